Background: an optimization exercise with open tools, aiming at small area, a short achievable clock period and few clock cycles. Do not read the settings as production practice.
At most, simulation tests tie the RTL to the original design; equivalence was not proved.
Order is by start time. A run may have started before the one above it ended, and the first run may already hold edits.
The series may have gaps, and a smaller design here may also do less where the tests do not look.
Only the layout flow was run in runs 3 to 6 and 9; the RTL was not checked for function there.

==> flow/design.v <==
module gf_mul (
    input  wire [7:0] a,
    input  wire [7:0] b,
    output reg  [7:0] p
);
    reg [7:0] aa;
    integer k;
    always @* begin
        p  = 8'h00;
        aa = a;
        for (k = 0; k < 8; k = k + 1) begin
            if (b[k]) p = p ^ aa;
            aa = {aa[6:0], 1'b0} ^ (aa[7] ? 8'h1d : 8'h00);
        end
    end
endmodule
module gfrs_codec (
    input  wire       clk,
    input  wire       rst,
    input  wire       cmd_valid,
    output wire       cmd_ready,
    input  wire       cmd_op,
    input  wire [7:0] cmd_dlen,
    input  wire [5:0] cmd_nsym,
    input  wire       in_valid,
    output wire       in_ready,
    input  wire [7:0] in_data,
    output wire       out_valid,
    output wire [7:0] out_data,
    output reg        done,
    output reg        err,
    output reg        szero
);
    localparam MAXSYM = 32;
    localparam [2:0] S_IDLE = 3'd0,
                     S_GEN  = 3'd1,
                     S_DIV  = 3'd2,
                     S_SYN  = 3'd3,
                     S_OUT  = 3'd4;
    reg  [2:0] state;
    reg        op;
    reg  [7:0] dlen;
    reg  [5:0] nsym;
    reg  [8:0] cnt;
    reg  [7:0] r;                       
    reg  [7:0] g [0:MAXSYM];            
    reg  [7:0] p [0:MAXSYM-1];          
    reg  [7:0] s [0:MAXSYM-1];          
    wire [8:0] ntot     = {1'b0, dlen} + {3'b000, nsym};
    wire [8:0] cmd_ntot = {1'b0, cmd_dlen} + {3'b000, cmd_nsym};
    wire       cmd_bad  = (cmd_nsym > MAXSYM) || (cmd_ntot > 9'd255);
    assign cmd_ready = (state == S_IDLE) && !done;
    assign in_ready  = (state == S_DIV) || (state == S_SYN);
    assign out_valid = (state == S_OUT) && (nsym != 6'd0);
    assign out_data  = op ? s[cnt[4:0]] : p[cnt[4:0]];
    wire       in_fire = in_valid && in_ready;
    wire [7:0] fb      = in_data ^ p[0];
    wire [7:0] apow [0:MAXSYM-1];
    assign apow[0] = 8'h01;
    genvar i;
    generate
        for (i = 1; i < MAXSYM; i = i + 1) begin : g_apow
            assign apow[i] = {apow[i-1][6:0], 1'b0} ^ (apow[i-1][7] ? 8'h1d : 8'h00);
        end
    endgenerate
    wire [7:0] gen_prod [1:MAXSYM];
    wire [7:0] div_prod [0:MAXSYM-1];
    wire [7:0] syn_prod [0:MAXSYM-1];
    generate
        for (i = 1; i <= MAXSYM; i = i + 1) begin : g_gen
            gf_mul u_mul (.a(g[i-1]), .b(r), .p(gen_prod[i]));
        end
        for (i = 0; i < MAXSYM; i = i + 1) begin : g_div
            gf_mul u_mul (.a(g[i+1]), .b(fb), .p(div_prod[i]));
        end
        for (i = 0; i < MAXSYM; i = i + 1) begin : g_syn
            gf_mul u_mul (.a(s[i]), .b(apow[i]), .p(syn_prod[i]));
        end
    endgenerate
    reg syn_zero;
    integer k;
    always @* begin
        syn_zero = 1'b1;
        for (k = 0; k < MAXSYM; k = k + 1)
            if (k < nsym && s[k] != 8'h00) syn_zero = 1'b0;
    end
    always @(posedge clk) begin
        done <= 1'b0;
        if (rst) begin
            state <= S_IDLE;
            op    <= 1'b0;
            dlen  <= 8'd0;
            nsym  <= 6'd0;
            cnt   <= 9'd0;
            r     <= 8'h01;
            err   <= 1'b0;
            szero <= 1'b0;
            for (k = 0; k <= MAXSYM; k = k + 1) g[k] <= 8'h00;
            for (k = 0; k < MAXSYM; k = k + 1) begin
                p[k] <= 8'h00;
                s[k] <= 8'h00;
            end
        end else begin
            case (state)
            S_IDLE: begin
                if (cmd_valid && cmd_ready) begin
                    op    <= cmd_op;
                    dlen  <= cmd_dlen;
                    nsym  <= cmd_nsym;
                    cnt   <= 9'd0;
                    err   <= 1'b0;
                    szero <= 1'b0;
                    if (cmd_bad) begin
                        err  <= 1'b1;
                        done <= 1'b1;
                    end else if (!cmd_op) begin
                        r    <= 8'h01;
                        g[0] <= 8'h01;
                        for (k = 1; k <= MAXSYM; k = k + 1) g[k] <= 8'h00;
                        for (k = 0; k < MAXSYM; k = k + 1) p[k] <= 8'h00;
                        if (cmd_nsym != 6'd0)      state <= S_GEN;
                        else if (cmd_dlen != 8'd0) state <= S_DIV;
                        else                       state <= S_OUT;
                    end else begin
                        for (k = 0; k < MAXSYM; k = k + 1) s[k] <= 8'h00;
                        if (cmd_ntot != 9'd0) state <= S_SYN;
                        else                  state <= S_OUT;
                    end
                end
            end
            S_GEN: begin
                for (k = 1; k <= MAXSYM; k = k + 1) g[k] <= g[k] ^ gen_prod[k];
                r   <= {r[6:0], 1'b0} ^ (r[7] ? 8'h1d : 8'h00);
                cnt <= cnt + 9'd1;
                if (cnt == {3'b000, nsym} - 9'd1) begin
                    cnt <= 9'd0;
                    state <= (dlen != 8'd0) ? S_DIV : S_OUT;
                end
            end
            S_DIV: begin
                if (in_fire) begin
                    for (k = 0; k < MAXSYM - 1; k = k + 1) p[k] <= p[k+1] ^ div_prod[k];
                    p[MAXSYM-1] <= div_prod[MAXSYM-1];
                    cnt <= cnt + 9'd1;
                    if (cnt == {1'b0, dlen} - 9'd1) begin
                        cnt   <= 9'd0;
                        state <= S_OUT;
                    end
                end
            end
            S_SYN: begin
                if (in_fire) begin
                    for (k = 0; k < MAXSYM; k = k + 1) s[k] <= syn_prod[k] ^ in_data;
                    cnt <= cnt + 9'd1;
                    if (cnt == ntot - 9'd1) begin
                        cnt   <= 9'd0;
                        state <= S_OUT;
                    end
                end
            end
            S_OUT: begin
                cnt <= cnt + 9'd1;
                if (nsym == 6'd0 || cnt == {3'b000, nsym} - 9'd1) begin
                    cnt   <= 9'd0;
                    state <= S_IDLE;
                    done  <= 1'b1;
                    szero <= op && syn_zero;
                end
            end
            default: state <= S_IDLE;
            endcase
        end
    end
endmodule
==> flow/run.sh <==
#!/bin/bash
# synth_recipe.tcl (not shown) runs the flow's synth.tcl, then flattens the netlist and writes it again
# the make line also repeats each setting of config.mk as NAME=value (left out here)
make -C /OpenROAD-flow-scripts/flow DESIGN_CONFIG=/design/flow/config.mk WORK_HOME=/design/flow/orfs CLKGATE_MAP_FILE= SYNTH_SCRIPT=/design/flow/synth_recipe.tcl finish
==> flow/config.mk <==
export PLATFORM = sky130hd
export DESIGN_NAME = gfrs_codec
export DESIGN_NICKNAME = gfrs_codec
export VERILOG_FILES = /design/flow/design.v
export SDC_FILE = /design/flow/constraint.sdc
export NUM_CORES = 4
export LEC_CHECK = 0
export CAP_MARGIN = 20
export CELL_PAD_IN_SITES_DETAIL_PLACEMENT = 1
export CELL_PAD_IN_SITES_GLOBAL_PLACEMENT = 2
export CORE_MARGIN = 2
export CORE_UTILIZATION = 25
export PLACE_DENSITY = 0.35
export SLEW_MARGIN = 20
==> flow/constraint.sdc <==
create_clock -name core_clock -period 10.0 [get_ports {clk}]
set_input_delay 2.0000 -clock core_clock [delete_from_list [all_inputs] [get_ports {clk}]]
set_output_delay 2.0000 -clock core_clock [all_outputs]
set_load 0.01 [all_outputs]
==> flow_summary.yaml, run 1 <==
logic_synthesis:
  syn_area_um2: 109600
  synth_nets: 15610
  yosys.area.top_type: "xnor2_1"
  yosysUniqueCellTypes: 86
  synth_ff_type: "dfxtp_1"
  synth_commonest_cells: "3,664 x xnor2_1, 2,751 x nand2_1, 1,336 x nor2_1, 1,060 x clkbuf_1, 959 x xor2_1"
  syn_inst: 15530
  synth_edf_count: 0
  synth.avg_cell_area_um2: 7.057
  yosys_warnings: 8
  ys_ff_latch: 807
  synth_area_leaders: "xnor2_1 29%, dfxtp_1 15%, nand2_1 9.4%"
  synthArstFlopShare_pct: 0
  ys_seq_area_share_pct: 14.74
  yosysMostFrequentCell: "xnor2_1"
  synth_top_area_share_pct: 29.28
placed_design:
  dp.cells: 20320
  dp_hpwl_um: 537000
  portBuffers: 40
  routabilityCongestion: 0.9191
routing:
  num_vias: 114300
  antenna_left: 0
  dr.first_iter.drc_count: 9806
  drt-total-wl_um: 776500
  drc: 0
  viasPerCell: 5.539
  first_pass_iters: 7
  wire_per_inst_um: 37.61
clock_network:
  clock-root-buffer: "clkbuf_16"
  cts_made_buffers: 144
  cts_setup_buffers: 0
  cts_tree: "done"
  path_clk_slew_ns: 0.06
  htree_levels: 4
  cts.sinks: 807
  clock_path_buffers: 4
  cts_hold_buf: 0
  insertion_delay_ns: 0.97
  cts-resized-gates: 0
layout:
  fillCellCount: 52680
  areaGrowthSynthToFinish_pct: 10.62
  final_layout_size_suffix_gt1_share_pct: 6.623
  final_util_pct: 27.73
  multi_input_area_um2: 87470
  final_nets: 14790
  layout.area.seq_um2: 16190
  fin_cells: 20640
sta:
  slew_viol_final: 0
  tightest_slew_ns: 1.453
  fmax_mhz: 135.7
  period_share_pct: 73.68
  rsz0062_at_grt: "no"
  hold_viol: 0
  skew_ns: 0.08321
  setup_violations: 0
  relSlewSlack_pct: 3.153
  fin_setup_tns_ns: 0
  post-route-min-period_ns: 7.368
  timing.hold.ws_ns: 0.4842
setup_path:
  rr_worst_depth: 10
  critPathKind: "reg2out"
  cp.required_ns: 8.00
  worst_ep_arrival_time_ns: 5.37
  startpoint_type: "flop"
  crit_path_end_kind: "output port"
  worstReg2RegEnd: "g[18][2]"
  worst-r2r-setup-slack_ns: 4.95
  crit_end: "out_data[0]"
  startpoint: "cnt[2]"
  r2r-start: "r[4]"
  crit_path_max_fanout: 16
status:
  status: "timing/DRC/antenna clean"
floorplan:
  die_w_um: 666.1
  ios: 41
  initial_utilization_pct: 25.07
  fp.coreArea_um2: 437200
  rows: 243
  die_area_um2: 443700
  dieHeight_um: 666.1
min_path:
  hp-class: "reg2reg"
global_route:
  grt_pass1_wl_um: 1044000
  grt_antenna_before_repair: 87
  grt_max_degree: 156
  grt_overflow: 0
  grt_pass1_vias: 113600
  track_usage_pct: 33.80
run:
  cap_violations: 0
-- sequential cells by signal, summed over array words and instances, names as in the netlist, 3 cells and up --
| signal | flops |
|---|---|
| nsym | 6 |
| dlen | 8 |
| r | 8 |
| cnt | 9 |
| p | 256 |
| s | 256 |
| state | 3 |
| g | 257 |
-- worst max-delay path, cell delays in order, from the launching register on --
cell             delay [ns]
dfxtp_1                0.62
nand2b_1               0.52
nor2_2                 0.07
buf_4                  0.27
a22oi_1                0.51
nand2_1                0.11
a221oi_1               0.53
nand4_1                0.54
mux4_2                 0.68
clkdlybuf4s50_1        0.51
-- cell type report --
| cell class | instances | share of cell area (%) |
|---|---|---|
| multi-input combinational | 13040 | 72.15 |
| sequential | 807 | 13.35 |
| tap | 5757 | 5.941 |
| timing repair buffer | 584 | 4.085 |
| clock buffer | 206 | 3.439 |
| inverter | 134 | 0.4448 |
| clock inverter | 46 | 0.4427 |
| antenna | 73 | 0.1507 |
-- placed cells by master (no fill, tap or decap), drive strengths merged, types with 57 or more instances in the layout --
master	n
a22o	233
o221ai	57
nand2	2752
diode	73
a221oi	108
a21oi	832
xor2	967
dfxtp	807
a31oi	64
nand3	309
nor4	62
buf	553
a211oi	75
nor3	245
nor2	1336
inv	135
clkbuf	206
xnor3	153
a22oi	453
xnor2	3673
o21ai	752
o22ai	102
or3	196
-- cells by family (layout without fill, tap and decap cells) --
group | Yosys count | in the layout | share of synthesized area [%]
XOR/XNOR | 4832 | 4832 | 41.19
adder cells (fa/ha/maj) | 53 | 53 | 0.6187
AO/OA/AOI/OAI | 3003 | 3003 | 17.57
AND/OR/NAND/NOR | 5084 | 5084 | 19.14
multiplexers | 64 | 64 | 0.6724
flip-flops | 807 | 807 | 14.74
buffers and inverters | 1688 | 970 | 6.072
other | 0 | 73 | 0
-- layer usage --
metal  share of wire (%)  wire [um]  global-route usage [%]  up-vias
li1                    -          -                       -    49790
met1                  43     334000                   42.84    59680
met2                  46     358900                   55.56     3743
met5               0.032        248                       0        -
met4                 5.4      42320                   17.13       32
met3                 5.3      41010                   4.968     1093
-- per-stage QoR --
stage                     instance area [um2]  setup slack (ns)
after CTS                              121000             2.681
after global placement                 116200             3.429
after global routing                   121100             2.475
final                                  121200             2.632
after floorplan                        109600             5.109
after detailed placement               116300             3.379
-- worst min path at each step --
stage,cells past startpoint,from,slack [ns],end
finish,2,g[23][2],0.48,g[23][2]
global placement,2,g[14][6],0.47,g[14][6]
detailed placement,2,g[23][2],0.47,g[23][2]
CTS,2,g[23][2],0.48,g[23][2]
global route,2,g[19][7],0.52,g[19][7]
floorplan,2,s[25][1],0.45,s[25][1]
Testbench counts, summed over its fixed seeds: cycles 38,487.
Power of run 1 is not shown: the default activity estimate is doubtful for this run.
==> run 2, diff against run 1 <==
==> flow/design.v (replaced) <==
module gf_mul (
    input  wire [7:0] a,
    input  wire [7:0] b,
    output reg  [7:0] p
);
    reg [7:0] aa;
    integer k;
    always @* begin
        p  = 8'h00;
        aa = a;
        for (k = 0; k < 8; k = k + 1) begin
            if (b[k]) p = p ^ aa;
            aa = {aa[6:0], 1'b0} ^ (aa[7] ? 8'h1d : 8'h00);
        end
    end
endmodule
module gfrs_codec (
    input  wire       clk,
    input  wire       rst,
    input  wire       cmd_valid,
    output wire       cmd_ready,
    input  wire       cmd_op,
    input  wire [7:0] cmd_dlen,
    input  wire [5:0] cmd_nsym,
    input  wire       in_valid,
    output wire       in_ready,
    input  wire [7:0] in_data,
    output wire       out_valid,
    output wire [7:0] out_data,
    output reg        done,
    output reg        err,
    output reg        szero
);
    localparam [255:0] APOW = 256'hc06030180c06038fc9ea75b45a2d984c261387cde8743a1d8040201008040201;
    localparam [255:0] AINV = 256'h122448903d7af4f5f7f3fbebcb8b0b162c58b07dfae9cf831b366cd8ad478e01;
    localparam [255:0] FIXA = 256'h82cdd05f9d3f42d70ed796ac4a73f19882018e85600522d8481ff083ec3b1c01;
    localparam [255:0] FIXB = 256'h82b53f5284d44ebb851fa9377421d504db0bf3226c20ee96421da21153abf401;
    localparam [1:0] F_IDLE = 2'd0,      
                     F_IN   = 2'd1,      
                     F_WAIT = 2'd2;      
    localparam [2:0] B_IDLE = 3'd0,
                     B_DD   = 3'd1,
                     B_FIX  = 3'd2,
                     B_CONV = 3'd3,
                     B_OUT  = 3'd4,
                     B_CLR  = 3'd5;      
    reg  [255:0] T;                      
    wire [255:0] t_nxt;
    wire [31:0]  t_we;
    reg  [1:0] fst;
    reg        cmd_ready_r, in_ready_r;
    reg        op_r;
    reg  [7:0] dlen_r;
    reg  [5:0] nsym_r;
    reg  [7:0] bc;                       
    reg  [7:0] in_r;                     
    reg        inv_r, last_r;
    reg  [2:0] bst;
    reg        b_op;
    reg  [4:0] k;
    reg  [5:0] ocnt;
    reg        acc;                      
    reg        out_valid_r;
    assign cmd_ready = cmd_ready_r;
    assign in_ready  = in_ready_r;
    assign out_valid = out_valid_r;
    assign out_data  = T[7:0];
    wire [8:0] ntot    = {1'b0, dlen_r} + {3'b000, nsym_r};
    wire       bad     = (nsym_r > 6'd32) || ntot[8];
    wire [7:0] nbytes  = op_r ? ntot[7:0] : dlen_r;
    wire       zero_in = (nbytes == 8'd0);
    wire       is_last = (bc == nbytes - 8'd1);
    wire cmd_fire = cmd_valid && cmd_ready_r;
    wire in_fire  = in_valid && in_ready_r;
    wire nz0      = |T[7:0];
    reg  [1:0] fst_n;
    reg  [7:0] bc_n;
    reg        last_n, start;
    reg  [2:0] bst_n;
    reg  [4:0] k_n;
    reg  [5:0] ocnt_n;
    reg        acc_n, ov_n, done_n, err_n, szero_n, bop_n;
    always @* begin
        fst_n   = fst;
        bc_n    = bc;
        last_n  = 1'b0;
        start   = inv_r && last_r;
        case (fst)
        F_IDLE: if (cmd_fire) begin
                    fst_n = F_IN;
                    bc_n  = 8'd0;
                end
        F_IN:   if (bad || zero_in) fst_n = F_WAIT;
                else if (in_fire) begin
                    bc_n = bc + 8'd1;
                    if (is_last) begin
                        fst_n  = F_IDLE;
                        last_n = 1'b1;
                    end
                end
        F_WAIT: if (bst == B_IDLE && !last_r) begin
                    fst_n = F_IDLE;
                    start = 1'b1;
                end
        default: fst_n = F_IDLE;
        endcase
        bst_n   = bst;
        k_n     = k;
        ocnt_n  = ocnt;
        acc_n   = acc;
        ov_n    = out_valid_r;
        done_n  = 1'b0;
        err_n   = err;
        szero_n = szero;
        bop_n   = b_op;
        case (bst)
        B_IDLE: if (start) begin
                    bop_n = op_r;
                    if (bad) begin
                        done_n = 1'b1; err_n = 1'b1; szero_n = 1'b0;
                    end else if (nsym_r == 6'd0) begin
                        done_n = 1'b1; err_n = 1'b0; szero_n = op_r;
                    end else if (!op_r) begin
                        bst_n = (nsym_r == 6'd1) ? B_FIX : B_DD;
                        k_n   = 5'd1;
                    end else begin
                        bst_n  = B_OUT;
                        ocnt_n = nsym_r;
                        ov_n   = 1'b1;
                        acc_n  = 1'b0;
                    end
                end
        B_DD:   begin
                    k_n = k + 5'd1;
                    if ({1'b0, k} == nsym_r - 6'd1) bst_n = B_FIX;
                end
        B_FIX:  begin
                    bst_n = B_CONV;
                    k_n   = 5'd30;
                end
        B_CONV: begin
                    k_n = k - 5'd1;
                    if (k == 5'd0) begin
                        bst_n  = B_OUT;
                        ocnt_n = nsym_r;
                        ov_n   = 1'b1;
                        acc_n  = 1'b0;
                    end
                end
        B_OUT:  begin
                    ocnt_n = ocnt - 6'd1;
                    acc_n  = acc || nz0;
                    if (ocnt == 6'd1) begin
                        bst_n   = B_IDLE;
                        ov_n    = 1'b0;
                        done_n  = 1'b1;
                        err_n   = 1'b0;
                        szero_n = b_op && !(acc || nz0);
                    end
                end
        B_CLR:  begin
                    ocnt_n = ocnt - 6'd1;
                    if (ocnt == 6'd1) bst_n = B_IDLE;
                end
        default: bst_n = B_IDLE;
        endcase
    end
    wire cmd_ready_n = (fst_n == F_IDLE) &&
                       ((bst_n == B_IDLE && !last_n) ||
                        ((bst_n == B_OUT || bst_n == B_CLR) && ocnt_n <= 6'd2));
    always @(posedge clk) begin
        in_r <= in_data;
        if (rst) begin
            fst         <= F_IDLE;
            cmd_ready_r <= 1'b0;
            in_ready_r  <= 1'b0;
            inv_r       <= 1'b0;
            last_r      <= 1'b0;
            bst         <= B_CLR;
            ocnt        <= 6'd32;
            out_valid_r <= 1'b0;
            done        <= 1'b0;
            err         <= 1'b0;
            szero       <= 1'b0;
        end else begin
            fst         <= fst_n;
            cmd_ready_r <= cmd_ready_n;
            in_ready_r  <= (fst_n == F_IN);
            inv_r       <= in_fire;
            last_r      <= last_n;
            bst         <= bst_n;
            ocnt        <= ocnt_n;
            out_valid_r <= ov_n;
            done        <= done_n;
            err         <= err_n;
            szero       <= szero_n;
        end
        if (cmd_fire) begin
            op_r   <= cmd_op;
            dlen_r <= cmd_dlen;
            nsym_r <= cmd_nsym;
        end
        bc   <= bc_n;
        k    <= k_n;
        acc  <= acc_n;
        b_op <= bop_n;
    end
    wire mH = inv_r;
    wire mD = (bst == B_DD);
    wire mF = (bst == B_FIX);
    wire mC = (bst == B_CONV);
    wire mO = (bst == B_OUT) || (bst == B_CLR);
    genvar j;
    generate
        for (j = 0; j < 32; j = j + 1) begin : g_pos
            wire [7:0] t  = T[8*j +: 8];
            wire [7:0] tp = (j < 31) ? T[8*((j + 1) % 32) +: 8] : 8'h00;
            wire [7:0] tm = (j > 0)  ? T[8*((j + 31) % 32) +: 8] : 8'h00;
            wire       ge = (k <= j);
            wire       en = (nsym_r > j);
            wire [7:0] x  = ({8{mH}} & in_r) | ({8{mD}} & tm) | ({8{mC && ge}} & tp);
            wire [7:0] m, f, s;
            gf_mul u_m (.a(t ^ x), .b(APOW[8*j +: 8]), .p(m));
            gf_mul u_f (.a(t),     .b(FIXA[8*j +: 8]), .p(f));
            gf_mul u_s (.a(tp),    .b(AINV[15:8]),     .p(s));
            wire selM = (mH && en) || (mD && ge && en) || mC;
            assign t_we[j] = selM || mF || mO;
            assign t_nxt[8*j +: 8] = ({8{selM}} & m) | ({8{mF}} & f) | ({8{mO}} & s);
        end
    endgenerate
    integer i;
    always @(posedge clk)
        for (i = 0; i < 32; i = i + 1)
            if (t_we[i]) T[8*i +: 8] <= t_nxt[8*i +: 8];
endmodule
==> run 2 against run 1 <==
Effect of this change: critical path depth did not move; global-route usage fell by 13 points; via count fell by 79%; count of clock-buffer cells in the layout fell by 144; register-to-register slack improved by 0.47 ns; synthesized area fell by 72%; synthesized cell count fell by 79%; die area fell by 72%; sequential cell count fell by 494; worst hold slack improved by 0.015 ns; utilization fell by 0.18 points.
==> flow_summary.yaml, run 2 <==
logic_synthesis:
  yosys.area.top_type: "edfxtp_1"
  synthArstFlopShare_pct: 0
  syn_inst: 3276
  synth_ff_type: "edfxtp_1"
  ys_ff_latch: 313
  yosysUniqueCellTypes: 87
  ys_seq_area_share_pct: 30.05
  synth_area_leaders: "edfxtp_1 28%, xnor2_1 23%, xor2_1 11%"
  synth_top_area_share_pct: 28.27
  synth.avg_cell_area_um2: 9.273
  syn_area_um2: 30380
  synth_commonest_cells: "798 x xnor2_1, 387 x xor2_1, 327 x clkbuf_1, 286 x edfxtp_1, 218 x a221oi_1"
  synth_nets: 3323
  yosysMostFrequentCell: "xnor2_1"
  synth_edf_count: 286
  yosys_warnings: 2
setup_path:
  worstReg2RegEnd: "T[143]"
  worst-r2r-setup-slack_ns: 5.42
  r2r-start: "bst[0]"
  cp.required_ns: 10.38
  critPathKind: "reg2reg"
  worst_ep_arrival_time_ns: 4.95
  crit_path_end_kind: "flop"
  startpoint_type: "flop"
  crit_path_max_fanout: 122
  startpoint: "bst[0]"
  rr_worst_depth: 9
floorplan:
  die_w_um: 352.6
  ios: 41
  rows: 127
  initial_utilization_pct: 25.26
  dieHeight_um: 352.6
  die_area_um2: 124300
  fp.coreArea_um2: 120300
run:
  cap_violations: 0
sta:
  period_share_pct: 45.79
  post-route-min-period_ns: 4.579
  fmax_mhz: 218.4
  fin_setup_tns_ns: 0
  setup_violations: 0
  hold_viol: 0
  relSlewSlack_pct: 23.13
  slew_viol_final: 0
  tightest_slew_ns: 1.153
  rsz0062_at_grt: "no"
  skew_ns: 0.02474
routing:
  num_vias: 24470
  dr.first_iter.drc_count: 1664
  viasPerCell: 5.248
  wire_per_inst_um: 28.55
  first_pass_iters: 5
  drc: 0
  drt-total-wl_um: 133100
  antenna_left: 0
global_route:
  grt_max_degree: 161
  grt_overflow: 0
  grt_antenna_before_repair: 3
  grt_pass1_vias: 26200
  track_usage_pct: 21.00
  grt_pass1_wl_um: 195700
clock_network:
  path_clk_slew_ns: 0.06
  cts_tree: "done"
  cts_made_buffers: 49
  cts_hold_buf: 0
  clock-root-buffer: "clkbuf_16"
  cts_setup_buffers: 0
  htree_levels: 2
  cts-resized-gates: 0
  cts.sinks: 313
  clock_path_buffers: 3
  insertion_delay_ns: 0.64
layout:
  n_antenna_cell: 0
  final_cell_mix: "798 x xnor2_1, 387 x xor2_1, 286 x edfxtp_1, 218 x a221oi_1, 201 x o21ai_0"
  areaGrowthSynthToFinish_pct: 9.098
  layout_commonest_cell: "xnor2_1"
  final_layout_size_suffix_gt1_share_pct: 6.195
  largest-register: "T"
  final_nets: 3059
  largest_reg_flops: 256
  design_area_um2: 33140
min_path:
  whs_path_depth: 2
  hold_path_end: "out_valid_r"
  min-delay-start: "out_valid_r"
  hp-class: "reg2reg"
placed_design:
  portBuffers: 40
  dp_hpwl_um: 89150
  routabilityCongestion: 0.7740
  placed_area_um2: 31550
status:
  status: "timing/DRC/antenna clean"
run 2: changes by cell type after synthesis, moves of 225 or more:
cell	delta
nand2_1	-2639
xnor2_1	-2866
edfxtp_1	+286
nor3_1	-225
buf_1	-285
a22oi_1	-266
nor2_1	-1202
a21oi_1	-740
clkbuf_1	-733
xor2_1	-572
nand3_1	-295
dfxtp_1	-780
a22o_1	-233
o21ai_0	-548
run 2: worst max-delay path, cell delays in order, from the launching register on:
cell      delay [ns]
dfxtp_1         0.78
nor3b_2         0.39
buf_12          0.51
buf_4           0.79
a221o_1         0.40
xor2_2          0.29
xnor2_2         0.19
xnor3_1         0.44
a222oi_1        0.32
inv_1           0.08
run 2: cell type report:
class / count / area, um2
Multi-Input combinational cell: 2527 / 19510
Tap cell: 1612 / 2017
Inverter: 41 / 153.9
Fill cell: 13650 / 87150
Sequential cell: 313 / 9130
Timing Repair Buffer: 80 / 738.2
Clock inverter: 28 / 237.7
Clock buffer: 62 / 1358
run 2: worst max-delay path by stage:
| stage | end | slack, ns | depth (start not counted) |
|---|---|---|---|
| 2_1_floorplan | cmd_ready_r | 6.65 | 5 |
| 5_1_grt | T[143] | 5.17 | 9 |
| 4_1_cts | T[143] | 5.44 | 9 |
| 3_3_place_gp | T[143] | 5.45 | 9 |
| 6_report | T[143] | 5.42 | 9 |
| 3_5_place_dp | T[140] | 5.45 | 10 |
run 2: cells by family (layout without fill, tap and decap cells):
logic type | after synthesis | count (layout) | synth area share, %
XOR/XNOR | 1208 | 1208 | 35.48
AO/OA/AOI/OAI | 903 | 903 | 21.45
buffers and inverters | 436 | 211 | 5.865
AND/OR/NAND/NOR | 390 | 390 | 6.100
flip-flops | 313 | 313 | 30.05
adder cells (fa/ha/maj) | 20 | 20 | 0.8484
multiplexers | 6 | 6 | 0.2018
run 2: metal layers:
layer | GRT usage, % | up-vias | part of all wire, %
li1 | - | 11150 | -
met1 | 29.30 | 12700 | 48
met2 | 34.61 | 474 | 47
met3 | 2.272 | 146 | 3.1
met4 | 4.838 | 0 | 2.2
met5 | 0 | - | 0
run 2: stage by stage:
| stage | hold WS, ns | worst slack [ns] | util [%] | cells |
|---|---|---|---|---|
| after floorplan | 0.4244 | 6.655 | - | 3276 |
| after global placement | 0.4814 | 5.451 | 26.23 | 4573 |
| after detailed placement | 0.4894 | 5.452 | 26.23 | 4573 |
| after CTS | 0.5088 | 5.441 | 27.55 | 4663 |
| after global routing | 0.5443 | 5.167 | 27.55 | 4663 |
| final | 0.4995 | 5.421 | 27.55 | 4663 |
Testbench counts for the RTL of run 2, summed over its fixed seeds: cycles 43,016.
Power of run 2 is not shown: the default activity estimate is doubtful for this run.
==> run 3, diff against run 2 <==
--- a/flow/design.v
+++ b/flow/design.v
@@ -61,6 +61,8 @@
     reg  [5:0] ocnt;
     reg        acc;                      
     reg        out_valid_r;
+    reg        mD, mF, mC, mO;           
+    reg [31:0] ge;                       
     assign cmd_ready = cmd_ready_r;
     assign in_ready  = in_ready_r;
     assign out_valid = out_valid_r;
@@ -165,6 +167,14 @@
         default: bst_n = B_IDLE;
         endcase
     end
+    reg [31:0] ge_n;
+    always @* begin
+        ge_n = ge;
+        if (bst == B_IDLE)      ge_n = 32'hffff_fffe;
+        else if (bst == B_DD)   ge_n = {ge[30:0], 1'b0};
+        else if (bst == B_FIX)  ge_n = 32'hc000_0000;
+        else if (bst == B_CONV) ge_n = {1'b1, ge[31:1]};
+    end
     wire cmd_ready_n = (fst_n == F_IDLE) &&
                        ((bst_n == B_IDLE && !last_n) ||
                         ((bst_n == B_OUT || bst_n == B_CLR) && ocnt_n <= 6'd2));
@@ -177,6 +187,10 @@
             inv_r       <= 1'b0;
             last_r      <= 1'b0;
             bst         <= B_CLR;
+            mD          <= 1'b0;
+            mF          <= 1'b0;
+            mC          <= 1'b0;
+            mO          <= 1'b1;
             ocnt        <= 6'd32;
             out_valid_r <= 1'b0;
             done        <= 1'b0;
@@ -189,6 +203,10 @@
             inv_r       <= in_fire;
             last_r      <= last_n;
             bst         <= bst_n;
+            mD          <= (bst_n == B_DD);
+            mF          <= (bst_n == B_FIX);
+            mC          <= (bst_n == B_CONV);
+            mO          <= (bst_n == B_OUT) || (bst_n == B_CLR);
             ocnt        <= ocnt_n;
             out_valid_r <= ov_n;
             done        <= done_n;
@@ -202,28 +220,24 @@
         end
         bc   <= bc_n;
         k    <= k_n;
+        ge   <= ge_n;
         acc  <= acc_n;
         b_op <= bop_n;
     end
     wire mH = inv_r;
-    wire mD = (bst == B_DD);
-    wire mF = (bst == B_FIX);
-    wire mC = (bst == B_CONV);
-    wire mO = (bst == B_OUT) || (bst == B_CLR);
     genvar j;
     generate
         for (j = 0; j < 32; j = j + 1) begin : g_pos
             wire [7:0] t  = T[8*j +: 8];
             wire [7:0] tp = (j < 31) ? T[8*((j + 1) % 32) +: 8] : 8'h00;
             wire [7:0] tm = (j > 0)  ? T[8*((j + 31) % 32) +: 8] : 8'h00;
-            wire       ge = (k <= j);
             wire       en = (nsym_r > j);
-            wire [7:0] x  = ({8{mH}} & in_r) | ({8{mD}} & tm) | ({8{mC && ge}} & tp);
+            wire [7:0] x  = ({8{mH}} & in_r) | ({8{mD}} & tm) | ({8{mC && ge[j]}} & tp);
             wire [7:0] m, f, s;
             gf_mul u_m (.a(t ^ x), .b(APOW[8*j +: 8]), .p(m));
             gf_mul u_f (.a(t),     .b(FIXA[8*j +: 8]), .p(f));
             gf_mul u_s (.a(tp),    .b(AINV[15:8]),     .p(s));
-            wire selM = (mH && en) || (mD && ge && en) || mC;
+            wire selM = (mH && en) || (mD && ge[j] && en) || mC;
             assign t_we[j] = selM || mF || mO;
             assign t_nxt[8*j +: 8] = ({8{selM}} & m) | ({8{mF}} & f) | ({8{mO}} & s);
         end
--- a/flow/config.mk
+++ b/flow/config.mk
@@ -11,4 +11,5 @@
 export CORE_MARGIN = 2
 export CORE_UTILIZATION = 25
 export PLACE_DENSITY = 0.35
+export SETUP_SLACK_MARGIN = 5
 export SLEW_MARGIN = 20
==> run 3 against run 2 <==
Effect of this change: still clean on timing, DRC and antenna; sequential share of layout area is 1.2 points higher; critical path depth stayed put; via count is 2.4% higher; routed wire length is 0.68% higher; highest routed layer unchanged.
==> flow_summary.yaml, run 3 <==
logic_synthesis:
  syn_area_um2: 31270
  synth_commonest_cells: "842 x xnor2_1, 369 x xor2_1, 326 x clkbuf_1, 286 x edfxtp_1, 232 x a221oi_1"
  yosys.area.top_type: "edfxtp_1"
  ys_seq_area_share_pct: 31.50
  synth.avg_cell_area_um2: 9.307
  synth_edf_count: 286
  ys_ff_latch: 349
  synth_ff_type: "edfxtp_1"
  syn_inst: 3360
  yosys_warnings: 2
  synthArstFlopShare_pct: 0
  synth_area_leaders: "edfxtp_1 27%, xnor2_1 24%, xor2_1 10%"
  yosysMostFrequentCell: "xnor2_1"
  synth_top_area_share_pct: 27.46
  synth_nets: 3404
  yosysUniqueCellTypes: 88
run:
  cap_violations: 0
clock_network:
  cts-resized-gates: 0
  cts_setup_buffers: 0
  htree_levels: 2
  cts_tree: "done"
  clock_path_buffers: 3
  clock-root-buffer: "clkbuf_16"
  cts.sinks: 349
  cts_hold_buf: 0
  cts_made_buffers: 54
  insertion_delay_ns: 0.67
  path_clk_slew_ns: 0.06
routing:
  drc: 0
  wire_per_inst_um: 28.16
  viasPerCell: 5.267
  drt-total-wl_um: 134000
  antenna_left: 0
  first_pass_iters: 7
  dr.first_iter.drc_count: 1540
  num_vias: 25070
layout:
  final_nets: 3120
  areaGrowthSynthToFinish_pct: 9.631
  reg_top3: "T: 256 flops, ge: 32 flops"
  largest_reg_flops: 256
  final_cell_mix: "842 x xnor2_1, 369 x xor2_1, 286 x edfxtp_1, 232 x a221oi_1, 210 x a22oi_1"
  n_antenna_cell: 0
  final_layout_size_suffix_gt1_share_pct: 5.862
  layout_commonest_cell: "xnor2_1"
  largest-register: "T"
placed_design:
  portBuffers: 40
  routabilityCongestion: 0.7683
  dp_hpwl_um: 89450
min_path:
  min-delay-start: "ge[31]"
  hp-class: "reg2reg"
global_route:
  track_usage_pct: 20.68
  met1_usage_pct: 28.10
  grt_max_degree: 159
  met2_usage_pct: 34.34
  grt_overflow: 0
  grt_pass1_vias: 27000
  grt_pass1_wl_um: 197000
  met3_usage_pct: 2.774
  top_usage_layer: "met2"
  grt_antenna_before_repair: 2
setup_path:
  worst_ep_arrival_time_ns: 4.26
  startpoint_type: "flop"
  critPathKind: "reg2reg"
  crit_path_end_kind: "flop"
  startpoint: "nsym_r[1]"
  r2r-start: "nsym_r[1]"
  cp.required_ns: 10.28
  crit_path_max_fanout: 14
sta:
  tightest_slew_ns: 1.085
  rsz0062_at_grt: "no"
  period_share_pct: 39.85
  skew_ns: 0.02848
  relSlewSlack_pct: 27.66
  fin_setup_tns_ns: 0
  hold_viol: 0
  post-route-min-period_ns: 3.985
  fmax_mhz: 251.0
  slew_viol_final: 0
  setup_violations: 0
floorplan:
  die_w_um: 357.7
  initial_utilization_pct: 25.23
  die_area_um2: 127900
  dieHeight_um: 357.7
  fp.coreArea_um2: 124000
  ios: 41
  rows: 129
status:
  status: "timing/DRC/antenna clean"
[run 3: cell types whose count changed in the layout (fill, tap and decap cells not counted), sizes merged, moves of 8 or more]
cell / before / now
a222oi: 15 / 0
xnor2: 813 / 846
clkbuf: 62 / 79
nor2: 138 / 77
a22oi: 187 / 210
a21oi: 96 / 138
xor2: 391 / 369
a311oi: 1 / 30
and2: 25 / 49
dfxtp: 27 / 63
inv: 41 / 49
[run 3: stage by stage]
step / setup WS [ns] / utilization, % / hold WS, ns / cell area, um2 / std cells
final: 6.015 / 27.66 / 0.4843 / 34280 / 4759
after global placement: 5.591 / 26.11 / 0.4555 / 32370 / 4656
after detailed placement: 5.522 / 26.13 / 0.4775 / 32390 / 4657
after CTS: 5.899 / 27.66 / 0.4867 / 34280 / 4759
after global routing: 5.674 / 27.66 / 0.5112 / 34280 / 4759
after floorplan: 6.549 / - / 0.4365 / 31270 / 3360
[run 3: cell type report]
class	count	area, um2
Tap cell	1637	2048
Inverter	50	188.9
Timing Repair Buffer	80	725.7
Fill cell	13970	89680
Sequential cell	349	9867
Multi-Input combinational cell	2541	19560
Clock buffer	79	1629
Clock inverter	23	262.8
[run 3: path summary, 6_finish.rpt]
check / slack [ns] / depth (start not counted) / endpoint
hold / removal: 0.48 / 2 / ge[31]
setup reg to reg: 6.02 / 9 / bc[5]
setup / recovery: 6.02 / 9 / bc[5]
hold reg to reg: 0.48 / 2 / ge[31]
[run 3: cell families after synthesis]
family,share of synthesized area (%)
XOR/XNOR,34.16
AO/OA/AOI/OAI,22.22
buffers and inverters,6.006
flip-flops,31.50
AND/OR/NAND/NOR,5.118
adder cells (fa/ha/maj),0.7282
multiplexers,0.2641
[run 3: critical path, cell delays in order (launching register included)]
cell and delay (ns):
edfxtp_1 0.75, inv_1 0.32, fa_1 0.51, and2b_2 0.30, o22ai_2 0.10, xnor2_1 0.40
a2111oi_4 0.17, a311o_1 0.37, o21a_1 0.17, nor2_1 0.53
[run 3: layer usage]
metal,part of all wire [%],wire length (um)
met1,47,62900
met4,2.6,3549
met2,47,62910
met3,3.5,4683
met5,0,0
Power of run 3 is not shown: the default activity estimate is doubtful for this run.
==> run 4, diff against run 3 <==
--- a/flow/design.v
+++ b/flow/design.v
@@ -48,11 +48,15 @@
     wire [255:0] t_nxt;
     wire [31:0]  t_we;
     reg  [1:0] fst;
+    reg        f1;                       
     reg        cmd_ready_r, in_ready_r;
     reg        op_r;
     reg  [7:0] dlen_r;
     reg  [5:0] nsym_r;
-    reg  [7:0] bc;                       
+    reg  [4:0] nm1_r;                    
+    reg        bad_r;                    
+    reg  [7:0] rem_a;                    
+    reg  [5:0] rem_b;                    
     reg  [7:0] in_r;                     
     reg        inv_r, last_r;
     reg  [2:0] bst;
@@ -61,51 +65,59 @@
     reg  [5:0] ocnt;
     reg        acc;                      
     reg        out_valid_r;
+    reg        pend;                     
     reg        mD, mF, mC, mO;           
     reg [31:0] ge;                       
     assign cmd_ready = cmd_ready_r;
     assign in_ready  = in_ready_r;
     assign out_valid = out_valid_r;
     assign out_data  = T[7:0];
-    wire [8:0] ntot    = {1'b0, dlen_r} + {3'b000, nsym_r};
-    wire       bad     = (nsym_r > 6'd32) || ntot[8];
-    wire [7:0] nbytes  = op_r ? ntot[7:0] : dlen_r;
-    wire       zero_in = (nbytes == 8'd0);
-    wire       is_last = (bc == nbytes - 8'd1);
+    wire [8:0] ntot     = {1'b0, dlen_r} + {3'b000, nsym_r};
+    wire       bad      = (nsym_r > 6'd32) || ntot[8];
+    wire       a0       = (rem_a == 8'd0);
+    wire       b0       = (rem_b == 6'd0);
+    wire       is_last  = (rem_a == 8'd1 && b0) || (a0 && rem_b == 6'd1);
+    wire       zero_in  = a0 && b0;
     wire cmd_fire = cmd_valid && cmd_ready_r;
     wire in_fire  = in_valid && in_ready_r;
     wire nz0      = |T[7:0];
     reg  [1:0] fst_n;
-    reg  [7:0] bc_n;
-    reg        last_n, start;
+    reg  [7:0] rem_a_n;
+    reg  [5:0] rem_b_n;
+    reg        last_n, start, start_z;
     reg  [2:0] bst_n;
     reg  [4:0] k_n;
     reg  [5:0] ocnt_n;
-    reg        acc_n, ov_n, done_n, err_n, szero_n, bop_n;
+    reg        acc_n, ov_n, done_n, err_n, szero_n, bop_n, pend_n;
+    reg [31:0] ge_n;
     always @* begin
         fst_n   = fst;
-        bc_n    = bc;
+        rem_a_n = rem_a;
+        rem_b_n = rem_b;
         last_n  = 1'b0;
-        start   = inv_r && last_r;
+        start_z = 1'b0;
         case (fst)
         F_IDLE: if (cmd_fire) begin
-                    fst_n = F_IN;
-                    bc_n  = 8'd0;
-                end
-        F_IN:   if (bad || zero_in) fst_n = F_WAIT;
+                    fst_n   = F_IN;
+                    rem_a_n = cmd_dlen;
+                    rem_b_n = cmd_op ? cmd_nsym : 6'd0;
+                end
+        F_IN:   if (!f1 && (bad_r || zero_in)) fst_n = F_WAIT;
                 else if (in_fire) begin
-                    bc_n = bc + 8'd1;
+                    if (!a0) rem_a_n = rem_a - 8'd1;
+                    else     rem_b_n = rem_b - 6'd1;
                     if (is_last) begin
                         fst_n  = F_IDLE;
                         last_n = 1'b1;
                     end
                 end
-        F_WAIT: if (bst == B_IDLE && !last_r) begin
-                    fst_n = F_IDLE;
-                    start = 1'b1;
+        F_WAIT: if (bst == B_IDLE) begin
+                    fst_n   = F_IDLE;
+                    start_z = 1'b1;
                 end
         default: fst_n = F_IDLE;
         endcase
+        start = (inv_r && last_r) || start_z;
         bst_n   = bst;
         k_n     = k;
         ocnt_n  = ocnt;
@@ -115,33 +127,42 @@
         err_n   = err;
         szero_n = szero;
         bop_n   = b_op;
+        ge_n    = ge;
+        pend_n  = pend || start;
         case (bst)
-        B_IDLE: if (start) begin
-                    bop_n = op_r;
-                    if (bad) begin
-                        done_n = 1'b1; err_n = 1'b1; szero_n = 1'b0;
-                    end else if (nsym_r == 6'd0) begin
-                        done_n = 1'b1; err_n = 1'b0; szero_n = op_r;
-                    end else if (!op_r) begin
-                        bst_n = (nsym_r == 6'd1) ? B_FIX : B_DD;
-                        k_n   = 5'd1;
-                    end else begin
-                        bst_n  = B_OUT;
-                        ocnt_n = nsym_r;
-                        ov_n   = 1'b1;
-                        acc_n  = 1'b0;
+        B_IDLE: begin
+                    ge_n   = 32'hffff_fffe;
+                    pend_n = 1'b0;
+                    if (start || pend) begin
+                        bop_n = op_r;
+                        if (bad_r) begin
+                            done_n = 1'b1; err_n = 1'b1; szero_n = 1'b0;
+                        end else if (nsym_r == 6'd0) begin
+                            done_n = 1'b1; err_n = 1'b0; szero_n = op_r;
+                        end else if (!op_r) begin
+                            bst_n = (nsym_r == 6'd1) ? B_FIX : B_DD;
+                            k_n   = 5'd1;
+                        end else begin
+                            bst_n  = B_OUT;
+                            ocnt_n = nsym_r;
+                            ov_n   = 1'b1;
+                            acc_n  = 1'b0;
+                        end
                     end
                 end
         B_DD:   begin
-                    k_n = k + 5'd1;
-                    if ({1'b0, k} == nsym_r - 6'd1) bst_n = B_FIX;
+                    k_n  = k + 5'd1;
+                    ge_n = {ge[30:0], 1'b0};
+                    if (k == nm1_r) bst_n = B_FIX;
                 end
         B_FIX:  begin
                     bst_n = B_CONV;
                     k_n   = 5'd30;
+                    ge_n  = 32'hc000_0000;
                 end
         B_CONV: begin
-                    k_n = k - 5'd1;
+                    k_n  = k - 5'd1;
+                    ge_n = {1'b1, ge[31:1]};
                     if (k == 5'd0) begin
                         bst_n  = B_OUT;
                         ocnt_n = nsym_r;
@@ -167,17 +188,9 @@
         default: bst_n = B_IDLE;
         endcase
     end
-    reg [31:0] ge_n;
-    always @* begin
-        ge_n = ge;
-        if (bst == B_IDLE)      ge_n = 32'hffff_fffe;
-        else if (bst == B_DD)   ge_n = {ge[30:0], 1'b0};
-        else if (bst == B_FIX)  ge_n = 32'hc000_0000;
-        else if (bst == B_CONV) ge_n = {1'b1, ge[31:1]};
-    end
-    wire cmd_ready_n = (fst_n == F_IDLE) &&
-                       ((bst_n == B_IDLE && !last_n) ||
-                        ((bst_n == B_OUT || bst_n == B_CLR) && ocnt_n <= 6'd2));
+    wire be_ok = (bst_n == B_IDLE && !pend_n) ||
+                 ((bst_n == B_OUT || bst_n == B_CLR) && ocnt_n <= 6'd3);
+    wire cmd_ready_n = ((fst == F_IDLE && !cmd_fire) || start_z) && be_ok;
     always @(posedge clk) begin
         in_r <= in_data;
         if (rst) begin
@@ -186,12 +199,13 @@
             in_ready_r  <= 1'b0;
             inv_r       <= 1'b0;
             last_r      <= 1'b0;
+            pend        <= 1'b0;
             bst         <= B_CLR;
+            ocnt        <= 6'd32;
             mD          <= 1'b0;
             mF          <= 1'b0;
             mC          <= 1'b0;
             mO          <= 1'b1;
-            ocnt        <= 6'd32;
             out_valid_r <= 1'b0;
             done        <= 1'b0;
             err         <= 1'b0;
@@ -202,12 +216,13 @@
             in_ready_r  <= (fst_n == F_IN);
             inv_r       <= in_fire;
             last_r      <= last_n;
+            pend        <= pend_n;
             bst         <= bst_n;
+            ocnt        <= ocnt_n;
             mD          <= (bst_n == B_DD);
             mF          <= (bst_n == B_FIX);
             mC          <= (bst_n == B_CONV);
             mO          <= (bst_n == B_OUT) || (bst_n == B_CLR);
-            ocnt        <= ocnt_n;
             out_valid_r <= ov_n;
             done        <= done_n;
             err         <= err_n;
@@ -217,12 +232,16 @@
             op_r   <= cmd_op;
             dlen_r <= cmd_dlen;
             nsym_r <= cmd_nsym;
-        end
-        bc   <= bc_n;
-        k    <= k_n;
-        ge   <= ge_n;
-        acc  <= acc_n;
-        b_op <= bop_n;
+            nm1_r  <= cmd_nsym[4:0] - 5'd1;
+        end
+        f1    <= cmd_fire;
+        bad_r <= bad;
+        rem_a <= rem_a_n;
+        rem_b <= rem_b_n;
+        k     <= k_n;
+        ge    <= ge_n;
+        acc   <= acc_n;
+        b_op  <= bop_n;
     end
     wire mH = inv_r;
     genvar j;
@@ -231,12 +250,13 @@
             wire [7:0] t  = T[8*j +: 8];
             wire [7:0] tp = (j < 31) ? T[8*((j + 1) % 32) +: 8] : 8'h00;
             wire [7:0] tm = (j > 0)  ? T[8*((j + 31) % 32) +: 8] : 8'h00;
+            wire [7:0] th = (j == 0) ? (t & {8{!mO}}) : t;
             wire       en = (nsym_r > j);
             wire [7:0] x  = ({8{mH}} & in_r) | ({8{mD}} & tm) | ({8{mC && ge[j]}} & tp);
             wire [7:0] m, f, s;
-            gf_mul u_m (.a(t ^ x), .b(APOW[8*j +: 8]), .p(m));
-            gf_mul u_f (.a(t),     .b(FIXA[8*j +: 8]), .p(f));
-            gf_mul u_s (.a(tp),    .b(AINV[15:8]),     .p(s));
+            gf_mul u_m (.a(th ^ x), .b(APOW[8*j +: 8]), .p(m));
+            gf_mul u_f (.a(t),      .b(FIXA[8*j +: 8]), .p(f));
+            gf_mul u_s (.a(tp),     .b(AINV[15:8]),     .p(s));
             wire selM = (mH && en) || (mD && ge[j] && en) || mC;
             assign t_we[j] = selM || mF || mO;
             assign t_nxt[8*j +: 8] = ({8{selM}} & m) | ({8{mF}} & f) | ({8{mO}} & s);
==> run 4 against run 3 <==
Effect of this change: worst hold slack gained 0.063 ns; first-iteration DRC count grew 13%; fmax grew 4.8%.
==> flow_summary.yaml, run 4 <==
status:
  status: "timing/DRC/antenna clean"
routing:
  dr.first_iter.drc_count: 1739
  viasPerCell: 5.213
  wire_per_inst_um: 28.47
  drc: 0
  drt-total-wl_um: 135700
  antenna_left: 0
  first_pass_iters: 5
  num_vias: 24860
global_route:
  grt_pass1_wl_um: 198500
  grt_antenna_before_repair: 2
  grt_pass1_vias: 26210
  grt_max_degree: 109
  grt_overflow: 0
  track_usage_pct: 20.42
logic_synthesis:
  ys_seq_area_share_pct: 33.02
  yosys.area.top_type: "edfxtp_1"
  synth_edf_count: 329
  yosysMostFrequentCell: "xnor2_1"
  synth_area_leaders: "edfxtp_1 31%, xnor2_1 22%, xor2_1 10%"
  synth_ff_type: "edfxtp_1"
  synth.avg_cell_area_um2: 9.596
  synth_top_area_share_pct: 30.89
  yosysUniqueCellTypes: 63
  syn_inst: 3333
  syn_area_um2: 31980
  yosys_warnings: 2
  synthArstFlopShare_pct: 0
  synth_commonest_cells: "800 x xnor2_1, 369 x xor2_1, 329 x edfxtp_1, 308 x clkbuf_1, 226 x o21ai_0"
  ys_ff_latch: 363
  synth_nets: 3377
floorplan:
  dieHeight_um: 361.7
  fp.coreArea_um2: 127200
  rows: 131
  die_w_um: 361.7
  die_area_um2: 130800
  ios: 41
  initial_utilization_pct: 25.15
setup_path:
  worstReg2RegEnd: "T[132]"
  cp_slowest_cell: "and2_2"
  crit_path_end_kind: "flop"
  worst-r2r-setup-slack_ns: 6.20
  startpoint_type: "flop"
  crit_path_max_fanout: 35
  cp.required_ns: 10.38
  critPathKind: "reg2reg"
  cp_cell_sequence: "buf_4 > and2_2 > buf_4 > a221oi_2 > xnor2_1 > xnor2_2 > xor2_1 > xnor2_1 > o221ai_1"
  worst_ep_arrival_time_ns: 4.19
  critPathBufInv: 2
  r2r-start: "inv_r"
  worst_path_dominant_cell_family: "XOR/XNOR gates"
  rr_worst_depth: 9
  slowest_delay_ns: 0.57
layout:
  final_layout_size_suffix_gt1_share_pct: 7.118
  layout_commonest_cell: "xnor2_1"
  final_cell_mix: "800 x xnor2_1, 369 x xor2_1, 329 x edfxtp_1, 226 x o21ai_0, 209 x a221oi_1"
  layout.area.seq_um2: 10580
  areaGrowthSynthToFinish_pct: 9.244
  multi_input_area_um2: 19520
  fillCellCount: 14350
  reg_top3: "T: 256 flops, ge: 32 flops"
  final_nets: 3101
  largest_reg_flops: 256
  largest-register: "T"
clock_network:
  cts_hold_buf: 0
  cts_setup_buffers: 0
  htree_levels: 2
  cts_tree: "done"
  cts_made_buffers: 56
  path_clk_slew_ns: 0.06
  clock_path_buffers: 3
  cts.sinks: 363
  clock-root-buffer: "clkbuf_16"
  insertion_delay_ns: 0.69
  cts-resized-gates: 0
sta:
  skew_ns: 0.02411
  setup_violations: 0
  slew_viol_final: 0
  period_share_pct: 38.03
  tightest_slew_ns: 1.096
  post-route-min-period_ns: 3.803
  fmax_mhz: 263.0
  rsz0062_at_grt: "no"
  hold_viol: 0
  relSlewSlack_pct: 26.92
  fin_setup_tns_ns: 0
min_path:
  hold_path_end: "szero"
  hp-class: "reg2reg"
  whs_path_depth: 2
  min-delay-start: "szero"
placed_design:
  dp_hpwl_um: 90860
  portBuffers: 40
  routabilityCongestion: 0.7793
run:
  cap_violations: 0
[run 4: cell count changes after synthesis, moves of 28 or more]
cell	change
nand2_1	+70
inv_1	-28
dfxtp_1	-29
xnor2_2	+33
xnor2_1	-42
buf_1	-29
a21oi_1	-49
edfxtp_1	+43
a311oi_1	-30
[run 4: layer usage]
metal,GRT usage [%],wire length (um),vias up
met5,0,0,-
met4,4.208,2691,0
met3,1.976,3909,134
met2,33.53,63350,466
met1,28.96,65770,12970
li1,-,-,11290
[run 4: cell type report]
type / instances / area share (%)
Multi-Input combinational cell: 2533 / 55.86
Tap cell: 1662 / 5.952
Antenna cell: 1 / 0.007162
Clock inverter: 35 / 1.404
Timing Repair Buffer: 81 / 2.063
Sequential cell: 363 / 30.27
Inverter: 22 / 0.2399
Clock buffer: 71 / 4.201
[run 4: worst register-to-register path: stages (launching register included)]
cell      delay (ns)
dfxtp_2         0.55
buf_4           0.49
and2_2          0.59
buf_4           0.55
a221oi_2        0.08
xnor2_1         0.52
xnor2_2         0.23
xor2_1          0.21
xnor2_1         0.14
o221ai_1        0.14
[run 4: cells by family (layout without fill, tap and decap cells)]
logic type	Yosys count	after routing	synth area share (%)
AOI/OAI and AO/OA	900	900	20.14
other	0	1	0
adders and majority gates	17	17	0.6885
muxes	4	4	0.1330
DFF	363	363	33.02
and+or+nand+nor	400	400	5.708
buffers and inverters	437	209	6.017
xor gates and xnor gates	1212	1212	34.30
[run 4: stage by stage]
stage / util (%) / setup WS (ns) / hold WS (ns) / cell area (um2) / cells
2_1_floorplan: - / 6.726 / 0.4906 / 31980 / 3333
3_5_place_dp: 25.93 / 5.960 / 0.5433 / 32980 / 4661
6_report: 27.47 / 6.197 / 0.5476 / 34940 / 4768
4_1_cts: 27.47 / 6.116 / 0.5536 / 34930 / 4767
5_1_grt: 27.47 / 6.000 / 0.5655 / 34940 / 4767
3_3_place_gp: 25.93 / 5.996 / 0.5372 / 32980 / 4661
[run 4: how the worst max path moves through the flow]
stage | start | end | slack, ns | cells after the start
2_1_floorplan | cmd_valid | rem_a[0] | 6.73 | 4
3_3_place_gp | cmd_valid | rem_a[2] | 6.00 | 5
3_5_place_dp | cmd_valid | rem_a[3] | 5.96 | 5
4_1_cts | T[0] | out_data[0] | 6.12 | 1
5_1_grt | inv_r | T[132] | 6.00 | 9
6_report | inv_r | T[132] | 6.20 | 9
Power of run 4 is not shown: the default activity estimate is doubtful for this run.
==> run 5, diff against run 4 <==
==> flow/flow/run.sh (new file) <==
#!/bin/bash
set -euo pipefail
bash standard.sh SETUP_SLACK_MARGIN=7 finish > standard_flow.log 2>&1
==> flow/standard.sh (new file) <==
#!/bin/bash
# synth_recipe.tcl (not shown) runs the flow's synth.tcl, then flattens the netlist and writes it again
# the make line also repeats each setting of config.mk as NAME=value (left out here)
make -C /OpenROAD-flow-scripts/flow DESIGN_CONFIG=/design/flow/config.mk WORK_HOME=/design/flow/orfs CLKGATE_MAP_FILE= SYNTH_SCRIPT=/design/flow/synth_recipe.tcl "${@:-finish}"
--- a/flow/config.mk
+++ b/flow/config.mk
@@ -11,5 +11,4 @@
 export CORE_MARGIN = 2
 export CORE_UTILIZATION = 25
 export PLACE_DENSITY = 0.35
-export SETUP_SLACK_MARGIN = 5
 export SLEW_MARGIN = 20
removed: flow/run.sh
==> run 5 against run 4 <==
Effect of this change: worst hold slack lost 0.022 ns; clock skew shrank 0.0016 ns; synthesized cell count is the same; still clean; cell count grew 0.44%; synthesized area is the same; global-route usage grew 0.27 points; first-iteration DRC count shrank 9.0%.
==> flow_summary.yaml, run 5 <==
logic_synthesis:
  synth_commonest_cells: "800 x xnor2_1, 369 x xor2_1, 329 x edfxtp_1, 308 x clkbuf_1, 226 x o21ai_0"
  synth_edf_count: 329
  synth_top_area_share_pct: 30.89
  ys_seq_area_share_pct: 33.02
  yosysUniqueCellTypes: 63
  ys_ff_latch: 363
  synth_ff_type: "edfxtp_1"
  synth_nets: 3377
  synth_area_leaders: "edfxtp_1 31%, xnor2_1 22%, xor2_1 10%"
  yosys.area.top_type: "edfxtp_1"
  synth.avg_cell_area_um2: 9.596
  yosys_warnings: 2
  syn_area_um2: 31980
  yosysMostFrequentCell: "xnor2_1"
  synthArstFlopShare_pct: 0
  syn_inst: 3333
routing:
  drt-total-wl_um: 138700
  num_vias: 24780
  first_pass_iters: 8
  drc: 0
  dr.first_iter.drc_count: 1582
  antenna_left: 0
  viasPerCell: 5.175
  wire_per_inst_um: 28.96
setup_path:
  r2r-start: "inv_r"
  crit_path_end_kind: "output port"
  worst_ep_arrival_time_ns: 1.25
  crit_path_max_fanout: 2
  cp.required_ns: 8.00
  slowest_delay_ns: 0.42
  worstReg2RegEnd: "T[132]"
  critPathKind: "reg2out"
  critPathBufInv: 1
  rr_worst_depth: 8
  startpoint_type: "flop"
  worst-r2r-setup-slack_ns: 7.09
  cp_slowest_cell: "edfxtp_1"
  worst_path_dominant_cell_family: "flip-flops"
  cp_cell_sequence: "buf_2"
sta:
  rsz0062_at_grt: "yes"
  skew_ns: 0.02255
  setup_violations: 0
  hold_viol: 0
  timing.hold.ws_ns: 0.5261
  post-route-min-period_ns: 3.247
  slew_viol_final: 0
  period_share_pct: 32.47
  fin_setup_tns_ns: 0
  relSlewSlack_pct: 20.03
  tightest_slew_ns: 1.187
  fmax_mhz: 308.0
global_route:
  grt_max_degree: 76
  grt_pass1_wl_um: 200500
  grt_antenna_before_repair: 2
  track_usage_pct: 20.69
  grt_pass1_vias: 26790
  grt_overflow: 0
floorplan:
  fp.coreArea_um2: 127200
  initial_utilization_pct: 25.15
  die_area_um2: 130800
  rows: 131
  die_w_um: 361.7
  dieHeight_um: 361.7
  ios: 41
layout:
  final_util_pct: 27.70
  final_nets: 3127
  reg_top3: "T: 256 flops, ge: 32 flops"
  design_area_um2: 35230
  largest-register: "T"
  final_cell_mix: "794 x xnor2_1, 369 x xor2_1, 329 x edfxtp_1, 225 x o21ai_0, 209 x a221oi_1"
  n_antenna_cell: 0
  areaGrowthSynthToFinish_pct: 10.16
  largest_reg_flops: 256
  final_layout_size_suffix_gt1_share_pct: 9.178
  layout_commonest_cell: "xnor2_1"
clock_network:
  htree_levels: 2
  cts.sinks: 363
  clock-root-buffer: "clkbuf_16"
  path_clk_slew_ns: 0.06
  clock_path_buffers: 3
  insertion_delay_ns: 0.67
  cts_tree: "done"
  cts_made_buffers: 53
placed_design:
  routabilityCongestion: 0.7741
  portBuffers: 40
  placed_area_um2: 32990
  dp_hpwl_um: 90170
min_path:
  whs_path_depth: 2
  min-delay-start: "out_valid_r"
  hold_path_end: "out_valid_r"
  hp-class: "reg2reg"
run:
  cap_violations: 0
status:
  status: "timing/DRC/antenna clean"
run 5: cell counts after synthesis:
No cell type changed its count.
run 5: final cells by class:
type | instances | area (um2)
clock buffers | 69 | 1416
clock inverters | 30 | 265.3
fillers | 14290 | 91960
inverters | 22 | 83.83
multi-input cells | 2534 | 19670
flip-flops and latches | 363 | 10590
well taps | 1662 | 2079
repair buffers | 109 | 1124
run 5: logic make-up after synthesis:
family / synth area share, %
simple gates: 5.708
flops: 33.02
mux: 0.1330
xor+xnor: 34.30
buf+inv: 6.017
compound gates: 20.14
fa+ha+maj: 0.6885
run 5: through the flow:
stage / std cells / setup WS, ns
2_1_floorplan: 3333 / 6.969
3_3_place_gp: 4660 / 5.556
3_5_place_dp: 4660 / 5.713
4_1_cts: 4776 / 6.671
5_1_grt: 4789 / 6.671
6_report: 4789 / 6.753
run 5: worst max path at each step:
stage / startpoint / to / slack [ns] / cells after the start
after floorplan: cmd_valid / rem_a[0] / 6.97 / 4
after global placement: rst / cmd_ready_r / 5.56 / 5
after detailed placement: rst / cmd_ready_r / 5.71 / 5
after CTS: T[2] / out_data[2] / 6.67 / 1
after global routing: T[2] / out_data[2] / 6.67 / 1
final: T[2] / out_data[2] / 6.75 / 1
run 5: repair_timing:
item,in CTS,in global routing
gates cloned,2,2
setup endpoints to repair,339,79
pin swaps,3,4
hold buffers,0,0
setup buffers,15,11
gates resized for setup,108,24
run 5: routing by layer:
metal  global-route usage [%]  wire length [um]
met1                    28.22             66010
met2                    34.90             65150
met3                    2.183              4157
met4                    4.935              3381
met5                        0                13
Power of run 5 is not shown: the default activity estimate is doubtful for this run.
==> run 6, diff against run 5 <==
==> flow/flow/run.sh (replaced) <==
#!/bin/bash
set -euo pipefail
bash standard.sh SETUP_SLACK_MARGIN=7.5 finish > standard_flow.log 2>&1
--- a/flow/config.mk
+++ b/flow/config.mk
@@ -9,6 +9,6 @@
 export CELL_PAD_IN_SITES_DETAIL_PLACEMENT = 1
 export CELL_PAD_IN_SITES_GLOBAL_PLACEMENT = 2
 export CORE_MARGIN = 2
-export CORE_UTILIZATION = 25
-export PLACE_DENSITY = 0.35
+export CORE_UTILIZATION = 50
+export PLACE_DENSITY = 0.6
 export SLEW_MARGIN = 20
==> run 6 against run 5 <==
Effect of this change: non-clock buffer count increased by 99; first-iteration DRC count increased by 65%; sequential cell count unchanged; sequential share of layout area decreased by 0.89 points; synthesized cell count unchanged; die area decreased by 50%; global-route usage increased by 13 points; critical path type unchanged; clock skew increased by 0.0043 ns; fmax increased by 2.9%; synthesized area unchanged; via count increased by 7.2%.
==> flow_summary.yaml, run 6 <==
status:
  status: "timing/DRC/antenna clean"
floorplan:
  initial_utilization_pct: 50.61
  rows: 92
  ios: 41
  die_w_um: 256.9
  dieHeight_um: 256.9
  die_area_um2: 66010
  fp.coreArea_um2: 63200
routing:
  antenna_left: 0
  first_pass_iters: 5
  drt-total-wl_um: 116200
  viasPerCell: 6.549
  drc: 0
  num_vias: 26570
  wire_per_inst_um: 28.65
  dr.first_iter.drc_count: 2615
setup_path:
  r2r-start: "inv_r"
  critPathBufInv: 1
  cp_cell_sequence: "buf_2"
  critPathKind: "reg2out"
  worstReg2RegEnd: "T[122]"
  crit_path_end_kind: "output port"
  worst-r2r-setup-slack_ns: 7.44
  cp.depth: 1
  worst_path_dominant_cell_family: "flip-flops"
  cp_slowest_cell: "edfxtp_1"
  crit_path_max_fanout: 2
  crit_end: "out_data[4]"
  startpoint: "T[4]"
  rr_worst_depth: 10
  cp.required_ns: 8.00
  worst_ep_arrival_time_ns: 1.16
  startpoint_type: "flop"
  slowest_delay_ns: 0.40
sta:
  rsz0062_at_grt: "yes"
  slew_viol_final: 0
  hold_viol: 0
  post-route-min-period_ns: 3.155
  setup_violations: 0
  period_share_pct: 31.55
  tightest_slew_ns: 1.134
  skew_ns: 0.02688
  fin_setup_tns_ns: 0
  fmax_mhz: 317.0
  relSlewSlack_pct: 24.38
logic_synthesis:
  yosys.area.top_type: "edfxtp_1"
  synthArstFlopShare_pct: 0
  ys_ff_latch: 363
  yosysUniqueCellTypes: 63
  yosys_warnings: 2
  yosysMostFrequentCell: "xnor2_1"
  synth_edf_count: 329
  ys_seq_area_share_pct: 33.02
  synth_top_area_share_pct: 30.89
  syn_area_um2: 31980
  synth_commonest_cells: "800 x xnor2_1, 369 x xor2_1, 329 x edfxtp_1, 308 x clkbuf_1, 226 x o21ai_0"
  synth_nets: 3377
  synth_area_leaders: "edfxtp_1 31%, xnor2_1 22%, xor2_1 10%"
  synth.avg_cell_area_um2: 9.596
  synth_ff_type: "edfxtp_1"
  syn_inst: 3333
clock_network:
  clock_path_buffers: 3
  cts.sinks: 363
  insertion_delay_ns: 0.61
  htree_levels: 2
  clock-root-buffer: "clkbuf_16"
  cts_made_buffers: 46
  cts_hold_buf: 0
  cts_tree: "done"
  path_clk_slew_ns: 0.07
global_route:
  grt_overflow: 0
  grt_pass1_wl_um: 172600
  grt_antenna_before_repair: 0
  track_usage_pct: 33.57
  grt_max_degree: 160
  grt_pass1_vias: 27260
placed_design:
  portBuffers: 40
  dp_hpwl_um: 69850
  routabilityCongestion: 0.9363
layout:
  n_antenna_cell: 0
  largest_reg_flops: 256
  areaGrowthSynthToFinish_pct: 13.49
  layout_commonest_cell: "xnor2_1"
  reg_top3: "T: 256 flops, ge: 32 flops"
  largest-register: "T"
  final_layout_size_suffix_gt1_share_pct: 16.75
  final_cell_mix: "740 x xnor2_1, 361 x xor2_1, 329 x edfxtp_1, 219 x o21ai_0, 204 x a22oi_1"
  final_nets: 3218
min_path:
  hp-class: "reg2reg"
run:
  cap_violations: 0
-- run 6: layer usage --
metal	up-vias	track usage [%]	share of wire, %
met5	-	0	0
met2	1158	55.35	47
li1	11530	-	-
met3	290	3.940	6.7
met4	0	13.84	4.2
met1	13590	44.79	42
-- run 6: how the worst min path moves through the flow --
| stage | startpoint | depth (start not counted) | end | slack [ns] |
|---|---|---|---|---|
| 6_report | szero | 2 | szero | 0.50 |
| 5_1_grt | szero | 2 | szero | 0.54 |
| 4_1_cts | szero | 2 | szero | 0.50 |
| 3_5_place_dp | szero | 2 | szero | 0.49 |
| 3_3_place_gp | szero | 2 | szero | 0.48 |
| 2_1_floorplan | ocnt[4] | 2 | ocnt[4] | 0.49 |
-- run 6: cell families after synthesis --
family | synth area share (%)
xor gates and xnor gates | 34.30
AOI/OAI and AO/OA | 20.14
buffers and inverters | 6.017
and+or+nand+nor | 5.708
DFF | 33.02
adders and majority gates | 0.6885
muxes | 0.1330
-- run 6: per-stage QoR --
step	std cells	utilization, %	instance area [um2]	setup WS, ns	hold WS [ns]
2_1_floorplan	3333	-	32130	6.969	0.4866
3_3_place_gp	3835	50.60	31980	5.963	0.4838
3_5_place_dp	3835	50.60	31980	5.852	0.4864
4_1_cts	3991	55.22	34900	6.820	0.5044
5_1_grt	4057	57.44	36300	6.800	0.5359
6_report	4057	57.44	36300	6.845	0.4994
-- run 6: what timing repair did --
action,in CTS,in global routing
resized for setup,210,137
endpoints found under the setup margin,596,332
gates cloned,9,7
pin swaps,39,44
setup buffers,62,59
-- run 6: cell type report --
type	count	area (um2)
Clock buffer	58	1246
Clock inverter	27	276.5
Fill cell	6719	26900
Inverter	22	111.4
Multi-Input combinational cell	2533	20690
Sequential cell	363	10590
Tap cell	846	1059
Timing Repair Buffer	208	2323
Power of run 6 is not shown: the default activity estimate is doubtful for this run.
==> run 7, diff against run 6 <==
--- a/flow/design.v
+++ b/flow/design.v
@@ -42,8 +42,7 @@
                      B_DD   = 3'd1,
                      B_FIX  = 3'd2,
                      B_CONV = 3'd3,
-                     B_OUT  = 3'd4,
-                     B_CLR  = 3'd5;      
+                     B_OUT  = 3'd4;
     reg  [255:0] T;                      
     wire [255:0] t_nxt;
     wire [31:0]  t_we;
@@ -57,7 +56,7 @@
     reg        bad_r;                    
     reg  [7:0] rem_a;                    
     reg  [5:0] rem_b;                    
-    reg  [7:0] in_r;                     
+    reg  [7:0] in_g;                     
     reg        inv_r, last_r;
     reg  [2:0] bst;
     reg        b_op;
@@ -66,8 +65,10 @@
     reg        acc;                      
     reg        out_valid_r;
     reg        pend;                     
-    reg        mD, mF, mC, mO;           
-    reg [31:0] ge;                       
+    reg        mF, mC, mO;               
+    reg        clr;                      
+    reg [31:0] aD;                       
+    reg [31:0] xC;                       
     assign cmd_ready = cmd_ready_r;
     assign in_ready  = in_ready_r;
     assign out_valid = out_valid_r;
@@ -89,7 +90,7 @@
     reg  [4:0] k_n;
     reg  [5:0] ocnt_n;
     reg        acc_n, ov_n, done_n, err_n, szero_n, bop_n, pend_n;
-    reg [31:0] ge_n;
+    reg [31:0] aD_n, xC_n;
     always @* begin
         fst_n   = fst;
         rem_a_n = rem_a;
@@ -127,11 +128,9 @@
         err_n   = err;
         szero_n = szero;
         bop_n   = b_op;
-        ge_n    = ge;
         pend_n  = pend || start;
         case (bst)
         B_IDLE: begin
-                    ge_n   = 32'hffff_fffe;
                     pend_n = 1'b0;
                     if (start || pend) begin
                         bop_n = op_r;
@@ -152,17 +151,14 @@
                 end
         B_DD:   begin
                     k_n  = k + 5'd1;
-                    ge_n = {ge[30:0], 1'b0};
                     if (k == nm1_r) bst_n = B_FIX;
                 end
         B_FIX:  begin
                     bst_n = B_CONV;
                     k_n   = 5'd30;
-                    ge_n  = 32'hc000_0000;
                 end
         B_CONV: begin
                     k_n  = k - 5'd1;
-                    ge_n = {1'b1, ge[31:1]};
                     if (k == 5'd0) begin
                         bst_n  = B_OUT;
                         ocnt_n = nsym_r;
@@ -181,18 +177,29 @@
                         szero_n = b_op && !(acc || nz0);
                     end
                 end
-        B_CLR:  begin
-                    ocnt_n = ocnt - 6'd1;
-                    if (ocnt == 6'd1) bst_n = B_IDLE;
-                end
         default: bst_n = B_IDLE;
         endcase
     end
+    wire [31:0] en;                      
+    genvar j;
+    generate
+        for (j = 0; j < 32; j = j + 1) begin : g_en
+            assign en[j] = (nsym_r > j);
+        end
+    endgenerate
+    always @* begin
+        aD_n = 32'h0;
+        xC_n = 32'h0;
+        if (bst_n == B_DD)
+            aD_n = (bst == B_DD) ? ({aD[30:0], 1'b0} & en) : (32'hffff_fffe & en);
+        if (bst_n == B_CONV)
+            xC_n = (bst == B_CONV) ? {1'b1, xC[31:1]} : 32'hc000_0000;
+    end
     wire be_ok = (bst_n == B_IDLE && !pend_n) ||
-                 ((bst_n == B_OUT || bst_n == B_CLR) && ocnt_n <= 6'd3);
+                 (bst_n == B_OUT && ocnt_n <= 6'd3);
     wire cmd_ready_n = ((fst == F_IDLE && !cmd_fire) || start_z) && be_ok;
     always @(posedge clk) begin
-        in_r <= in_data;
+        in_g <= in_fire ? in_data : 8'h00;
         if (rst) begin
             fst         <= F_IDLE;
             cmd_ready_r <= 1'b0;
@@ -200,12 +207,13 @@
             inv_r       <= 1'b0;
             last_r      <= 1'b0;
             pend        <= 1'b0;
-            bst         <= B_CLR;
-            ocnt        <= 6'd32;
-            mD          <= 1'b0;
+            bst         <= B_IDLE;
+            clr         <= 1'b1;
             mF          <= 1'b0;
+            aD          <= 32'h0;
+            xC          <= 32'h0;
             mC          <= 1'b0;
-            mO          <= 1'b1;
+            mO          <= 1'b0;
             out_valid_r <= 1'b0;
             done        <= 1'b0;
             err         <= 1'b0;
@@ -218,11 +226,13 @@
             last_r      <= last_n;
             pend        <= pend_n;
             bst         <= bst_n;
+            clr         <= 1'b0;
             ocnt        <= ocnt_n;
-            mD          <= (bst_n == B_DD);
             mF          <= (bst_n == B_FIX);
+            aD          <= aD_n;
+            xC          <= xC_n;
             mC          <= (bst_n == B_CONV);
-            mO          <= (bst_n == B_OUT) || (bst_n == B_CLR);
+            mO          <= (bst_n == B_OUT);
             out_valid_r <= ov_n;
             done        <= done_n;
             err         <= err_n;
@@ -239,26 +249,23 @@
         rem_a <= rem_a_n;
         rem_b <= rem_b_n;
         k     <= k_n;
-        ge    <= ge_n;
         acc   <= acc_n;
         b_op  <= bop_n;
     end
     wire mH = inv_r;
-    genvar j;
     generate
         for (j = 0; j < 32; j = j + 1) begin : g_pos
             wire [7:0] t  = T[8*j +: 8];
             wire [7:0] tp = (j < 31) ? T[8*((j + 1) % 32) +: 8] : 8'h00;
             wire [7:0] tm = (j > 0)  ? T[8*((j + 31) % 32) +: 8] : 8'h00;
             wire [7:0] th = (j == 0) ? (t & {8{!mO}}) : t;
-            wire       en = (nsym_r > j);
-            wire [7:0] x  = ({8{mH}} & in_r) | ({8{mD}} & tm) | ({8{mC && ge[j]}} & tp);
+            wire [7:0] x  = in_g | ({8{aD[j]}} & tm) | ({8{xC[j]}} & tp);
             wire [7:0] m, f, s;
             gf_mul u_m (.a(th ^ x), .b(APOW[8*j +: 8]), .p(m));
             gf_mul u_f (.a(t),      .b(FIXA[8*j +: 8]), .p(f));
             gf_mul u_s (.a(tp),     .b(AINV[15:8]),     .p(s));
-            wire selM = (mH && en) || (mD && ge[j] && en) || mC;
-            assign t_we[j] = selM || mF || mO;
+            wire selM = (mH && en[j]) || aD[j] || mC;
+            assign t_we[j] = selM || mF || mO || clr;
             assign t_nxt[8*j +: 8] = ({8{selM}} & m) | ({8{mF}} & f) | ({8{mO}} & s);
         end
     endgenerate
==> flow/flow/run.sh (replaced) <==
#!/bin/bash
set -euo pipefail
bash standard.sh SETUP_SLACK_MARGIN=7 finish > standard_flow.log 2>&1
==> flow/config.mk (replaced) <==
export PLATFORM = sky130hd
export DESIGN_NAME = gfrs_codec
export DESIGN_NICKNAME = gfrs_codec
export VERILOG_FILES = /design/flow/design.v
export SDC_FILE = /design/flow/constraint.sdc
export NUM_CORES = 4
export LEC_CHECK = 0
export CAP_MARGIN = 20
export CELL_PAD_IN_SITES_DETAIL_PLACEMENT = 0
export CELL_PAD_IN_SITES_GLOBAL_PLACEMENT = 1
export CORE_MARGIN = 2
export CORE_UTILIZATION = 60
export PLACE_DENSITY = 0.7
export SLEW_MARGIN = 20
==> run 7 against run 6 <==
Effect of this change: sequential cell count is 31 higher; worst setup slack worse by 0.0034 ns; critical endpoint is now in_ready; highest routed layer unchanged; count of clock-buffer cells in the layout stayed put; synthesized cell count is 3.1% lower; design area is 9.7% lower; still clean on timing, DRC and antenna; fmax is 0.11% lower.
==> flow_summary.yaml, run 7 <==
min_path:
  hold_path_end: "xC[30]"
  whs_path_depth: 1
  hp-class: "reg2reg"
  min-delay-start: "xC[31]"
layout:
  areaGrowthSynthToFinish_pct: 5.925
  largest_reg_flops: 256
  layout_commonest_cell: "xnor2_1"
  final_nets: 3023
  fillCellCount: 4214
  final_layout_size_suffix_gt1_share_pct: 6.530
  largest-register: "T"
  final_cell_mix: "850 x xnor2_1, 348 x xor2_1, 303 x edfxtp_1, 260 x o21ai_0, 241 x a221oi_1"
  n_antenna_cell: 0
  reg_top3: "T: 256 flops, xC: 32 flops, aD: 31 flops"
setup_path:
  cp_slowest_cell: "dfxtp_4"
  worst-r2r-setup-slack_ns: 7.06
  critPathBufInv: 1
  worst_path_dominant_cell_family: "flip-flops"
  crit_path_end_kind: "output port"
  critPathKind: "reg2out"
  r2r-start: "nsym_r[1]"
  crit_path_max_fanout: 11
  cp_cell_sequence: "clkbuf_2"
  startpoint_type: "flop"
  worstReg2RegEnd: "T[160]"
  slowest_delay_ns: 0.40
  cp.required_ns: 8.00
  rr_worst_depth: 7
  worst_ep_arrival_time_ns: 1.16
floorplan:
  fp.coreArea_um2: 51200
  die_w_um: 231.1
  die_area_um2: 53430
  rows: 83
  initial_utilization_pct: 60.47
  dieHeight_um: 231.1
  ios: 41
run:
  cap_violations: 0
logic_synthesis:
  synth_compound_area_share_pct: 19.68
  synth_top_area_share_pct: 29.39
  synth_edf_count: 303
  ys_ff_latch: 394
  yosysUniqueCellTypes: 53
  synthAdderAreaFrac_pct: 0.7113
  yosys_warnings: 2
  synth-xor-area-share_pct: 33.89
  ys_seq_area_share_pct: 35.28
  syn_area_um2: 30960
  synth_mux_area_share_pct: 0.03233
  syn_inst: 3229
  synth_nets: 3273
  synthArstFlopShare_pct: 0
  synth_commonest_cells: "850 x xnor2_1, 377 x clkbuf_1, 348 x xor2_1, 303 x edfxtp_1, 260 x o21ai_0"
  synth_ff_type: "edfxtp_1"
  synth.avg_cell_area_um2: 9.587
  synth_comb_area_leader: "XOR/XNOR gates"
  yosys.area.top_type: "edfxtp_1"
  synth_area_leaders: "edfxtp_1 29%, xnor2_1 24%, xor2_1 9.8%"
  synth-simple-area-share_pct: 5.149
  yosysMostFrequentCell: "xnor2_1"
routing:
  wire_per_inst_um: 25.81
  drc: 0
  drt-total-wl_um: 95420
  first_pass_iters: 6
  viasPerCell: 6.709
  dr.first_iter.drc_count: 2765
  antenna_left: 0
  num_vias: 24800
placed_design:
  dp_hpwl_um: 62030
  portBuffers: 40
  routabilityCongestion: 0.9383
sta:
  slew_viol_final: 0
  relSlewSlack_pct: 24.43
  hold_viol: 0
  post-route-min-period_ns: 3.158
  setup_violations: 0
  rsz0062_at_grt: "yes"
  tightest_slew_ns: 1.134
  fmax_mhz: 316.6
  period_share_pct: 31.58
  fin_setup_tns_ns: 0
  skew_ns: 0.01279
clock_network:
  path_clk_slew_ns: 0.06
  cts_hold_buf: 0
  cts.sinks: 394
  insertion_delay_ns: 0.61
  clock_path_buffers: 3
  cts_tree: "done"
  clock-root-buffer: "clkbuf_16"
  htree_levels: 2
  cts_made_buffers: 46
global_route:
  grt_antenna_before_repair: 0
  grt_max_degree: 100
  track_usage_pct: 35.10
  grt_pass1_vias: 24420
  grt_pass1_wl_um: 146300
  grt_overflow: 0
status:
  status: "timing/DRC/antenna clean"
==> run 7: cell types whose count changed after synthesis, moves of 26 or more <==
| cell | delta |
|---|---|
| clkbuf_1 | +69 |
| a21oi_1 | -52 |
| and3_1 | +36 |
| buf_2 | -58 |
| and2_1 | -32 |
| edfxtp_1 | -26 |
| a221oi_1 | +32 |
| o21ai_1 | -32 |
| o21ai_0 | +34 |
| a211oi_1 | +35 |
| dfxtp_1 | +57 |
| nand2_1 | -48 |
| xnor2_1 | +50 |
| xnor2_2 | -36 |
==> run 7: kinds of logic after synthesis <==
logic type / after synthesis
and+or+nand+nor: 339
DFF: 394
xor gates and xnor gates: 1198
muxes: 1
buffers and inverters: 422
AOI/OAI and AO/OA: 858
adders and majority gates: 17
==> run 7: how the worst max path moves through the flow <==
| stage | to | slack (ns) | cells past startpoint | start |
|---|---|---|---|---|
| CTS | in_ready | 6.68 | 1 | in_ready_r |
| global route | out_data[5] | 6.82 | 1 | T[5] |
| global placement | xC[11] | 5.97 | 5 | rst |
| detailed placement | xC[14] | 5.92 | 5 | rst |
| floorplan | aD[10] | 6.99 | 5 | rst |
| finish | in_ready | 6.84 | 1 | in_ready_r |
==> run 7: per-stage QoR <==
stage               cells  utilization (%)  hold WS, ns  worst slack, ns  cell area [um2]
floorplan            3229                -       0.4178            6.986            30990
global placement     3593            60.63       0.4278            5.969            31040
detailed placement   3593            60.64       0.4274            5.925            31050
CTS                  3690            63.77       0.4516            6.684            32650
global route         3697            64.05       0.4817            6.817            32790
finish               3697            64.05       0.4549            6.842            32790
==> run 7: final cells by class <==
| cell class | count | area (um2) | share of cell area [%] |
|---|---|---|---|
| repair buffers | 99 | 828.3 | 2.526 |
| clock inverters | 28 | 192.7 | 0.5876 |
| inverters | 24 | 90.09 | 0.2747 |
| clock buffers | 58 | 1300 | 3.964 |
| well taps | 680 | 850.8 | 2.595 |
| multi-input cells | 2414 | 18580 | 56.66 |
| flip-flops and latches | 394 | 10950 | 33.39 |
==> run 7: metal layers <==
| layer | global-route usage (%) | vias up | routed length, um |
|---|---|---|---|
| li1 | - | 11010 | - |
| met1 | 46.70 | 12160 | 38010 |
| met2 | 57.63 | 1400 | 44840 |
| met3 | 4.909 | 233 | 9057 |
| met4 | 14.35 | 0 | 3521 |
| met5 | 0 | - | 0 |
==> run 7: timing repair <==
item                                    4_1_cts  5_1_grt
cloned                                        0        1
setup buffers                                11        6
pin swaps                                     0        2
resized for setup                            78       20
endpoints found under the setup margin      274      123
Testbench counts for the RTL of run 7, summed over its fixed seeds: cycles 42,556.
Power of run 7 is not shown: the default activity estimate is doubtful for this run.
==> run 8, diff against run 7 <==
==> flow/config.mk (replaced) <==
export PLATFORM = sky130hd
export DESIGN_NAME = gfrs_codec
export DESIGN_NICKNAME = gfrs_codec
export VERILOG_FILES = /design/flow/design.v
export SDC_FILE = /design/flow/constraint.sdc
export NUM_CORES = 4
export LEC_CHECK = 0
export CAP_MARGIN = 20
export CELL_PAD_IN_SITES_DETAIL_PLACEMENT = 1
export CELL_PAD_IN_SITES_GLOBAL_PLACEMENT = 2
export CORE_MARGIN = 2
export CORE_UTILIZATION = 50
export PLACE_DENSITY = 0.6
export SLEW_MARGIN = 20
==> run 8 against run 7 <==
Effect of this change: die area grew 20%; design area rose by 0.84%; worst hold slack improved by 0.015 ns; global-route usage fell by 2.7 points; register-to-register slack about the same; still clean on timing, DRC and antenna; synthesized cell count unchanged; via count about the same; clock skew up 0.0083 ns; count of clock-buffer cells in the layout rose by 13; fmax down 1.8%; sequential cell count did not move; synthesized area unchanged.
==> flow_summary.yaml, run 8 <==
layout:
  final_util_pct: 53.78
  final_cell_mix: "850 x xnor2_1, 348 x xor2_1, 303 x edfxtp_1, 260 x o21ai_0, 241 x a221oi_1"
  n_antenna_cell: 0
  areaGrowthSynthToFinish_pct: 6.814
  final_nets: 3035
  layout_commonest_cell: "xnor2_1"
  largest-register: "T"
  reg_top3: "T: 256 flops, xC: 32 flops, aD: 31 flops"
  final_layout_size_suffix_gt1_share_pct: 6.434
  largest_reg_flops: 256
  fillCellCount: 6717
setup_path:
  cp_cell_sequence: "buf_6"
  critPathBufInv: 1
  critPathKind: "reg2out"
  slowest_delay_ns: 0.45
  startpoint_type: "flop"
  cp_slowest_cell: "edfxtp_1"
  rr_worst_depth: 8
  crit_path_end_kind: "output port"
  worst_path_dominant_cell_family: "flip-flops"
  cp.depth: 1
  cp.required_ns: 8.00
  worst_ep_arrival_time_ns: 1.21
  crit_path_max_fanout: 2
sta:
  slew_viol_final: 0
  fmax_mhz: 311.1
  rsz0062_at_grt: "yes"
  setup_slack_ns: 6.785
  tightest_slew_ns: 0.9745
  post-route-min-period_ns: 3.215
  setup_violations: 0
  hold_viol: 0
  skew_ns: 0.02109
  period_share_pct: 32.15
  fin_setup_tns_ns: 0
  relSlewSlack_pct: 35.03
routing:
  num_vias: 24800
  viasPerCell: 6.490
  first_pass_iters: 5
  drt-total-wl_um: 104700
  wire_per_inst_um: 27.39
  drc: 0
  dr.first_iter.drc_count: 2464
  antenna_left: 0
clock_network:
  cts_made_buffers: 49
  clock-root-buffer: "clkbuf_16"
  insertion_delay_ns: 0.61
  path_clk_slew_ns: 0.06
  clock_path_buffers: 3
  cts_hold_buf: 0
  cts.sinks: 394
  cts_tree: "done"
  htree_levels: 2
logic_synthesis:
  synth_commonest_cells: "850 x xnor2_1, 377 x clkbuf_1, 348 x xor2_1, 303 x edfxtp_1, 260 x o21ai_0"
  ys_seq_area_share_pct: 35.28
  synth_ff_type: "edfxtp_1"
  synth_top_area_share_pct: 29.39
  synth.avg_cell_area_um2: 9.587
  syn_area_um2: 30960
  synth_area_leaders: "edfxtp_1 29%, xnor2_1 24%, xor2_1 9.8%"
  ys_ff_latch: 394
  yosysUniqueCellTypes: 53
  syn_inst: 3229
  synth_nets: 3273
  synth_edf_count: 303
  synthArstFlopShare_pct: 0
  yosys.area.top_type: "edfxtp_1"
  yosysMostFrequentCell: "xnor2_1"
  yosys_warnings: 2
global_route:
  grt_pass1_wl_um: 160700
  track_usage_pct: 32.35
  grt_pass1_vias: 25500
  grt_antenna_before_repair: 0
  grt_overflow: 0
  grt_max_degree: 175
floorplan:
  dieHeight_um: 252.8
  die_w_um: 252.8
  fp.coreArea_um2: 61480
  rows: 91
  initial_utilization_pct: 50.35
  die_area_um2: 63920
  ios: 41
placed_design:
  portBuffers: 40
  dp_slack_ns: 5.690
  dp_hpwl_um: 69300
  routabilityCongestion: 0.8844
min_path:
  hp-class: "reg2reg"
  whs_path_depth: 1
status:
  status: "timing/DRC/antenna clean"
run:
  cap_violations: 0
[run 8: cell counts after synthesis]
No cell type changed its count.
[run 8: cell families (layout without fill, tap and decap cells)]
family                     after synthesis  count (layout)  share of synthesized area (%)
xor gates and xnor gates              1198            1198                          33.89
AOI/OAI and AO/OA                      858             858                          19.68
buffers and inverters                  422             223                          5.258
DFF                                    394             394                          35.28
and+or+nand+nor                        339             340                          5.149
adders and majority gates               17              17                         0.7113
muxes                                    1               1                        0.03233
[run 8: per-layer routing]
layer | vias to the layer above | wire [um] | share of wire (%) | global-route usage (%)
met3 | 172 | 6506 | 6.2 | 3.762
met1 | 12660 | 46630 | 45 | 45.21
met2 | 931 | 48780 | 47 | 52.56
li1 | 11040 | - | - | -
met4 | 0 | 2739 | 2.6 | 9.687
met5 | - | 0 | 0 | 0
[run 8: metrics by stage]
stage	hold WS, ns	cells	area, um2
6_report	0.4704	3821	33070
5_1_grt	0.5007	3821	33070
3_3_place_gp	0.4477	3709	31240
3_5_place_dp	0.4496	3709	31240
4_1_cts	0.4733	3816	32960
2_1_floorplan	0.4178	3229	30990
[run 8: timing repair]
| item | CTS | global route |
|---|---|---|
| setup endpoints to repair | 140 | 108 |
| setup buffers | 16 | 4 |
| pin swaps | 0 | 2 |
| gates cloned | 0 | 1 |
| resized for setup | 79 | 15 |
[run 8: path summary, 6_finish.rpt]
kind | end | slack (ns) | start
max | out_data[1] | 6.79 | T[1]
min | xC[30] | 0.47 | xC[31]
max reg2reg | T[133] | 7.06 | in_g[7]
min reg2reg | xC[30] | 0.47 | xC[31]
[run 8: final cells by class]
type                       instances  area, um2  share of cell area, %
clock buffer                      71       1423                  4.302
clock inverter                    20      148.9                 0.4503
inverter                          24      96.34                 0.2914
multi-input combinational       2414      18540                  56.07
sequential                       394      10950                  33.10
tap                              790      988.4                  2.989
timing repair buffer             108      923.4                  2.792
[run 8: worst register-to-register path, cell delays in order, from the launching register on]
cell and delay, ns:
dfxtp_2 0.31, buf_4 0.56, a221oi_1 0.17, xnor2_1 0.41
xnor2_1 0.25, xnor2_1 0.42, xnor2_1 0.16, nor2b_1 0.16
a221o_1 0.26
Power of run 8 is not shown: the default activity estimate is doubtful for this run.
==> run 9, diff against run 8 <==
--- a/flow/design.v
+++ b/flow/design.v
@@ -40,7 +40,8 @@
                      F_WAIT = 2'd2;      
     localparam [2:0] B_IDLE = 3'd0,
                      B_DD   = 3'd1,
-                     B_FIX  = 3'd2,
+                     B_FX1  = 3'd2,
+                     B_FX2  = 3'd5,
                      B_CONV = 3'd3,
                      B_OUT  = 3'd4;
     reg  [255:0] T;                      
@@ -65,7 +66,8 @@
     reg        acc;                      
     reg        out_valid_r;
     reg        pend;                     
-    reg        mF, mC, mO;               
+    reg        mF1, mF2, mC, mO;         
+    reg  [7:0] fx_t, fx_c;               
     reg        clr;                      
     reg [31:0] aD;                       
     reg [31:0] xC;                       
@@ -139,7 +141,7 @@
                         end else if (nsym_r == 6'd0) begin
                             done_n = 1'b1; err_n = 1'b0; szero_n = op_r;
                         end else if (!op_r) begin
-                            bst_n = (nsym_r == 6'd1) ? B_FIX : B_DD;
+                            bst_n = (nsym_r == 6'd1) ? B_FX1 : B_DD;
                             k_n   = 5'd1;
                         end else begin
                             bst_n  = B_OUT;
@@ -151,9 +153,10 @@
                 end
         B_DD:   begin
                     k_n  = k + 5'd1;
-                    if (k == nm1_r) bst_n = B_FIX;
-                end
-        B_FIX:  begin
+                    if (k == nm1_r) bst_n = B_FX1;
+                end
+        B_FX1:  bst_n = B_FX2;
+        B_FX2:  begin
                     bst_n = B_CONV;
                     k_n   = 5'd30;
                 end
@@ -209,7 +212,8 @@
             pend        <= 1'b0;
             bst         <= B_IDLE;
             clr         <= 1'b1;
-            mF          <= 1'b0;
+            mF1         <= 1'b0;
+            mF2         <= 1'b0;
             aD          <= 32'h0;
             xC          <= 32'h0;
             mC          <= 1'b0;
@@ -228,7 +232,8 @@
             bst         <= bst_n;
             clr         <= 1'b0;
             ocnt        <= ocnt_n;
-            mF          <= (bst_n == B_FIX);
+            mF1         <= (bst_n == B_FX1);
+            mF2         <= (bst_n == B_FX2);
             aD          <= aD_n;
             xC          <= xC_n;
             mC          <= (bst_n == B_CONV);
@@ -253,6 +258,31 @@
         b_op  <= bop_n;
     end
     wire mH = inv_r;
+    wire [33:0] aDx = {2'b00, aD};
+    wire [33:0] enx = {2'b00, en};
+    wire [31:0] rsel, wsel;
+    wire [255:0] rd_t;
+    wire [255:0] rd_c;
+    generate
+        for (j = 0; j < 32; j = j + 1) begin : g_fsel
+            assign rsel[j] = (!aDx[j] && aDx[j+1]) || (mF1 && enx[j] && !enx[j+1]);
+            assign wsel[j] = (!aDx[j+1] && aDx[j+2]) || (mF1 && enx[j+1] && !enx[j+2]) ||
+                             (mF2 && enx[j] && !enx[j+1]);
+            if (j == 0) begin : g_first
+                assign rd_t[7:0] = T[7:0] & {8{rsel[0]}};
+                assign rd_c[7:0] = FIXA[7:0] & {8{rsel[0]}};
+            end else begin : g_rest
+                assign rd_t[8*j +: 8] = rd_t[8*(j-1) +: 8] | (T[8*j +: 8] & {8{rsel[j]}});
+                assign rd_c[8*j +: 8] = rd_c[8*(j-1) +: 8] | (FIXA[8*j +: 8] & {8{rsel[j]}});
+            end
+        end
+    endgenerate
+    always @(posedge clk) begin
+        fx_t <= rd_t[255:248];
+        fx_c <= rd_c[255:248];
+    end
+    wire [7:0] fx;
+    gf_mul u_fx (.a(fx_t), .b(fx_c), .p(fx));
     generate
         for (j = 0; j < 32; j = j + 1) begin : g_pos
             wire [7:0] t  = T[8*j +: 8];
@@ -260,13 +290,12 @@
             wire [7:0] tm = (j > 0)  ? T[8*((j + 31) % 32) +: 8] : 8'h00;
             wire [7:0] th = (j == 0) ? (t & {8{!mO}}) : t;
             wire [7:0] x  = in_g | ({8{aD[j]}} & tm) | ({8{xC[j]}} & tp);
-            wire [7:0] m, f, s;
+            wire [7:0] m, s;
             gf_mul u_m (.a(th ^ x), .b(APOW[8*j +: 8]), .p(m));
-            gf_mul u_f (.a(t),      .b(FIXA[8*j +: 8]), .p(f));
             gf_mul u_s (.a(tp),     .b(AINV[15:8]),     .p(s));
             wire selM = (mH && en[j]) || aD[j] || mC;
-            assign t_we[j] = selM || mF || mO || clr;
-            assign t_nxt[8*j +: 8] = ({8{selM}} & m) | ({8{mF}} & f) | ({8{mO}} & s);
+            assign t_we[j] = selM || wsel[j] || mO || clr;
+            assign t_nxt[8*j +: 8] = ({8{selM}} & m) | ({8{wsel[j]}} & fx) | ({8{mO}} & s);
         end
     endgenerate
     integer i;
==> run 9 against run 8 <==
Effect of this change: non-clock buffer count increased by 45; sequential cell count is 17 higher; via count increased by 17%.
==> flow_summary.yaml, run 9 <==
global_route:
  grt_pass1_vias: 28890
  grt_pass1_wl_um: 203700
  grt_overflow: 0
  track_usage_pct: 43.65
  grt_antenna_before_repair: 8
  grt_max_degree: 89
clock_network:
  cts_tree: "done"
  clock-root-buffer: "clkbuf_16"
  path_clk_slew_ns: 0.07
  clock_path_buffers: 3
  insertion_delay_ns: 0.63
  cts.sinks: 411
  cts_made_buffers: 50
  cts_hold_buf: 0
  htree_levels: 2
floorplan:
  die_area_um2: 63120
  dieHeight_um: 251.2
  initial_utilization_pct: 50.64
  rows: 90
  die_w_um: 251.2
  ios: 41
  fp.coreArea_um2: 60360
layout:
  reg_top3: "T: 256 flops, xC: 32 flops, aD: 31 flops"
  fillCellCount: 6493
  layout_commonest_cell: "xnor2_1"
  areaGrowthSynthToFinish_pct: 12.18
  final_nets: 3095
  final_cell_mix: "614 x xnor2_1, 334 x nand2_1, 303 x edfxtp_1, 277 x a221oi_1, 220 x xor2_1"
  largest-register: "T"
  final_layout_size_suffix_gt1_share_pct: 12.06
  largest_reg_flops: 256
status:
  status: "timing/DRC/antenna clean"
routing:
  viasPerCell: 7.497
  antenna_left: 0
  drc: 0
  first_pass_iters: 6
  drt-total-wl_um: 142300
  dr.first_iter.drc_count: 4254
  num_vias: 29070
  wire_per_inst_um: 36.69
setup_path:
  critPathBufInv: 1
  crit_path_max_fanout: 2
  cp_cell_sequence: "buf_2"
  worst_path_dominant_cell_family: "flip-flops"
  cp.required_ns: 8.00
  crit_path_end_kind: "output port"
  startpoint_type: "flop"
  slowest_delay_ns: 0.44
  cp_slowest_cell: "edfxtp_1"
  worst_ep_arrival_time_ns: 1.22
  critPathKind: "reg2out"
  rr_worst_depth: 7
  cp.depth: 1
logic_synthesis:
  synth_top_area_share_pct: 29.77
  syn_inst: 3117
  synth_edf_count: 303
  syn_area_um2: 30570
  yosysUniqueCellTypes: 70
  synth_area_leaders: "edfxtp_1 30%, xnor2_1 18%, a221oi_1 8.1%"
  synthArstFlopShare_pct: 0
  yosys_warnings: 2
  yosysMostFrequentCell: "xnor2_1"
  synth_commonest_cells: "625 x xnor2_1, 339 x nand2_1, 303 x edfxtp_1, 282 x a221oi_1, 235 x clkbuf_1"
  ys_ff_latch: 411
  synth.avg_cell_area_um2: 9.806
  ys_seq_area_share_pct: 36.84
  synth_ff_type: "edfxtp_1"
  synth_nets: 3161
  yosys.area.top_type: "edfxtp_1"
placed_design:
  dp_hpwl_um: 95350
  portBuffers: 40
  dp_slack_ns: 5.981
  routabilityCongestion: 1.015
sta:
  relSlewSlack_pct: 29.25
  hold_viol: 0
  fin_setup_tns_ns: 0
  skew_ns: 0.02373
  setup_violations: 0
  post-route-min-period_ns: 3.220
  slew_viol_final: 0
  period_share_pct: 32.20
  fmax_mhz: 310.6
  tightest_slew_ns: 1.061
  setup_slack_ns: 6.780
  rsz0062_at_grt: "yes"
min_path:
  whs_path_depth: 1
  hp-class: "reg2reg"
run:
  cap_violations: 0
-- run 9: changes by cell type after synthesis, moves of 40 or more --
| cell | delta |
|---|---|
| nand3_1 | +42 |
| clkbuf_1 | -142 |
| xor2_1 | -127 |
| a21oi_1 | +40 |
| a22o_1 | +43 |
| a22oi_1 | -140 |
| a221oi_1 | +41 |
| nand2_1 | +210 |
| o21ai_0 | -206 |
| xnor2_1 | -225 |
| o221ai_1 | +149 |
-- run 9: what timing repair did --
action / 4_1_cts / 5_1_grt
setup endpoints to repair: 592 / 455
pin swaps: 6 / 8
setup buffers: 22 / 11
gates resized for setup: 148 / 64
cloned: 2 / 2
-- run 9: metrics by stage --
stage	util, %	area (um2)	instances	hold slack, ns
CTS	56.17	33900	3862	0.4613
finish	56.81	34290	3877	0.4598
global route	56.80	34290	3876	0.4872
detailed placement	52.29	31560	3744	0.4374
global placement	52.29	31560	3744	0.4283
floorplan	-	30600	3117	0.4178
-- run 9: cell families (layout without fill, tap and decap cells) --
family / after synthesis / after routing / synth area share (%)
compound gates: 889 / 889 / 23.96
mux: 6 / 6 / 0.2006
xor+xnor: 853 / 853 / 24.71
flops: 411 / 411 / 36.84
fa+ha+maj: 17 / 17 / 0.7205
other cells: 0 / 2 / 0
buf+inv: 314 / 289 / 4.106
simple gates: 627 / 628 / 9.468
-- run 9: final cells by class --
cell class | instances | area, um2 | area share, %
diodes | 2 | 5.005 | 0.01460
clock buffers | 69 | 1456 | 4.248
clock inverters | 25 | 281.5 | 0.8210
inverters | 42 | 160.2 | 0.4671
multi-input cells | 2393 | 18730 | 54.62
flip-flops and latches | 411 | 11300 | 32.94
well taps | 782 | 978.4 | 2.854
repair buffers | 153 | 1383 | 4.032
-- run 9: final timing paths --
check / startpoint / endpoint / slack [ns]
hold / removal: xC[31] / xC[30] / 0.46
hold reg to reg: xC[31] / xC[30] / 0.46
setup reg to reg: nsym_r[0] / T[240] / 6.90
setup / recovery: T[2] / out_data[2] / 6.78
-- run 9: layer usage --
metal  part of all wire (%)  up-vias  GRT usage, %
met5                  0.072        -             0
met2                     43     2172         66.39
li1                       -    11720             -
met1                     38    14620         58.47
met4                    6.3       12         23.49
met3                     12      546         8.811
Power of run 9 is not shown: the default activity estimate is doubtful for this run.
==> run 10, diff against run 9 <==
==> flow/design.v: back to that of run 7 <==
==> flow/config.mk (replaced) <==
export PLATFORM = sky130hd
export DESIGN_NAME = gfrs_codec
export DESIGN_NICKNAME = gfrs_codec
export VERILOG_FILES = /design/flow/design.v
export SDC_FILE = /design/flow/constraint.sdc
export NUM_CORES = 4
export LEC_CHECK = 0
export CAP_MARGIN = 20
export CELL_PAD_IN_SITES_DETAIL_PLACEMENT = 0
export CELL_PAD_IN_SITES_GLOBAL_PLACEMENT = 1
export CORE_MARGIN = 2
export CORE_UTILIZATION = 60
export CTS_CLUSTER_DIAMETER = 60
export CTS_CLUSTER_SIZE = 20
export PLACE_DENSITY = 0.7
export SLEW_MARGIN = 20
==> run 10 against run 9 <==
Effect of this change: sequential share of layout area up 0.53 points; utilization up 7.1 points; count of clock-buffer cells in the layout down 24; worst setup slack better by 0.067 ns; cell count down 5.0%.
==> flow_summary.yaml, run 10 <==
logic_synthesis:
  synth_ff_type: "edfxtp_1"
  syn_area_um2: 30960
  synth_edf_count: 303
  syn_inst: 3229
  synth_area_leaders: "edfxtp_1 29%, xnor2_1 24%, xor2_1 9.8%"
  yosys.area.top_type: "edfxtp_1"
  synth_nets: 3273
  synth_top_area_share_pct: 29.39
  synth_commonest_cells: "850 x xnor2_1, 377 x clkbuf_1, 348 x xor2_1, 303 x edfxtp_1, 260 x o21ai_0"
  yosysUniqueCellTypes: 53
  ys_ff_latch: 394
  synth.avg_cell_area_um2: 9.587
  ys_seq_area_share_pct: 35.28
  yosysMostFrequentCell: "xnor2_1"
  synthArstFlopShare_pct: 0
  yosys_warnings: 2
setup_path:
  startpoint_type: "flop"
  critPathKind: "reg2out"
  crit_path_end_kind: "output port"
  worst_path_dominant_cell_family: "flip-flops"
  critPathBufInv: 1
  cp_slowest_cell: "edfxtp_1"
  slowest_delay_ns: 0.43
  crit_path_max_fanout: 2
  cp.required_ns: 8.00
  worst_ep_arrival_time_ns: 1.15
  cp_cell_sequence: "buf_6"
layout:
  multi_input_area_um2: 18590
  final_nets: 3016
  largest-register: "T"
  reg_top3: "T: 256 flops, xC: 32 flops, aD: 31 flops"
  largest_reg_flops: 256
  fillCellCount: 4228
  final_cell_mix: "850 x xnor2_1, 348 x xor2_1, 303 x edfxtp_1, 260 x o21ai_0, 241 x a221oi_1"
  n_antenna_cell: 0
  final_util_pct: 63.90
  areaGrowthSynthToFinish_pct: 5.679
  final_layout_size_suffix_gt1_share_pct: 6.396
  layout_commonest_cell: "xnor2_1"
  layout.area.seq_um2: 10950
sta:
  skew_ns: 0.01620
  relSlewSlack_pct: 22.24
  period_share_pct: 31.53
  fin_setup_tns_ns: 0
  post-route-min-period_ns: 3.153
  setup_violations: 0
  fmax_mhz: 317.1
  timing.hold.ws_ns: 0.4583
  slew_viol_final: 0
  rsz0062_at_grt: "yes"
  tightest_slew_ns: 1.166
  hold_viol: 0
global_route:
  track_usage_pct: 35.00
  grt_pass1_vias: 24280
  grt_max_degree: 100
  grt_overflow: 0
  grt_antenna_before_repair: 0
  grt_pass1_wl_um: 146000
routing:
  drc: 0
  num_vias: 24720
  viasPerCell: 6.713
  antenna_left: 0
  first_pass_iters: 6
  dr.first_iter.drc_count: 2935
  wire_per_inst_um: 25.90
  drt-total-wl_um: 95370
clock_network:
  insertion_delay_ns: 0.58
  clock-root-buffer: "clkbuf_16"
  cts_tree: "done"
  clock_path_buffers: 3
  cts_made_buffers: 40
  cts.sinks: 394
  cts_hold_buf: 0
  htree_levels: 2
  path_clk_slew_ns: 0.07
floorplan:
  ios: 41
  die_w_um: 231.1
  die_area_um2: 53430
  rows: 83
  fp.coreArea_um2: 51200
  initial_utilization_pct: 60.47
  dieHeight_um: 231.1
placed_design:
  routabilityCongestion: 0.9383
  portBuffers: 40
  dp_hpwl_um: 62030
min_path:
  hp-class: "reg2reg"
status:
  status: "timing/DRC/antenna clean"
run:
  cap_violations: 0
==> run 10: cell families (layout without fill, tap and decap cells) <==
group	Yosys count	after routing	synth area share [%]
simple gates	339	340	5.149
flops	394	394	35.28
buf+inv	422	194	5.258
fa+ha+maj	17	17	0.7113
mux	1	1	0.03233
compound gates	858	858	19.68
xor+xnor	1198	1198	33.89
==> run 10: layer usage <==
metal  GRT usage [%]  up-vias  routed length, um
met5               0        -                  0
met4           13.02        0               3288
met3           5.500      229               8817
met2           57.50     1346              45030
met1           46.64    12130              38240
li1                -    11010                  -
==> run 10: through the flow <==
step	setup WS (ns)	cells	cell area (um2)
floorplan	6.986	3229	30990
global placement	5.969	3593	31040
detailed placement	5.925	3593	31050
CTS	6.704	3676	32580
global route	6.824	3682	32720
finish	6.847	3682	32720
==> run 10: cell type report <==
type                    instances  share of cell area, %
multi-input cells            2414                  56.81
flip-flops and latches        394                  33.48
repair buffers                 98                  2.509
inverters                      24                 0.2754
clock buffers                  45                  3.308
well taps                     680                  2.601
clock inverters                27                  1.017
==> run 10: worst paths after layout <==
kind	start	to	slack, ns	depth (start not counted)
worst min-delay path	xC[31]	xC[30]	0.46	1
worst max-delay path	T[0]	out_data[0]	6.85	1
worst min register to register	xC[31]	xC[30]	0.46	1
worst max register to register	nsym_r[3]	cmd_ready_r	7.08	8
==> run 10: repair_timing <==
action | 4_1_cts | 5_1_grt
cloned | 0 | 1
pin swaps | 0 | 2
setup buffers | 11 | 5
gates resized for setup | 81 | 20
endpoints found under the setup margin | 274 | 124
Testbench counts for the RTL of run 10, summed over its fixed seeds: cycles 42,556.
Power of run 10 is not shown: the default activity estimate is doubtful for this run.
==> run 11, diff against run 10 <==
--- a/flow/config.mk
+++ b/flow/config.mk
@@ -5,12 +5,11 @@
 export SDC_FILE = /design/flow/constraint.sdc
 export NUM_CORES = 4
 export LEC_CHECK = 0
+export ABC_AREA = 1
 export CAP_MARGIN = 20
 export CELL_PAD_IN_SITES_DETAIL_PLACEMENT = 0
 export CELL_PAD_IN_SITES_GLOBAL_PLACEMENT = 1
 export CORE_MARGIN = 2
 export CORE_UTILIZATION = 60
-export CTS_CLUSTER_DIAMETER = 60
-export CTS_CLUSTER_SIZE = 20
 export PLACE_DENSITY = 0.7
 export SLEW_MARGIN = 20
==> run 11 against run 10 <==
Effect of this change: routed wire length up 45%; global-route usage increased by 1.4 points; critical path depth unchanged; worst hold slack got worse by 0.0071 ns; clock skew up 0.0023 ns; sequential cell count stayed put; design area is 40% higher; cell count increased by 89%; sequential share of layout area is 9.6 points lower; utilization rose by 0.25 points; critical endpoint is now out_data[3]; largest cell class unchanged; highest routed layer unchanged.
==> flow_summary.yaml, run 11 <==
run:
  cap_violations: 0
placed_design:
  portBuffers: 40
  dp_hpwl_um: 99530
  routabilityCongestion: 1.003
  placed_area_um2: 43680
  dp.cells: 6845
sta:
  tightest_slew_ns: 1.090
  slew_viol_final: 0
  period_share_pct: 32.29
  setup_violations: 0
  fmax_mhz: 309.7
  fin_setup_tns_ns: 0
  rsz0062_at_grt: "yes"
  relSlewSlack_pct: 27.35
  skew_ns: 0.01846
  timing.hold.ws_ns: 0.4512
  post-route-min-period_ns: 3.229
  hold_viol: 0
logic_synthesis:
  synth_edf_count: 303
  synth_area_leaders: "edfxtp_1 21%, xor2_1 16%, nand2_1 15%"
  synth.avg_cell_area_um2: 7.060
  yosysUniqueCellTypes: 66
  synthArstFlopShare_pct: 0
  yosys.area.top_type: "edfxtp_1"
  synth_nets: 6178
  ys_seq_area_share_pct: 25.22
  syn_area_um2: 43310
  synth_top_area_share_pct: 21.01
  synth_commonest_cells: "1,676 x nand2_1, 795 x xor2_1, 631 x inv_1, 494 x nand3_1, 451 x xnor2_1"
  ys_ff_latch: 394
  yosysMostFrequentCell: "nand2_1"
  synth_ff_type: "edfxtp_1"
  syn_inst: 6134
  yosys_warnings: 2
status:
  status: "timing/DRC/antenna clean"
setup_path:
  crit_path_max_fanout: 2
  crit_path_end_kind: "output port"
  startpoint_type: "flop"
  cp_slowest_cell: "edfxtp_1"
  worst_path_dominant_cell_family: "flip-flops"
  critPathBufInv: 1
  cp_cell_sequence: "buf_2"
  critPathKind: "reg2out"
  cp.required_ns: 8.00
  slowest_delay_ns: 0.43
  worst_ep_arrival_time_ns: 1.23
layout:
  largest_reg_flops: 256
  layout_commonest_cell: "nand2_1"
  reg_top3: "T: 256 flops, xC: 32 flops, aD: 31 flops"
  areaGrowthSynthToFinish_pct: 5.891
  fin_cells: 6960
  design_area_um2: 45860
  n_antenna_cell: 0
  largest-register: "T"
  final_cell_mix: "1,672 x nand2_1, 785 x xor2_1, 627 x inv_1, 493 x nand3_1, 449 x xnor2_1"
  final_nets: 6011
  final_layout_size_suffix_gt1_share_pct: 6.622
min_path:
  hp-class: "reg2reg"
routing:
  wire_per_inst_um: 19.90
  dr.first_iter.drc_count: 4454
  viasPerCell: 5.803
  drc: 0
  antenna_left: 0
  first_pass_iters: 6
  num_vias: 40390
  drt-total-wl_um: 138500
global_route:
  track_usage_pct: 36.44
  grt_antenna_before_repair: 0
  grt_pass1_vias: 37800
  grt_overflow: 0
  grt_pass1_wl_um: 214500
  grt_max_degree: 70
floorplan:
  ios: 41
  initial_utilization_pct: 60.58
  die_w_um: 272.7
  die_area_um2: 74340
  fp.coreArea_um2: 71490
  rows: 98
  dieHeight_um: 272.7
clock_network:
  htree_levels: 2
  clock_path_buffers: 3
  insertion_delay_ns: 0.64
  clock-root-buffer: "clkbuf_16"
  cts_tree: "done"
  path_clk_slew_ns: 0.06
  cts.sinks: 394
  cts_made_buffers: 51
[run 11: cell count changes in the layout (fill, tap and decap cells not counted), sizes merged, moves of 153 or more]
cell    change
nor2      +153
a221oi    -239
xor2      +499
a22oi     -183
a21oi     +232
xnor2     -376
nand3     +513
nand2    +1568
inv       +617
[run 11: kinds of logic (layout without fill, tap and decap cells)]
family	Yosys count	after routing	synth area share (%)
AOI/OAI and AO/OA	831	831	11.29
xor gates and xnor gates	1321	1321	28.22
adders and majority gates	17	17	0.5085
buffers and inverters	956	832	9.037
DFF	394	394	25.22
and+or+nand+nor	2615	2615	25.72
[run 11: final cells by class]
| class | count | area [um2] |
|---|---|---|
| multi-input cells | 4784 | 28730 |
| fillers | 6735 | 25630 |
| flip-flops and latches | 394 | 10940 |
| inverters | 655 | 2507 |
| clock buffers | 70 | 1575 |
| well taps | 950 | 1189 |
| repair buffers | 80 | 700.7 |
| clock inverters | 26 | 207.7 |
| repair inverters | 1 | 5.005 |
[run 11: path summary, 6_finish.rpt]
path                      end    from  depth (start not counted)  slack, ns
setup / recovery  out_data[3]    T[3]                          1       6.77
hold / removal         xC[30]  xC[31]                          1       0.45
setup reg to reg       T[199]      mC                          4       7.01
hold reg to reg        xC[30]  xC[31]                          1       0.45
[run 11: routing by layer]
metal	GRT usage [%]	vias up	wire length (um)
li1	-	19370	-
met1	50.35	18660	57850
met2	57.52	2035	61150
met3	5.588	317	13750
met4	13.69	0	5783
met5	0	-	0
[run 11: per-stage QoR]
step,util (%),worst slack [ns]
3_5_place_dp,61.10,5.745
5_1_grt,64.15,6.768
2_1_floorplan,-,6.988
6_report,64.15,6.771
4_1_cts,63.80,6.758
3_3_place_gp,61.10,5.828
[run 11: what timing repair did]
action,in CTS,in global routing
cloned,1,0
pin swaps,0,0
resized for setup,92,36
setup buffers,8,10
endpoints found under the setup margin,246,218
hold buffers,0,0
Power of run 11 is left out: the tool's default activity adds up to more than one toggle a clock period on the data nets, which glitch-free logic cannot reach.
==> run 12, diff against run 11 <==
--- a/flow/config.mk
+++ b/flow/config.mk
@@ -5,11 +5,12 @@
 export SDC_FILE = /design/flow/constraint.sdc
 export NUM_CORES = 4
 export LEC_CHECK = 0
-export ABC_AREA = 1
 export CAP_MARGIN = 20
 export CELL_PAD_IN_SITES_DETAIL_PLACEMENT = 0
 export CELL_PAD_IN_SITES_GLOBAL_PLACEMENT = 1
 export CORE_MARGIN = 2
 export CORE_UTILIZATION = 60
+export CTS_CLUSTER_DIAMETER = 100
+export CTS_CLUSTER_SIZE = 50
 export PLACE_DENSITY = 0.7
 export SLEW_MARGIN = 20
==> run 12 against run 11 <==
Effect of this change: still clean on timing, DRC and antenna; synthesized cell count down 47%; count of clock-buffer cells in the layout down 48; critical path depth unchanged; worst setup slack better by 0.053 ns; critical endpoint is now out_data[0]; largest cell class unchanged.
==> flow_summary.yaml, run 12 <==
setup_path:
  worstReg2RegEnd: "T[72]"
  startpoint_type: "flop"
  crit_path_max_fanout: 2
  crit_end: "out_data[0]"
  r2r-start: "nsym_r[1]"
  critPathKind: "reg2out"
  worst-r2r-setup-slack_ns: 7.07
  cp.depth: 1
  cp_slowest_cell: "edfxtp_1"
  cp_cell_sequence: "buf_6"
  critPathBufInv: 1
  crit_path_end_kind: "output port"
  startpoint: "T[0]"
  worst_path_dominant_cell_family: "flip-flops"
  cp.required_ns: 8.00
  rr_worst_depth: 4
  worst_ep_arrival_time_ns: 1.18
  slowest_delay_ns: 0.43
sta:
  skew_ns: 0.03993
  fin_setup_tns_ns: 0
  hold_viol: 0
  post-route-min-period_ns: 3.176
  period_share_pct: 31.76
  relSlewSlack_pct: 23.92
  slew_viol_final: 0
  fmax_mhz: 314.9
  tightest_slew_ns: 1.131
  rsz0062_at_grt: "yes"
  setup_violations: 0
global_route:
  grt_antenna_before_repair: 0
  grt_pass1_vias: 24190
  grt_pass1_wl_um: 145500
  grt_max_degree: 100
  track_usage_pct: 34.70
  grt_overflow: 0
floorplan:
  dieHeight_um: 231.1
  ios: 41
  fp.coreArea_um2: 51200
  rows: 83
  initial_utilization_pct: 60.47
  die_area_um2: 53430
  die_w_um: 231.1
clock_network:
  clock_path_buffers: 3
  cts_tree: "done"
  cts_hold_buf: 0
  insertion_delay_ns: 0.61
  cts_made_buffers: 20
  path_clk_slew_ns: 0.12
  htree_levels: 1
  cts.sinks: 394
  clock-root-buffer: "clkbuf_16"
logic_synthesis:
  yosys.area.top_type: "edfxtp_1"
  synth_area_leaders: "edfxtp_1 29%, xnor2_1 24%, xor2_1 9.8%"
  synth_nets: 3273
  syn_inst: 3229
  ys_ff_latch: 394
  synth_ff_type: "edfxtp_1"
  syn_area_um2: 30960
  synth_edf_count: 303
  synth_commonest_cells: "850 x xnor2_1, 377 x clkbuf_1, 348 x xor2_1, 303 x edfxtp_1, 260 x o21ai_0"
  yosysUniqueCellTypes: 53
  yosys_warnings: 2
  synth_top_area_share_pct: 29.39
  synth.avg_cell_area_um2: 9.587
  synthArstFlopShare_pct: 0
  yosysMostFrequentCell: "xnor2_1"
  ys_seq_area_share_pct: 35.28
layout:
  largest-register: "T"
  areaGrowthSynthToFinish_pct: 3.427
  final_cell_mix: "850 x xnor2_1, 348 x xor2_1, 303 x edfxtp_1, 260 x o21ai_0, 241 x a221oi_1"
  multi_input_area_um2: 18580
  layout.area.seq_um2: 10950
  final_nets: 2996
  largest_reg_flops: 256
  n_antenna_cell: 0
  layout_commonest_cell: "xnor2_1"
  reg_top3: "T: 256 flops, xC: 32 flops, aD: 31 flops"
  final_layout_size_suffix_gt1_share_pct: 5.125
  fillCellCount: 4322
placed_design:
  portBuffers: 40
  dp_hpwl_um: 62030
  routabilityCongestion: 0.9383
min_path:
  whs_path_depth: 1
  hp-class: "reg2reg"
routing:
  wire_per_inst_um: 26.02
  viasPerCell: 6.782
  antenna_left: 0
  first_pass_iters: 6
  dr.first_iter.drc_count: 2618
  drt-total-wl_um: 94850
  num_vias: 24730
  drc: 0
status:
  status: "timing/DRC/antenna clean"
run:
  cap_violations: 0
[run 12: changes by cell type after synthesis, moves of 48 or more]
cell / previous run / this run
nand2_1: 1676 / 129
inv_1: 631 / 23
nand3_1: 494 / 12
xor2_1: 795 / 348
xnor2_1: 451 / 850
a221oi_1: 2 / 241
a21oi_1: 270 / 37
clkbuf_1: 155 / 377
a22oi_1: 6 / 189
nor2_1: 233 / 82
buf_2: 93 / 5
o211ai_1: 63 / 0
o221ai_1: 101 / 50
or2_2: 48 / 0
[run 12: layout make-up]
cell class              count  area share [%]
well taps                 680           2.657
flip-flops and latches    394           34.20
clock inverters            14          0.5979
clock buffers              22           1.653
repair buffers             98           2.587
inverters                  24          0.2814
multi-input cells        2414           58.03
[run 12: per-stage QoR]
stage          setup slack, ns  hold slack [ns]  instances  utilization [%]  cell area, um2
4_1_cts                  6.668           0.4646       3640            62.26           31870
3_3_place_gp             5.969           0.4278       3593            60.63           31040
3_5_place_dp             5.925           0.4274       3593            60.64           31050
2_1_floorplan            6.986           0.4178       3229                -           30990
6_report                 6.824           0.4675       3646            62.54           32020
5_1_grt                  6.802           0.4959       3646            62.54           32020
[run 12: per-layer routing]
metal | vias up | share of wire, % | global-route usage (%) | wire length (um)
met5 | - | 0 | 0 | 0
met4 | 0 | 3.3 | 12.40 | 3111
met3 | 232 | 9.5 | 4.528 | 9008
met2 | 1416 | 47 | 57.38 | 44490
met1 | 12130 | 40 | 46.75 | 38240
li1 | 10950 | - | - | -
[run 12: repair_timing]
item	in CTS	in global routing
gates resized for setup	78	23
setup buffers	11	5
gates cloned	0	1
pin swaps	0	2
endpoints found under the setup margin	282	130
endpoints found under the hold margin	0	0
[run 12: cells by family after synthesis]
logic type / after synthesis / share of synthesized area (%)
flops: 394 / 35.28
compound gates: 858 / 19.68
simple gates: 339 / 5.149
xor+xnor: 1198 / 33.89
buf+inv: 422 / 5.258
fa+ha+maj: 17 / 0.7113
mux: 1 / 0.03233
[run 12: worst min-delay path by stage]
| stage | start | end |
|---|---|---|
| floorplan | xC[31] | xC[30] |
| global placement | xC[31] | xC[30] |
| detailed placement | xC[31] | xC[30] |
| CTS | xC[31] | xC[30] |
| global route | xC[31] | xC[30] |
| finish | xC[31] | xC[30] |
Power of run 12 is not shown: the default activity estimate is doubtful for this run.
==> run 13, diff against run 12 <==
--- a/flow/config.mk
+++ b/flow/config.mk
@@ -10,7 +10,7 @@
 export CELL_PAD_IN_SITES_GLOBAL_PLACEMENT = 1
 export CORE_MARGIN = 2
 export CORE_UTILIZATION = 60
-export CTS_CLUSTER_DIAMETER = 100
-export CTS_CLUSTER_SIZE = 50
+export CTS_CLUSTER_DIAMETER = 80
+export CTS_CLUSTER_SIZE = 30
 export PLACE_DENSITY = 0.7
 export SLEW_MARGIN = 20
==> run 13 against run 12 <==
Effect of this change: first-iteration DRC count increased by 1.3%; cell count grew 0.88%; critical path depth did not move; sequential cell count stayed put; fmax grew 0.99%; worst setup slack gained 0.031 ns; synthesized area is the same; utilization is 1.2 points higher; count of clock-buffer cells in the layout increased by 19.
==> flow_summary.yaml, run 13 <==
routing:
  wire_per_inst_um: 25.96
  drc: 0
  first_pass_iters: 7
  num_vias: 24810
  viasPerCell: 6.747
  dr.first_iter.drc_count: 2651
  antenna_left: 0
  drt-total-wl_um: 95470
placed_design:
  placed_area_um2: 31050
  dp_hpwl_um: 62030
  portBuffers: 40
  dp_slack_ns: 5.925
  routabilityCongestion: 0.9383
sta:
  skew_ns: 0.03957
  period_share_pct: 31.45
  relSlewSlack_pct: 21.12
  fin_setup_tns_ns: 0
  fmax_mhz: 318.0
  post-route-min-period_ns: 3.145
  slew_viol_final: 0
  rsz0062_at_grt: "yes"
  hold_viol: 0
  setup_violations: 0
  setup_slack_ns: 6.855
  tightest_slew_ns: 1.183
layout:
  final_nets: 3016
  largest_reg_flops: 256
  final_layout_size_suffix_gt1_share_pct: 6.137
  fillCellCount: 4235
  n_antenna_cell: 0
  final_cell_mix: "850 x xnor2_1, 348 x xor2_1, 303 x edfxtp_1, 260 x o21ai_0, 241 x a221oi_1"
  layout_commonest_cell: "xnor2_1"
  areaGrowthSynthToFinish_pct: 5.428
  reg_top3: "T: 256 flops, xC: 32 flops, aD: 31 flops"
  final_util_pct: 63.75
  largest-register: "T"
  design_area_um2: 32640
setup_path:
  crit_path_end_kind: "output port"
  critPathKind: "reg2out"
  cp.required_ns: 8.00
  worst_ep_arrival_time_ns: 1.14
  cp_slowest_cell: "dfxtp_4"
  slowest_delay_ns: 0.40
  crit_path_max_fanout: 8
  worst_path_dominant_cell_family: "flip-flops"
  critPathBufInv: 1
  startpoint_type: "flop"
  cp_cell_sequence: "clkbuf_2"
logic_synthesis:
  synth_ff_type: "edfxtp_1"
  synth.avg_cell_area_um2: 9.587
  yosys_warnings: 2
  synth_area_leaders: "edfxtp_1 29%, xnor2_1 24%, xor2_1 9.8%"
  synthArstFlopShare_pct: 0
  synth_edf_count: 303
  yosysMostFrequentCell: "xnor2_1"
  syn_area_um2: 30960
  yosys.area.top_type: "edfxtp_1"
  ys_seq_area_share_pct: 35.28
  syn_inst: 3229
  synth_top_area_share_pct: 29.39
  synth_nets: 3273
  ys_ff_latch: 394
  yosysUniqueCellTypes: 53
  synth_commonest_cells: "850 x xnor2_1, 377 x clkbuf_1, 348 x xor2_1, 303 x edfxtp_1, 260 x o21ai_0"
run:
  cap_violations: 0
floorplan:
  ios: 41
  fp.coreArea_um2: 51200
  die_area_um2: 53430
  dieHeight_um: 231.1
  initial_utilization_pct: 60.47
  die_w_um: 231.1
  rows: 83
global_route:
  grt_pass1_wl_um: 146200
  track_usage_pct: 35.05
  grt_overflow: 0
  grt_antenna_before_repair: 0
  grt_pass1_vias: 24320
  grt_max_degree: 100
clock_network:
  path_clk_slew_ns: 0.10
  clock-root-buffer: "clkbuf_16"
  cts_tree: "done"
  clock_path_buffers: 3
  cts_made_buffers: 35
  cts.sinks: 394
  htree_levels: 2
  cts_hold_buf: 0
  insertion_delay_ns: 0.59
min_path:
  hp-class: "reg2reg"
status:
  status: "timing/DRC/antenna clean"
==> run 13: cell counts after synthesis <==
Identical to the previous run, type by type.
==> run 13: repair_timing <==
action / CTS / global route
setup buffers: 12 / 9
cloned: 0 / 1
pin swaps: 0 / 4
endpoints found under the setup margin: 294 / 151
gates resized for setup: 79 / 24
hold endpoints to repair: 0 / 0
==> run 13: layout make-up <==
cell class / instances / area [um2] / share of cell area (%)
multi-input cells: 2414 / 18590 / 56.97
flip-flops and latches: 394 / 10950 / 33.55
clock buffers: 41 / 950.9 / 2.914
repair buffers: 103 / 865.8 / 2.653
well taps: 680 / 850.8 / 2.607
clock inverters: 22 / 337.8 / 1.035
inverters: 24 / 90.09 / 0.2760
==> run 13: worst paths after layout <==
path	from	end	slack, ns	cells after the start
hold / removal	xC[31]	xC[30]	0.46	1
setup / recovery	in_ready_r	in_ready	6.86	1
hold reg to reg	xC[31]	xC[30]	0.46	1
setup reg to reg	in_g[4]	T[133]	7.08	7
==> run 13: kinds of logic (layout without fill, tap and decap cells) <==
group / Yosys count / count (layout) / synth area share [%]
buffers and inverters: 422 / 190 / 5.258
flip-flops: 394 / 394 / 35.28
AO/OA/AOI/OAI: 858 / 858 / 19.68
AND/OR/NAND/NOR: 339 / 340 / 5.149
multiplexers: 1 / 1 / 0.03233
XOR/XNOR: 1198 / 1198 / 33.89
adder cells (fa/ha/maj): 17 / 17 / 0.7113
==> run 13: per-stage QoR <==
stage	hold slack, ns	cells
after floorplan	0.4178	3229
after global placement	0.4278	3593
after detailed placement	0.4274	3593
after CTS	0.4591	3668
after global routing	0.4895	3678
final	0.4627	3678
==> run 13: per-layer routing <==
| layer | vias up | part of all wire [%] | global-route usage [%] |
|---|---|---|---|
| met5 | - | 0 | 0 |
| met4 | 0 | 3.5 | 13.17 |
| met2 | 1364 | 47 | 57.50 |
| met1 | 12220 | 41 | 46.90 |
| met3 | 237 | 9.0 | 5.266 |
| li1 | 11000 | - | - |
Power of run 13 is not shown: the default activity estimate is doubtful for this run.
==> run 14, diff against run 13 <==
==> flow/flow/run.sh (replaced) <==
#!/bin/bash
set -euo pipefail
bash standard.sh SETUP_SLACK_MARGIN=6.85 finish > standard_flow.log 2>&1
==> run 14 against run 13 <==
Effect of this change: first-iteration DRC count grew 27%; synthesized cell count unchanged; utilization down 0.35 points; sequential cell count stayed put; register-to-register slack worse by 0.10 ns; via count rose by 0.27%; worst hold slack worse by 0.0093 ns; critical path type unchanged; global-route usage grew 0.20 points; design area down 0.55%; fmax is essentially flat; worst setup slack improved by 0.0017 ns.
==> flow_summary.yaml, run 14 <==
status:
  status: "timing/DRC/antenna clean"
sta:
  post-route-min-period_ns: 3.143
  slew_viol_final: 0
  rsz0062_at_grt: "yes"
  relSlewSlack_pct: 19.53
  period_share_pct: 31.43
  fmax_mhz: 318.2
  skew_ns: 0.03852
  tightest_slew_ns: 1.200
  setup_violations: 0
  fin_setup_tns_ns: 0
  hold_viol: 0
min_path:
  hold_path_end: "xC[30]"
  whs_path_depth: 1
  min-delay-start: "xC[31]"
  hp-class: "reg2reg"
logic_synthesis:
  yosysUniqueCellTypes: 53
  yosys.area.top_type: "edfxtp_1"
  synth_area_leaders: "edfxtp_1 29%, xnor2_1 24%, xor2_1 9.8%"
  synth_ff_type: "edfxtp_1"
  ys_ff_latch: 394
  synth_commonest_cells: "850 x xnor2_1, 377 x clkbuf_1, 348 x xor2_1, 303 x edfxtp_1, 260 x o21ai_0"
  ys_seq_area_share_pct: 35.28
  synth_edf_count: 303
  synthArstFlopShare_pct: 0
  syn_inst: 3229
  yosysMostFrequentCell: "xnor2_1"
  synth_top_area_share_pct: 29.39
  syn_area_um2: 30960
  synth_nets: 3273
  yosys_warnings: 2
  synth.avg_cell_area_um2: 9.587
setup_path:
  r2r-start: "nsym_r[1]"
  crit_path_end_kind: "output port"
  crit_path_max_fanout: 2
  startpoint_type: "flop"
  slowest_delay_ns: 0.42
  startpoint: "T[0]"
  critPathKind: "reg2out"
  cp_slowest_cell: "edfxtp_1"
  rr_worst_depth: 4
  worst_path_dominant_cell_family: "flip-flops"
  worst-r2r-setup-slack_ns: 6.98
  cp_cell_sequence: "buf_2"
  cp.required_ns: 8.00
  worst_ep_arrival_time_ns: 1.14
  worstReg2RegEnd: "T[246]"
  critPathBufInv: 1
global_route:
  grt_pass1_vias: 24710
  grt_antenna_before_repair: 0
  grt_max_degree: 169
  track_usage_pct: 35.25
  grt_overflow: 0
  grt_pass1_wl_um: 147500
routing:
  wire_per_inst_um: 26.05
  drt-total-wl_um: 95700
  drc: 0
  dr.first_iter.drc_count: 3369
  viasPerCell: 6.774
  first_pass_iters: 6
  antenna_left: 0
  num_vias: 24880
placed_design:
  routabilityCongestion: 0.8950
  portBuffers: 40
  dp_hpwl_um: 62000
floorplan:
  die_w_um: 231.1
  rows: 83
  initial_utilization_pct: 60.47
  die_area_um2: 53430
  fp.coreArea_um2: 51200
  dieHeight_um: 231.1
  ios: 41
clock_network:
  htree_levels: 2
  insertion_delay_ns: 0.59
  cts_tree: "done"
  cts_made_buffers: 35
  path_clk_slew_ns: 0.09
  cts_hold_buf: 0
  clock_path_buffers: 3
  clock-root-buffer: "clkbuf_16"
  cts.sinks: 394
run:
  cap_violations: 0
layout:
  largest_reg_flops: 256
  fillCellCount: 4257
  layout_commonest_cell: "xnor2_1"
  final_layout_size_suffix_gt1_share_pct: 5.849
  final_cell_mix: "850 x xnor2_1, 348 x xor2_1, 303 x edfxtp_1, 260 x o21ai_0, 241 x a221oi_1"
  reg_top3: "T: 256 flops, xC: 32 flops, aD: 31 flops"
  final_nets: 3010
  largest-register: "T"
  areaGrowthSynthToFinish_pct: 4.846
run 14: cell counts after synthesis:
Identical to the previous run, type by type.
run 14: kinds of logic after synthesis:
group	after synthesis	share of synthesized area, %
AND/OR/NAND/NOR	339	5.149
multiplexers	1	0.03233
flip-flops	394	35.28
AO/OA/AOI/OAI	858	19.68
XOR/XNOR	1198	33.89
adder cells (fa/ha/maj)	17	0.7113
buffers and inverters	422	5.258
run 14: cell type report:
class	instances	area [um2]	share of cell area (%)
Multi-Input combinational cell	2413	18510	57.03
Inverter	24	90.09	0.2776
Clock buffer	40	947.2	2.918
Sequential cell	394	10950	33.73
Antenna cell	1	2.502	0.007710
Clock inverter	23	306.5	0.9445
Timing Repair Buffer	98	802.0	2.471
Tap cell	680	850.8	2.621
run 14: repair_timing:
item	CTS	global route
pin swaps	0	0
resized for setup	68	14
setup buffers	16	2
setup endpoints to repair	141	76
run 14: routing by layer:
layer / part of all wire, % / GRT usage, % / wire [um]
met5: 0 / 0 / 0
met4: 3.8 / 14.82 / 3661
met3: 9.2 / 5.229 / 8848
met2: 46 / 56.05 / 44130
met1: 41 / 48.09 / 39060
run 14: worst max path at each step:
stage                              to  depth (start not counted)
after floorplan              rem_b[0]                          3
after global placement          aD[7]                          5
after detailed placement       aD[15]                          5
after CTS                    in_ready                          1
after global routing      out_data[0]                          1
final                     out_data[0]                          1
run 14: metrics by stage:
step                      utilization, %  area, um2  std cells  hold slack [ns]  setup slack (ns)
after global placement             60.60      31020       3591           0.4246             5.871
after global routing               63.39      32450       3672           0.4667             6.825
after floorplan                        -      30970       3229           0.4178             6.937
after CTS                          63.24      32380       3670           0.4590             6.687
after detailed placement           60.60      31020       3591           0.4388             5.744
final                              63.40      32460       3673           0.4535             6.857
Power of run 14 is not shown: the default activity estimate is doubtful for this run.

[port drivers added, routing unchanged]
Ports are ideal in the flow. The routed layouts listed here were re-timed in OpenROAD.
Step 1 sets driving cells, clkbuf_16 on the clock port and buf_2 on the other inputs (assumed; they add their load-dependent delay and slew).
Step 2 times the ports against the registers' clock, not the clock port: input delays grow and output delays shrink by t, the midpoint of the rising clock arrivals with the driver on.
a / b / c = no drivers / after step 1 / after step 2; a / b = the first two.
| run | t (ns) | setup WS [ns] | worst setup path after step 2 | latest minus earliest clock arrival (ns) | pins driven straight from the clock port |
|---|---|---|---|---|---|
| run 1 | 1.025 | 2.632 / 2.537 / 3.312 | input to register | 0.086 / 0.086 | 1 |
| run 2 | 0.692 | 5.421 / 5.421 / 5.421 | register to register | 0.025 / 0.025 | 1 |
| run 3 | 0.718 | 6.015 / 6.015 / 5.652 | input to register | 0.030 / 0.030 | 1 |
| run 4 | 0.741 | 6.197 / 6.156 / 6.002 | input to register | 0.025 / 0.024 | 1 |
| run 5 | 0.726 | 6.753 / 6.684 / 6.346 | input to register | 0.022 / 0.023 | 1 |
| run 6 | 0.667 | 6.845 / 6.777 / 6.800 | input to register | 0.028 / 0.027 | 1 |
| run 7 | 0.664 | 6.842 / 6.777 / 6.453 | input to register | 0.014 / 0.014 | 1 |
| run 8 | 0.664 | 6.785 / 6.723 / 6.443 | input to register | 0.024 / 0.024 | 1 |
| run 9 | 0.692 | 6.780 / 6.707 / 6.472 | input to register | 0.025 / 0.025 | 1 |
| run 10 | 0.633 | 6.847 / 6.787 / 6.502 | input to register | 0.017 / 0.017 | 1 |
| run 11 | 0.698 | 6.771 / 6.699 / 6.412 | input to register | 0.021 / 0.021 | 1 |
| run 12 | 0.652 | 6.824 / 6.760 / 6.476 | input to register | 0.040 / 0.040 | 1 |
| run 13 | 0.634 | 6.855 / 6.795 / 6.468 | input to register | 0.040 / 0.040 | 1 |
| run 14 | 0.631 | 6.857 / 6.795 / 6.312 | input to register | 0.040 / 0.040 | 1 |
After both steps every run listed still meets setup and hold. The setup slack of run 14, which loses most, moves by -0.062 ns with the drivers and by -0.545 ns with both steps.
